This is an optimization exercise on Yosys and OpenROAD, whose aim is small area, not a production implementation.
At most, simulation tests tie the RTL to the original design; equivalence was not proved.
Order is by start time. A run may have started before the one above it ended, and the first run may already hold edits.
Some runs may be left out. An edit can pass the tests and still lose a function that they never use.
No functional check of the RTL was part of run 3.
Power is estimated from default activity; no workload was simulated.

## flow/design.v

```verilog
module as608_fe (
    input  wire        clk,
    input  wire        rst,
    input  wire        bus_valid,
    input  wire        bus_we,
    input  wire [17:0] bus_addr,
    input  wire [1:0]  bus_size,      
    input  wire [31:0] bus_wdata,
    output reg  [31:0] bus_rdata,
    output reg         bus_err,
    input  wire        rx_valid,
    input  wire [7:0]  rx_data,
    output wire        tx_valid,
    output wire [7:0]  tx_data,
    input  wire        tick,
    input  wire        port_fault,
    output wire        irq
);
    localparam TXBUF_SIZE = 64;
    localparam RXBUF_SIZE = 64;
    localparam RXQ_DEPTH  = 32;
    localparam [7:0] KIND_CMD  = 8'h01;
    localparam [7:0] KIND_DATA = 8'h02;
    localparam [7:0] KIND_ACK  = 8'h07;
    localparam [7:0] KIND_END  = 8'h08;
    localparam [1:0] M_IDLE = 2'd0, M_TX = 2'd1, M_RX = 2'd2;
    localparam [2:0] OP_NONE = 3'd0, OP_RECV_FRAME = 3'd2;
    localparam [3:0] E_NONE = 4'h0, E_TIMEOUT = 4'h1, E_START = 4'h2, E_ADDRESS = 4'h3,
                     E_LENGTH = 4'h4, E_CHECKSUM = 4'h5, E_KIND = 4'h6, E_TRUNCATED = 4'h7,
                     E_OVERFLOW = 4'h8, E_TRANSPORT = 4'h9, E_ILLEGAL = 4'hA, E_TXLEN = 4'hB;
    reg        st_done, st_errf, st_rej, st_rxovf;
    reg [3:0]  st_err;
    reg [2:0]  irq_en;
    reg [31:0] addr_r;
    reg [1:0]  pkt_r;
    reg [15:0] flim_r;
    reg [31:0] tmo_r;
    reg [31:0] txlen_r;
    reg [7:0]  rxlen_r;
    reg [7:0]  rxi_kind, rxi_conf;
    reg        rxi_cv;
    reg [15:0] fcnt_r;
    reg [1:0]  e_mode;
    reg [2:0]  e_op;
    reg [31:0] e_adr;
    reg [1:0]  e_p;       
    reg [15:0] e_lim;
    reg [31:0] e_tmo;
    reg [7:0]  e_n;
    reg [7:0]  e_off;
    reg        e_last;
    reg [7:0]  e_i;
    reg [7:0]  e_m;
    reg [7:0]  e_fk;
    reg [15:0] e_acc;
    reg [15:0] e_hs;
    reg [31:0] e_ha;
    reg [15:0] e_hl;
    reg [15:0] e_ck;
    reg [31:0] e_tcnt;
    reg [7:0]  txbuf [0:TXBUF_SIZE-1];
    reg [7:0]  rxbuf [0:RXBUF_SIZE-1];
    reg [7:0]  rxq   [0:RXQ_DEPTH-1];
    reg [4:0]  rxq_rd, rxq_wr;
    reg [5:0]  rxq_cnt;
    wire busy = (e_mode != M_IDLE);
    wire [15:0] h_off = bus_addr[15:0];
    wire [1:0]  h_rgn = bus_addr[17:16];
    wire h_misal = (bus_size == 2'd1 && bus_addr[0]) ||
                   (bus_size == 2'd2 && bus_addr[1:0] != 2'b00) ||
                   (bus_size == 2'd3);
    wire h_berr  = bus_valid && (h_misal || (h_rgn == 2'd0 && bus_size != 2'd2));
    wire h_ok    = bus_valid && !h_berr;
    wire h_rd    = h_ok && !bus_we;
    wire h_regwr = h_ok && bus_we && h_rgn == 2'd0;
    wire h_txwr  = h_ok && bus_we && h_rgn == 2'd1 && h_off < TXBUF_SIZE;
    wire [2:0] h_nbytes = (bus_size == 2'd0) ? 3'd1 : (bus_size == 2'd1) ? 3'd2 : 3'd4;
    reg [31:0] rd_val;
    integer j;
    always @(*) begin
        rd_val = 32'h0;
        case (h_rgn)
            2'd0: begin
                case (h_off)
                    16'h0004: rd_val = {20'h0, st_err, 3'b000, st_rxovf, st_rej, st_errf, st_done, busy};
                    16'h0008: rd_val = {29'h0, irq_en};
                    16'h000C: rd_val = addr_r;
                    16'h0010: rd_val = {30'h0, pkt_r};
                    16'h0014: rd_val = {16'h0, flim_r};
                    16'h0018: rd_val = tmo_r;
                    16'h001C: rd_val = txlen_r;
                    16'h0020: rd_val = {24'h0, rxlen_r};
                    16'h0024: rd_val = {15'h0, rxi_cv, rxi_conf, rxi_kind};
                    16'h0028: rd_val = {16'h0, fcnt_r};
                    16'h002C: rd_val = {26'h0, rxq_cnt};
                    default:  rd_val = 32'h0;
                endcase
            end
            2'd1: begin
                for (j = 0; j < 4; j = j + 1)
                    if (j < h_nbytes && {16'h0, h_off} + j < TXBUF_SIZE)
                        rd_val[8*j +: 8] = txbuf[h_off[5:0] + j[5:0]];
            end
            2'd2: begin
                for (j = 0; j < 4; j = j + 1)
                    if (j < h_nbytes && {16'h0, h_off} + j < RXBUF_SIZE)
                        rd_val[8*j +: 8] = rxbuf[h_off[5:0] + j[5:0]];
            end
            default: rd_val = 32'h0;
        endcase
    end
    always @(posedge clk) begin
        if (rst) begin
            bus_rdata <= 32'h0;
            bus_err   <= 1'b0;
        end else begin
            bus_rdata <= h_rd ? rd_val : 32'h0;
            bus_err   <= h_berr;
        end
    end
    wire [15:0] tx_len_field = {8'h00, e_m} + 16'd3;
    wire [7:0]  tx_pidx      = e_off + e_i - 8'd9;
    reg  [7:0]  tx_byte;
    always @(*) begin
        if (e_i == 8'd0)                 tx_byte = 8'hEF;
        else if (e_i == 8'd1)            tx_byte = 8'h01;
        else if (e_i == 8'd2)            tx_byte = e_adr[31:24];
        else if (e_i == 8'd3)            tx_byte = e_adr[23:16];
        else if (e_i == 8'd4)            tx_byte = e_adr[15:8];
        else if (e_i == 8'd5)            tx_byte = e_adr[7:0];
        else if (e_i == 8'd6)            tx_byte = e_fk;
        else if (e_i == 8'd7)            tx_byte = tx_len_field[15:8];
        else if (e_i == 8'd8)            tx_byte = tx_len_field[7:0];
        else if ({1'b0, e_i} <= {1'b0, e_m} + 9'd8) tx_byte = txbuf[tx_pidx[5:0]];
        else if ({1'b0, e_i} == {1'b0, e_m} + 9'd9) tx_byte = e_acc[15:8];
        else                             tx_byte = e_acc[7:0];
    end
    assign tx_valid = (e_mode == M_TX);
    assign tx_data  = tx_byte;
    assign irq = (st_done & irq_en[0]) | (st_errf & irq_en[1]) |
                 ((st_rej | st_rxovf) & irq_en[2]);
    reg        n_done, n_errf, n_rej, n_rxovf;
    reg [3:0]  n_err;
    reg [2:0]  n_irq_en;
    reg [31:0] n_addr, n_tmo, n_txlen;
    reg [1:0]  n_pkt;
    reg [15:0] n_flim;
    reg [7:0]  n_rxlen, n_rxi_kind, n_rxi_conf;
    reg        n_rxi_cv;
    reg [15:0] n_fcnt;
    reg [1:0]  n_mode;
    reg [2:0]  n_op;
    reg [31:0] n_adr;
    reg [1:0]  n_p;
    reg [15:0] n_lim;
    reg [31:0] n_etmo;
    reg [7:0]  n_n, n_off, n_i, n_m, n_fk;
    reg        n_last;
    reg [15:0] n_acc, n_hs, n_hl, n_ck;
    reg [31:0] n_ha;
    reg [31:0] n_tcnt;
    reg [4:0]  n_rxq_rd, n_rxq_wr;
    reg [5:0]  n_rxq_cnt;
    reg        rxq_push;
    reg [4:0]  rxq_widx;
    reg        rxbuf_we;
    reg [5:0]  rxbuf_wa;
    reg [7:0]  rxbuf_wd;
    reg [31:0] w;
    reg [3:0]  cop;
    reg        illegal;
    reg [7:0]  b;
    reg [7:0]  cap;
    reg [16:0] rx_m17;
    reg [15:0] hl_full;
    reg [15:0] ck_full;
    reg [31:0] ha_full;
    reg [7:0]  base;
    reg        was_busy, was_rx;
    function [7:0] chunk_cap;
        input [1:0] code;
        begin
            case (code)
                2'd0: chunk_cap = 8'd29;
                2'd1: chunk_cap = 8'd61;
                2'd2: chunk_cap = 8'd125;
                default: chunk_cap = 8'd253;
            endcase
        end
    endfunction
    function [7:0] kind_of_k;
        input [1:0] k;
        begin
            case (k)
                2'd0: kind_of_k = KIND_CMD;
                2'd1: kind_of_k = KIND_DATA;
                2'd2: kind_of_k = KIND_ACK;
                default: kind_of_k = KIND_END;
            endcase
        end
    endfunction
    always @(*) begin
        n_done = st_done; n_errf = st_errf; n_rej = st_rej; n_rxovf = st_rxovf;
        n_err = st_err; n_irq_en = irq_en;
        n_addr = addr_r; n_tmo = tmo_r; n_txlen = txlen_r; n_pkt = pkt_r; n_flim = flim_r;
        n_rxlen = rxlen_r; n_rxi_kind = rxi_kind; n_rxi_conf = rxi_conf; n_rxi_cv = rxi_cv;
        n_fcnt = fcnt_r;
        n_mode = e_mode; n_op = e_op; n_adr = e_adr; n_p = e_p; n_lim = e_lim; n_etmo = e_tmo;
        n_n = e_n; n_off = e_off; n_i = e_i; n_m = e_m; n_fk = e_fk; n_last = e_last;
        n_acc = e_acc; n_hs = e_hs; n_hl = e_hl; n_ck = e_ck; n_ha = e_ha; n_tcnt = e_tcnt;
        n_rxq_rd = rxq_rd; n_rxq_wr = rxq_wr; n_rxq_cnt = rxq_cnt;
        rxq_push = 1'b0; rxq_widx = 5'd0;
        rxbuf_we = 1'b0; rxbuf_wa = 6'd0; rxbuf_wd = 8'd0;
        w = bus_wdata; cop = bus_wdata[3:0]; illegal = 1'b0;
        b = 8'd0; cap = 8'd0; rx_m17 = 17'd0; hl_full = 16'd0; ck_full = 16'd0;
        ha_full = 32'd0; base = 8'd0;
        was_busy = busy;
        was_rx = (e_mode == M_RX);
        if (h_regwr) begin
            case (h_off)
                16'h0000: begin
                    illegal = (cop >= 4'd6) || (w[31:6] != 26'd0) ||
                              (w[5:4] != 2'd0 && cop != 4'd1);
                    if (busy) begin
                        if (w != 32'd0) n_rej = 1'b1;
                    end else if (illegal) begin
                        n_done = 1'b0; n_errf = 1'b1; n_err = E_ILLEGAL;
                    end else if (cop == 4'd5) begin
                        n_done = 1'b1; n_errf = 1'b0; n_err = E_NONE;
                        n_rxq_rd = 5'd0; n_rxq_wr = 5'd0; n_rxq_cnt = 6'd0;
                    end else if (cop != 4'd0) begin
                        n_done = 1'b0; n_errf = 1'b0; n_err = E_NONE;
                        n_fcnt = 16'd0;
                        n_adr = addr_r; n_p = pkt_r; n_lim = flim_r; n_etmo = tmo_r;
                        n_op = cop[2:0];
                        if (cop == 4'd1 || cop == 4'd3) begin
                            if (txlen_r > TXBUF_SIZE) begin
                                n_errf = 1'b1; n_err = E_TXLEN;
                            end else begin
                                n_n = txlen_r[7:0];
                                n_off = 8'd0;
                                n_i = 8'd0; n_acc = 16'd0; n_mode = M_TX;
                                if (cop == 4'd1) begin
                                    n_m = txlen_r[7:0];
                                    n_fk = kind_of_k(w[5:4]);
                                    n_last = 1'b1;
                                end else begin
                                    cap = chunk_cap(pkt_r);
                                    n_m = (txlen_r[7:0] < cap) ? txlen_r[7:0] : cap;
                                    n_last = (n_m == txlen_r[7:0]);
                                    n_fk = n_last ? KIND_END : KIND_DATA;
                                end
                            end
                        end else begin
                            n_rxlen = 8'd0; n_rxi_kind = 8'd0; n_rxi_conf = 8'd0; n_rxi_cv = 1'b0;
                            n_mode = M_RX;
                            n_i = 8'd0; n_acc = 16'd0; n_m = 8'd0; n_fk = 8'd0;
                            n_hs = 16'd0; n_ha = 32'd0; n_hl = 16'd0; n_ck = 16'd0;
                            n_tcnt = tmo_r;
                        end
                    end
                end
                16'h0004: begin
                    if (w[1]) n_done  = 1'b0;
                    if (w[2]) n_errf  = 1'b0;
                    if (w[3]) n_rej   = 1'b0;
                    if (w[4]) n_rxovf = 1'b0;
                end
                16'h0008: n_irq_en = w[2:0];
                16'h000C: n_addr = w;
                16'h0010: n_pkt = w[1:0];
                16'h0014: n_flim = (w[15:0] == 16'd0) ? 16'd1 : w[15:0];
                16'h0018: n_tmo = (w == 32'd0) ? 32'd1 : w;
                16'h001C: n_txlen = w;
                default: ;
            endcase
        end
        if (e_mode == M_TX) begin
            if (e_i >= 8'd6 && {1'b0, e_i} <= {1'b0, e_m} + 9'd8)
                n_acc = e_acc + {8'h00, tx_byte};
            if ({1'b0, e_i} == {1'b0, e_m} + 9'd10) begin
                n_fcnt = fcnt_r + 16'd1;
                if (e_last) begin
                    n_mode = M_IDLE; n_done = 1'b1;
                end else begin
                    n_off = e_off + e_m;
                    cap = chunk_cap(e_p);
                    n_m = ((e_n - n_off) < cap) ? (e_n - n_off) : cap;
                    n_last = ((n_off + n_m) == e_n);
                    n_fk = n_last ? KIND_END : KIND_DATA;
                    n_i = 8'd0; n_acc = 16'd0;
                end
            end else begin
                n_i = e_i + 8'd1;
            end
        end else if (e_mode == M_RX && rxq_cnt != 6'd0) begin
            b = rxq[rxq_rd];
            n_rxq_rd = rxq_rd + 5'd1;
            n_rxq_cnt = n_rxq_cnt - 6'd1;
            n_i = e_i + 8'd1;
            if (e_i == 8'd0) begin
                n_hs = {b, 8'h00};
            end else if (e_i == 8'd1) begin
                n_hs = {e_hs[15:8], b};
                if (n_hs != 16'hEF01) begin
                    n_mode = M_IDLE; n_errf = 1'b1; n_err = E_START;
                end
            end else if (e_i >= 8'd2 && e_i <= 8'd5) begin
                ha_full = {e_ha[23:0], b};
                n_ha = ha_full;
                if (e_i == 8'd5 && ha_full != e_adr) begin
                    n_mode = M_IDLE; n_errf = 1'b1; n_err = E_ADDRESS;
                end
            end else if (e_i == 8'd6) begin
                n_fk = b;
                if (!(b == KIND_DATA || b == KIND_END ||
                      (e_op == OP_RECV_FRAME && (b == KIND_CMD || b == KIND_ACK)))) begin
                    n_mode = M_IDLE; n_errf = 1'b1; n_err = E_KIND;
                end
                n_acc = {8'h00, b};
            end else if (e_i == 8'd7) begin
                n_hl = {b, 8'h00};
                n_acc = e_acc + {8'h00, b};
            end else if (e_i == 8'd8) begin
                hl_full = {e_hl[15:8], b};
                n_hl = hl_full;
                n_acc = e_acc + {8'h00, b};
                rx_m17 = {1'b0, hl_full} - 17'd3;
                if (hl_full < 16'd3) begin
                    n_mode = M_IDLE; n_errf = 1'b1; n_err = E_LENGTH;
                end else if ({9'd0, rxlen_r} + rx_m17 > RXBUF_SIZE) begin
                    n_mode = M_IDLE; n_errf = 1'b1; n_err = E_OVERFLOW;
                end else begin
                    n_m = rx_m17[7:0];
                end
            end else if ({1'b0, e_i} <= {1'b0, e_m} + 9'd8) begin
                rxbuf_we = 1'b1;
                rxbuf_wa = rxlen_r[5:0] + e_i[5:0] - 6'd9;
                rxbuf_wd = b;
                n_acc = e_acc + {8'h00, b};
            end else if ({1'b0, e_i} == {1'b0, e_m} + 9'd9) begin
                n_ck = {b, 8'h00};
            end else begin
                ck_full = {e_ck[15:8], b};
                n_ck = ck_full;
                n_i = e_i;
                if (ck_full != e_acc) begin
                    n_mode = M_IDLE; n_errf = 1'b1; n_err = E_CHECKSUM;
                end else begin
                    base = rxlen_r;
                    n_rxlen = rxlen_r + e_m;
                    if (e_fk == KIND_ACK && e_m != 8'd0) begin
                        n_rxi_cv = 1'b1; n_rxi_conf = rxbuf[base[5:0]]; n_rxi_kind = e_fk;
                    end else begin
                        n_rxi_cv = 1'b0; n_rxi_conf = 8'd0; n_rxi_kind = e_fk;
                    end
                    n_fcnt = fcnt_r + 16'd1;
                    if (e_op == OP_RECV_FRAME) begin
                        n_mode = M_IDLE; n_done = 1'b1;
                    end else if (e_fk == KIND_END) begin
                        n_mode = M_IDLE; n_done = 1'b1;
                    end else if (n_fcnt == e_lim) begin
                        n_mode = M_IDLE; n_errf = 1'b1; n_err = E_TRUNCATED;
                    end else begin
                        n_i = 8'd0; n_acc = 16'd0; n_m = 8'd0; n_fk = 8'd0;
                        n_hs = 16'd0; n_ha = 32'd0; n_hl = 16'd0; n_ck = 16'd0;
                        n_tcnt = e_tmo;
                    end
                end
            end
        end
        if (port_fault && was_busy && n_mode != M_IDLE) begin
            n_mode = M_IDLE; n_errf = 1'b1; n_err = E_TRANSPORT;
        end
        if (tick && was_rx && n_mode == M_RX) begin
            n_tcnt = n_tcnt - 32'd1;
            if (n_tcnt == 32'd0) begin
                n_mode = M_IDLE; n_errf = 1'b1;
                n_err = (n_i == 8'd0) ? E_TIMEOUT : E_LENGTH;
            end
        end
        if (rx_valid) begin
            if (n_rxq_cnt < RXQ_DEPTH) begin
                rxq_push = 1'b1;
                rxq_widx = n_rxq_wr;
                n_rxq_wr = n_rxq_wr + 5'd1;
                n_rxq_cnt = n_rxq_cnt + 6'd1;
            end else begin
                n_rxovf = 1'b1;
            end
        end
    end
    always @(posedge clk) begin
        if (rst) begin
            st_done <= 1'b0; st_errf <= 1'b0; st_rej <= 1'b0; st_rxovf <= 1'b0;
            st_err <= 4'h0; irq_en <= 3'd0;
            addr_r <= 32'hFFFFFFFF; pkt_r <= 2'd0; flim_r <= 16'd4096; tmo_r <= 32'd1000;
            txlen_r <= 32'd0; rxlen_r <= 8'd0;
            rxi_kind <= 8'd0; rxi_conf <= 8'd0; rxi_cv <= 1'b0; fcnt_r <= 16'd0;
            e_mode <= M_IDLE; e_op <= OP_NONE; e_adr <= 32'd0; e_p <= 2'd0; e_lim <= 16'd0;
            e_tmo <= 32'd0; e_n <= 8'd0; e_off <= 8'd0; e_last <= 1'b0; e_i <= 8'd0;
            e_m <= 8'd0; e_fk <= 8'd0; e_acc <= 16'd0; e_hs <= 16'd0; e_ha <= 32'd0;
            e_hl <= 16'd0; e_ck <= 16'd0; e_tcnt <= 32'd0;
            rxq_rd <= 5'd0; rxq_wr <= 5'd0; rxq_cnt <= 6'd0;
        end else begin
            st_done <= n_done; st_errf <= n_errf; st_rej <= n_rej; st_rxovf <= n_rxovf;
            st_err <= n_err; irq_en <= n_irq_en;
            addr_r <= n_addr; pkt_r <= n_pkt; flim_r <= n_flim; tmo_r <= n_tmo;
            txlen_r <= n_txlen; rxlen_r <= n_rxlen;
            rxi_kind <= n_rxi_kind; rxi_conf <= n_rxi_conf; rxi_cv <= n_rxi_cv; fcnt_r <= n_fcnt;
            e_mode <= n_mode; e_op <= n_op; e_adr <= n_adr; e_p <= n_p; e_lim <= n_lim;
            e_tmo <= n_etmo; e_n <= n_n; e_off <= n_off; e_last <= n_last; e_i <= n_i;
            e_m <= n_m; e_fk <= n_fk; e_acc <= n_acc; e_hs <= n_hs; e_ha <= n_ha;
            e_hl <= n_hl; e_ck <= n_ck; e_tcnt <= n_tcnt;
            rxq_rd <= n_rxq_rd; rxq_wr <= n_rxq_wr; rxq_cnt <= n_rxq_cnt;
        end
    end
    always @(posedge clk) begin
        if (!rst && rxq_push)
            rxq[rxq_widx] <= rx_data;
        if (!rst && rxbuf_we)
            rxbuf[rxbuf_wa] <= rxbuf_wd;
        if (!rst && h_txwr) begin
            for (j = 0; j < 4; j = j + 1)
                if (j < h_nbytes)
                    txbuf[h_off[5:0] + j[5:0]] <= bus_wdata[8*j +: 8];
        end
    end
endmodule
```

## flow/run.sh

```bash
#!/bin/bash
# synth_recipe.tcl (not shown) runs the flow's synth.tcl, then flattens the netlist and writes it again
# the make line also repeats each setting of config.mk as NAME=value (left out here)
make -C /OpenROAD-flow-scripts/flow DESIGN_CONFIG=/design/flow/config.mk WORK_HOME=/design/flow/orfs CLKGATE_MAP_FILE= SYNTH_SCRIPT=/design/flow/synth_recipe.tcl finish
```

## flow/config.mk

```make
export PLATFORM = sky130hd
export DESIGN_NAME = as608_fe
export DESIGN_NICKNAME = as608_fe
export VERILOG_FILES = /design/flow/design.v
export SDC_FILE = /design/flow/constraint.sdc
export NUM_CORES = 8
export LEC_CHECK = 0
export CAP_MARGIN = 20
export CORE_MARGIN = 2
export CORE_UTILIZATION = 30
export SLEW_MARGIN = 20
```

## flow/constraint.sdc

```tcl
create_clock -name core_clock -period 15.0 [get_ports {clk}]
set_input_delay 3.0000 -clock core_clock [delete_from_list [all_inputs] [get_ports {clk}]]
set_output_delay 3.0000 -clock core_clock [all_outputs]
set_load 0.01 [all_outputs]
```

==> impl_metrics.toml, run 1 <==
[outcome]
outcome = "no timing/DRC/antenna violations"

[floorplan]
pin_count = 110
start_util_pct = 30.1
die_area_sq_mm = 0.431
dieHeight_um = 657
fp.dieW_um = 657
core_region_area_sq_mm = 0.424
core.rowCount = 239

[power_and_ir_drop]
p_int_mw = 8.59
p_leak_nw = 44.5
ir_drop_uv = 106
pwr-share-clk_pct = 44.0
powerDensity_mw_per_mm2 = 83.5
switching_share_pct = 27.7
p_total_mw = 11.9
pwr-share-comb_pct = 13.2
seq_power_share_pct = 42.8
p_switching_mw = 3.28

[place]
dp_hpwl_um = 392000
io_buffers = 109
place_ws_ns = 4.22
place_area_sq_mm = 0.135
gp_congestion = 1.04
dpl.cell_count = 16300

[grt]
track_usage_pct = 25.4
globalRouteOverflowTotal = 0
grt_max_degree = 177
grt_pass1_wl_um = 792000
grt_pass1_vias = 99700
antenna_found_initial = 45

[synthesis]
syn_nets = 11500
yosysTopAreaCell = "edfxtp_1"
synth_edf_count = 1280
ys_seq_area_share_pct = 37.0
synth_top_cell_area_share_pct = 30.1
async_flop_share_pct = 0
postSynthCellCount = 11300
ys_ff_latch = 1719
syn_area_sq_mm = 0.128
ys_types = 93
syn_area_per_cell_sq_um = 11.3
synthTopCellsByArea = "edfxtp_1 30%, mux4_2 30%, dfxtp_1 6.9%"
yosysWarnings = 1
synth_ff_type = "edfxtp_1"

[setup_path]
cpMostUsedCell = "a21oi_1"
path_cells = "inv_1, ha_1, inv_1, ha_4, fa_4, buf_4, mux4_2, mux2i_1, a21oi_1, a211oi_1, a211oi_2, a21oi_1, a21oi_1, a221oi_1, nor3_1, a211oi_1, o31ai_1, clkdlybuf4s50_1"
slowest_delay_ns = 1.25
crit_slowest_cell = "fa_4"
crit_family = "compound AO/OA/AOI/OAI gates"
ff2ff_path_depth = 28
crit-reg2reg-launch = "rxq_rd[0]"
cp_max_fo = 23
arrival_ns = 8.47
rrSetupSlack_ns = 4.07
reg2reg_to = "st_errf"
crit_start = "e_i[1]"
cp.required_ns = 12.00
crit_buf_inv = 4
crit_type = "reg -> out"
startpoint_type = "flop"
crit_path_end_kind = "output pin"

[min_path]
min_path_cells = 2
hold_start = "flim_r[3]"
hold_end = "e_lim[3]"
holdCritPathClass = "reg -> reg"

[clock_tree]
cts_hold_buf = 0
ctsLongestPathBuffers = 4
cts_setup_buffers = 0
root_buffer = "clkbuf_16"
htreeDepth = 4
numClockSinks = 1719
cts_inserted_buffers = 202
cts_tree = "built"
clkSlewWorstSetupHoldPaths_ns = 0.07
cts_resized = 0
clkLatencyLatePin_ns = 0.98

[drt]
routed_wirelength_um = 571000
wire_per_inst_um = 34.2
post-route-drc-count = 0
vias_per_cell = 6.57
first_pass_iters = 9
drtAntennaViolNets = 0
vias = 110000
drt-initial-drc-count = 19700

[timing]
slew_headroom_pct = 9.02
fin_ws_ns = 3.53
fin_hold_ws_ns = 0.445
fmax_ghz = 0.0872
maxSlewViolCount = 0
setup_viol = 0
tns_ns = 0
clock-skew-final_ns = 0.132
fin_crit_ns = 11.47
fin_crit_sh_pct = 76.5
worst_pin_slew_ns = 1.36
rsz0062_at_grt = "no"
hold_viol = 0

[final_layout]
stdcell_count = 16700
area_growth_pct = 11.2
drive_above_1_share_pct = 23.5
final_common_cell = "mux4_2"
final_cell_mix = "1678 x mux4_2, 1396 x nand2_1, 1280 x edfxtp_1"
fill_cells = 42200
utilization_pct = 33.5
nNetsFinal = 11000
final-seq-area_sq_mm = 0.0472
multi_input_area_sq_mm = 0.0765
fin_area_sq_mm = 0.142

[job]
drv_cap = 0
==> worst register-to-register path, delay by kind of cell (launching register included) <==
kind / cells / cell delay, ns
buffers and inverters: 4 / 1.54
muxes: 2 / 0.91
and+or+nand+nor: 13 / 4.36
DFF: 1 / 0.72
AOI/OAI and AO/OA: 7 / 2.37
adders and majority gates: 2 / 0.86
==> logic make-up after synthesis <==
group,after synthesis,share of synthesized area (%)
xor gates and xnor gates,244,1.70
AOI/OAI and AO/OA,2279,10.6
muxes,2263,34.2
adders and majority gates,129,1.32
DFF,1719,37.0
and+or+nand+nor,3412,11.6
buffers and inverters,1213,3.63
==> state kept, by name, summed over array words and instances, names as in the netlist, 24 cells and up <==
| register | cells |
|---|---|
| addr_r | 32 |
| bus_rdata | 32 |
| e_adr | 32 |
| e_ha | 24 |
| e_tcnt | 32 |
| e_tmo | 32 |
| rxbuf | 512 |
| rxq | 256 |
| tmo_r | 32 |
| txbuf | 512 |
| txlen_r | 32 |
==> worst max path at each step <==
stage / cells past startpoint / end / slack, ns
floorplan: 31 / st_err[2] / 4.28
global placement: 28 / st_err[2] / 4.30
detailed placement: 28 / st_err[2] / 4.22
CTS: 18 / tx_data[7] / 3.79
global route: 28 / st_errf / 3.41
finish: 18 / tx_data[7] / 3.53
==> synth_stat cells (25+ instances only) <==
cell type / number
and2_1: 35
ha_1: 120
nor4_1: 56
a211o_1: 40
a22oi_1: 147
a222oi_1: 27
nor2_1: 1094
a31oi_1: 74
mux2i_1: 547
or3_1: 46
a21oi_1: 708
nand4_1: 62
a21o_1: 30
o22ai_1: 43
nand2_1: 1398
clkbuf_1: 917
o211ai_1: 68
nor3_1: 156
nand2b_1: 25
o21ai_0: 838
nor2b_1: 76
inv_1: 94
mux4_2: 1678
xnor2_1: 147
or4_1: 32
nand3_1: 270
buf_1: 158
xor2_1: 94
mux2_2: 36
a221oi_1: 37
dfxtp_1: 439
and3_1: 50
edfxtp_1: 1280
a211oi_1: 32
==> final cells by class <==
cell class	instances	area share, %
Antenna cell	49	0.0863
Clock buffer	252	3.84
Multi-Input combinational cell	8327	53.8
Timing Repair Buffer	487	2.80
Tap cell	5663	4.99
Clock inverter	121	0.924
Sequential cell	1719	33.2
Inverter	101	0.276
==> power by group through the flow <==
| stage | Clock [mW] | Sequential [mW] | Combinational [mW] |
|---|---|---|---|
| finish | 5.23 | 5.08 | 1.57 |
| global route | 5.40 | 5.08 | 1.57 |
| CTS | 5.23 | 5.08 | 1.48 |
| detailed placement | 0 | 5.18 | 1.48 |
| global placement | 0 | 5.18 | 1.47 |
| floorplan | 0 | 5.18 | 0.911 |
==> routing by layer <==
metal  global-route usage, %  wire length (um)
met1                    32.1            199000
met2                    35.7            235000
met3                    10.3             92000
met4                    16.2             45000
met5                   0.665               584
==> run 2, diff against run 1 <==
==> flow/design.v (replaced) <==
module as608_fe (
    input  wire        clk,
    input  wire        rst,
    input  wire        bus_valid,
    input  wire        bus_we,
    input  wire [17:0] bus_addr,
    input  wire [1:0]  bus_size,      
    input  wire [31:0] bus_wdata,
    output reg  [31:0] bus_rdata,
    output reg         bus_err,
    input  wire        rx_valid,
    input  wire [7:0]  rx_data,
    output wire        tx_valid,
    output wire [7:0]  tx_data,
    input  wire        tick,
    input  wire        port_fault,
    output wire        irq
);
    localparam [3:0] E_TIMEOUT = 4'h1, E_START = 4'h2, E_ADDRESS = 4'h3,
                     E_LENGTH = 4'h4, E_CHECKSUM = 4'h5, E_KIND = 4'h6, E_TRUNCATED = 4'h7,
                     E_OVERFLOW = 4'h8, E_TRANSPORT = 4'h9, E_ILLEGAL = 4'hA, E_TXLEN = 4'hB;
    localparam [3:0] PH_PAY = 4'd9,  PH_CK1 = 4'd10, PH_CK2 = 4'd11,
                     PH_PAYF = 4'd12, PH_CK1N = 4'd14;
    integer i;
    reg        st_done, st_errf, st_rej, st_rxovf;
    reg [3:0]  st_err;
    reg [2:0]  irq_en;
    reg [31:0] addr_r;
    reg [1:0]  pkt_r;
    reg [15:0] flim_r;
    reg [31:0] tmo_r;
    reg [31:0] txlen_r;
    reg [6:0]  rxlen_r;
    reg        rxi_v;         
    reg [1:0]  rxi_k;         
    reg [7:0]  rxi_conf;      
    reg        rxi_cv;
    reg [15:0] fcnt_r;
    reg        m_tx, m_rx;    
    reg        e_bulk;
    reg [31:0] e_adr;
    reg [15:0] e_lim;
    reg [31:0] e_tmo;
    reg [31:0] e_tcnt;        
    reg [3:0]  ph;
    reg [6:0]  ptr;           
    reg [6:0]  mrem;          
    reg [6:0]  rest;          
    reg [1:0]  fk;            
    reg [15:0] acc;
    reg        fl;            
    reg [511:0] txb;
    reg [511:0] rxb;
    reg [255:0] rq;
    reg [4:0]   rq_rd;
    reg [5:0]   rq_cnt;
    wire busy = m_tx | m_rx;
    wire [1:0] h_rgn = bus_addr[17:16];
    wire       h_lo  = (bus_addr[15:6] == 10'd0);           
    wire       sz0 = (bus_size == 2'd0);
    wire       sz1 = (bus_size == 2'd1);
    wire       sz2 = (bus_size == 2'd2);
    wire h_misal = (sz1 && bus_addr[0]) || (sz2 && bus_addr[1:0] != 2'b00) ||
                   (bus_size == 2'd3);
    wire h_berr  = bus_valid && (h_misal || (h_rgn == 2'd0 && !sz2));
    wire h_ok    = bus_valid && !h_berr;
    wire h_rd    = h_ok && !bus_we && !rst;
    wire h_wr    = h_ok && bus_we;
    wire h_regwr = h_wr && h_rgn == 2'd0;
    wire h_txwr  = h_wr && h_rgn == 2'd1 && h_lo;
    reg [15:0] row;
    always @(*) begin
        for (i = 0; i < 16; i = i + 1)
            row[i] = (bus_addr[5:2] == i);
    end
    wire w_cmd  = h_regwr && h_lo && row[0];
    wire w_stat = h_regwr && h_lo && row[1];
    wire w_ien  = h_regwr && h_lo && row[2];
    wire w_adr  = h_regwr && h_lo && row[3];
    wire w_pkt  = h_regwr && h_lo && row[4];
    wire w_flim = h_regwr && h_lo && row[5];
    wire w_tmo  = h_regwr && h_lo && row[6];
    wire w_txl  = h_regwr && h_lo && row[7];
    wire rd_reg = h_rd && h_rgn == 2'd0 && h_lo;
    wire rd_tx  = h_rd && h_rgn == 2'd1 && h_lo;
    wire rd_rx  = h_rd && h_rgn == 2'd2 && h_lo;
    reg [31:0] lane_m;        
    always @(*) begin
        lane_m = 32'h0;
        for (i = 0; i < 16; i = i + 1)
            lane_m = lane_m | ({32{row[i] & rd_tx}} & txb[32*i +: 32])
                            | ({32{row[i] & rd_rx}} & rxb[32*i +: 32]);
    end
    reg [7:0] lane0;
    always @(*) begin
        case (bus_addr[1:0])
            2'd0: lane0 = lane_m[7:0];
            2'd1: lane0 = lane_m[15:8];
            2'd2: lane0 = lane_m[23:16];
            default: lane0 = lane_m[31:24];
        endcase
    end
    wire [7:0] lane1 = bus_addr[1] ? lane_m[31:24] : lane_m[15:8];
    wire [31:0] buf_rd = {sz2 ? lane_m[31:16] : 16'h0, sz0 ? 8'h0 : lane1, lane0};
    wire [7:0] rxi_kbyte = {4'h0, rxi_v & (rxi_k == 2'd3), rxi_v & (rxi_k == 2'd2),
                            rxi_v & (rxi_k[0] ^ rxi_k[1]), rxi_v & ~rxi_k[0]};
    reg [31:0] reg_rd;
    always @(*) begin
        reg_rd = ({32{row[1]}}  & {20'h0, st_err, 3'b000, st_rxovf, st_rej, st_errf, st_done, busy})
               | ({32{row[2]}}  & {29'h0, irq_en})
               | ({32{row[3]}}  & addr_r)
               | ({32{row[4]}}  & {30'h0, pkt_r})
               | ({32{row[5]}}  & {16'h0, flim_r})
               | ({32{row[6]}}  & tmo_r)
               | ({32{row[7]}}  & txlen_r)
               | ({32{row[8]}}  & {25'h0, rxlen_r})
               | ({32{row[9]}}  & {15'h0, rxi_cv, rxi_cv ? rxi_conf : 8'h0, rxi_kbyte})
               | ({32{row[10]}} & {16'h0, fcnt_r})
               | ({32{row[11]}} & {26'h0, rq_cnt});
    end
    wire [31:0] rd_val = buf_rd | ({32{rd_reg}} & reg_rd);
    always @(posedge clk) begin
        bus_rdata <= rd_val;
        bus_err   <= h_berr && !rst;
    end
    reg [7:0] q_b;
    always @(*) begin
        q_b = 8'h0;
        for (i = 0; i < 32; i = i + 1)
            q_b = q_b | ({8{rq_rd == i}} & rq[8*i +: 8]);
    end
    reg [63:0] pdec;
    always @(*) begin
        for (i = 0; i < 64; i = i + 1)
            pdec[i] = (ptr[5:0] == i);
    end
    reg [7:0] tx_pb;
    always @(*) begin
        tx_pb = 8'h0;
        for (i = 0; i < 64; i = i + 1)
            tx_pb = tx_pb | ({8{pdec[i]}} & txb[8*i +: 8]);
    end
    wire       is_pay = (ph == PH_PAY) || (ph == PH_PAYF);
    wire       is_ck1 = ph[3] & ph[1] & ~ph[0];
    wire       is_ck2 = ph[3] & ph[1] & ph[0];
    wire [1:0] kcode  = (m_tx & e_bulk) ? {rest == 7'd0, 1'b1} : fk;
    wire [7:0] kbyte  = {4'h0, kcode == 2'd3, kcode == 2'd2, kcode[0] ^ kcode[1], ~kcode[0]};
    wire [7:0] lbyte  = {1'b0, mrem} + 8'd3;
    reg [7:0] fbyte;
    always @(*) begin
        case (ph)
            4'd0: fbyte = 8'hEF;
            4'd1: fbyte = 8'h01;
            4'd2: fbyte = e_adr[31:24];
            4'd3: fbyte = e_adr[23:16];
            4'd4: fbyte = e_adr[15:8];
            4'd5: fbyte = e_adr[7:0];
            4'd6: fbyte = kbyte;
            4'd7: fbyte = 8'h00;
            4'd8: fbyte = lbyte;
            PH_PAY, PH_PAYF: fbyte = tx_pb;
            4'd10, 4'd14: fbyte = acc[15:8];
            default: fbyte = acc[7:0];
        endcase
    end
    assign tx_valid = m_tx;
    assign tx_data  = fbyte;
    assign irq = (st_done & irq_en[0]) | (st_errf & irq_en[1]) |
                 ((st_rej | st_rxovf) & irq_en[2]);
    reg        n_done, n_errf, n_rej, n_rxovf;
    reg [3:0]  n_err;
    reg [6:0]  n_rxlen;
    reg        n_rxi_v, n_rxi_cv;
    reg [1:0]  n_rxi_k;
    reg        conf_we;
    reg [15:0] n_fcnt;
    reg        n_tx, n_rx, n_bulk;
    reg        e_load;                   
    reg [3:0]  n_ph;
    reg [6:0]  n_ptr, n_mrem, n_rest;
    reg [1:0]  n_fk;
    reg [15:0] n_acc;
    reg        n_fl;
    reg [31:0] n_tcnt;
    reg        rb_we;
    reg        q_pop, q_push, q_flush;
    reg [5:0]  q_cnt1;
    reg [3:0]  cop;
    reg        illegal;
    reg [6:0]  cap, m0;
    reg [7:0]  m8;
    reg [8:0]  ovf_sum;
    reg        neq;
    reg        restart;
    reg [31:0] tc_base;
    reg        rx_go;
    always @(*) begin
        n_done = st_done; n_errf = st_errf; n_rej = st_rej; n_rxovf = st_rxovf;
        n_err = st_err;
        n_rxlen = rxlen_r; n_rxi_v = rxi_v; n_rxi_k = rxi_k; n_rxi_cv = rxi_cv;
        conf_we = 1'b0;
        n_fcnt = fcnt_r;
        n_tx = m_tx; n_rx = m_rx; n_bulk = e_bulk; e_load = 1'b0;
        n_ph = ph; n_ptr = ptr; n_mrem = mrem; n_rest = rest; n_fk = fk;
        n_acc = acc; n_fl = fl;
        rb_we = 1'b0; q_pop = 1'b0; q_flush = 1'b0;
        restart = 1'b0;
        cop = bus_wdata[3:0];
        illegal = (cop >= 4'd6) || (bus_wdata[31:6] != 26'd0) ||
                  (bus_wdata[5:4] != 2'd0 && cop != 4'd1);
        case (pkt_r)
            2'd0: cap = 7'd29;
            2'd1: cap = 7'd61;
            default: cap = 7'd127;
        endcase
        m0 = (txlen_r[6:0] < cap) ? txlen_r[6:0] : cap;
        m8 = q_b - 8'd3;
        ovf_sum = {2'b00, rxlen_r} + {1'b0, q_b};
        neq = (q_b != fbyte);
        if (w_cmd) begin
            if (busy) begin
                if (bus_wdata != 32'd0) n_rej = 1'b1;
            end else if (illegal) begin
                n_done = 1'b0; n_errf = 1'b1; n_err = E_ILLEGAL;
            end else if (cop == 4'd5) begin
                n_done = 1'b1; n_errf = 1'b0; n_err = 4'h0;
                q_flush = 1'b1;
            end else if (cop != 4'd0) begin
                n_done = 1'b0; n_errf = 1'b0; n_err = 4'h0;
                n_fcnt = 16'd0;
                e_load = 1'b1;
                n_bulk = (cop[0] & cop[1]) | cop[2];   
                n_ph = 4'd0; n_acc = 16'd0; n_ptr = 7'd0;
                if (cop[0]) begin
                    if (txlen_r[31:7] != 25'd0 || (txlen_r[6] && txlen_r[5:0] != 6'd0)) begin
                        n_errf = 1'b1; n_err = E_TXLEN;
                    end else begin
                        n_tx = 1'b1;
                        n_fk = bus_wdata[5:4];
                        if (cop[1]) begin
                            n_mrem = m0;
                            n_rest = txlen_r[6:0] - m0;
                        end else begin
                            n_mrem = txlen_r[6:0];
                            n_rest = 7'd0;
                        end
                    end
                end else begin
                    n_rx = 1'b1;
                    n_rxlen = 7'd0; n_rxi_v = 1'b0; n_rxi_k = 2'd0; n_rxi_cv = 1'b0;
                end
            end
        end
        if (w_stat) begin
            if (bus_wdata[1]) n_done  = 1'b0;
            if (bus_wdata[2]) n_errf  = 1'b0;
            if (bus_wdata[3]) n_rej   = 1'b0;
            if (bus_wdata[4]) n_rxovf = 1'b0;
        end
        rx_go = m_rx && rq_cnt != 6'd0;
        if (m_tx || rx_go) begin
            if (rx_go) q_pop = 1'b1;
            if ((ph[3:1] == 3'b011) || ph == 4'd8 || is_pay)
                n_acc = acc + {8'h00, m_tx ? fbyte : q_b};
            if (ph[3] == 1'b0) begin
                n_ph = ph + 4'd1;
            end else if (ph == 4'd8) begin
                n_ph = ((m_tx ? {1'b0, mrem} : m8) == 8'd0) ? PH_CK1N : PH_PAYF;
            end else if (is_pay) begin
                n_ph = (mrem == 7'd1) ? PH_CK1 : PH_PAY;
                n_ptr = ptr + 7'd1;
                n_mrem = mrem - 7'd1;
            end else if (is_ck1) begin
                n_ph = ph + 4'd1;
            end
            n_fl = ((ph == 4'd3 || ph == 4'd4) ? fl : 1'b0) | neq;
        end
        if (m_tx) begin
            if (is_ck2) begin
                n_fcnt = fcnt_r + 16'd1;
                n_ph = 4'd0; n_acc = 16'd0;
                if (rest == 7'd0) begin
                    n_tx = 1'b0; n_done = 1'b1;
                end else begin
                    n_mrem = (rest > 7'd29) ? 7'd29 : rest;
                    n_rest = (rest > 7'd29) ? rest - 7'd29 : 7'd0;
                end
            end
        end else if (rx_go) begin
            if (ph == 4'd1 || ph == 4'd5) begin
                if (fl || neq) begin
                    n_rx = 1'b0; n_errf = 1'b1; n_err = ph[2] ? E_ADDRESS : E_START;
                end
            end else if (ph == 4'd6) begin
                case (q_b)
                    8'h01: n_fk = 2'd0;
                    8'h02: n_fk = 2'd1;
                    8'h07: n_fk = 2'd2;
                    default: n_fk = 2'd3;
                endcase
                if (!(q_b == 8'h02 || q_b == 8'h08 ||
                      (!e_bulk && (q_b == 8'h01 || q_b == 8'h07)))) begin
                    n_rx = 1'b0; n_errf = 1'b1; n_err = E_KIND;
                end
            end else if (ph == 4'd8) begin
                n_mrem = m8[6:0];
                if (!fl && q_b < 8'd3) begin
                    n_rx = 1'b0; n_errf = 1'b1; n_err = E_LENGTH;
                end else if (fl || ovf_sum > 9'd67) begin
                    n_rx = 1'b0; n_errf = 1'b1; n_err = E_OVERFLOW;
                end
            end else if (is_pay) begin
                rb_we = 1'b1;
                if (ph[2]) conf_we = 1'b1;
            end else if (is_ck2) begin
                if (fl || neq) begin
                    n_rx = 1'b0; n_errf = 1'b1; n_err = E_CHECKSUM;
                end else begin
                    n_rxlen = ptr;
                    n_rxi_v = 1'b1; n_rxi_k = fk;
                    n_rxi_cv = (fk == 2'd2) && !ph[2];
                    n_fcnt = fcnt_r + 16'd1;
                    if (!e_bulk || fk == 2'd3) begin
                        n_rx = 1'b0; n_done = 1'b1;
                    end else if (n_fcnt == e_lim) begin
                        n_rx = 1'b0; n_errf = 1'b1; n_err = E_TRUNCATED;
                    end else begin
                        n_ph = 4'd0; n_acc = 16'd0;
                        restart = 1'b1;
                    end
                end
            end
        end
        if (port_fault && busy && (n_tx || n_rx)) begin
            n_tx = 1'b0; n_rx = 1'b0; n_errf = 1'b1; n_err = E_TRANSPORT;
        end
        tc_base = (restart || e_load) ? 32'd1 : e_tcnt;
        n_tcnt = tc_base;
        if (tick && m_rx && n_rx) begin
            n_tcnt = tc_base + 32'd1;
            if (tc_base == e_tmo) begin
                n_rx = 1'b0; n_errf = 1'b1;
                n_err = (n_ph == 4'd0) ? E_TIMEOUT : E_LENGTH;
            end
        end
        q_cnt1 = q_flush ? 6'd0 : rq_cnt - {5'd0, q_pop};
        q_push = rx_valid && !q_cnt1[5];
        if (rx_valid && q_cnt1[5]) n_rxovf = 1'b1;
    end
    always @(posedge clk) begin
        if (rst) begin
            st_done <= 1'b0; st_errf <= 1'b0; st_rej <= 1'b0; st_rxovf <= 1'b0;
            st_err <= 4'h0; irq_en <= 3'd0;
            addr_r <= 32'hFFFFFFFF; pkt_r <= 2'd0; flim_r <= 16'd4096; tmo_r <= 32'd1000;
            txlen_r <= 32'd0; rxlen_r <= 7'd0;
            rxi_v <= 1'b0; rxi_k <= 2'd0; rxi_cv <= 1'b0; fcnt_r <= 16'd0;
            m_tx <= 1'b0; m_rx <= 1'b0;
            rq_cnt <= 6'd0;
        end else begin
            st_done <= n_done; st_errf <= n_errf; st_rej <= n_rej; st_rxovf <= n_rxovf;
            st_err <= n_err;
            if (w_ien)  irq_en  <= bus_wdata[2:0];
            if (w_adr)  addr_r  <= bus_wdata;
            if (w_pkt)  pkt_r   <= bus_wdata[1:0];
            if (w_flim) flim_r  <= (bus_wdata[15:0] == 16'd0) ? 16'd1 : bus_wdata[15:0];
            if (w_tmo)  tmo_r   <= (bus_wdata == 32'd0) ? 32'd1 : bus_wdata;
            if (w_txl)  txlen_r <= bus_wdata;
            rxlen_r <= n_rxlen;
            rxi_v <= n_rxi_v; rxi_k <= n_rxi_k; rxi_cv <= n_rxi_cv; fcnt_r <= n_fcnt;
            m_tx <= n_tx; m_rx <= n_rx;
            rq_cnt <= q_cnt1 + {5'd0, q_push};
        end
    end
    always @(posedge clk) begin
        if (e_load) begin
            e_adr <= addr_r; e_lim <= flim_r; e_tmo <= tmo_r;
        end
        e_bulk <= n_bulk;
        e_tcnt <= n_tcnt;
        ph <= n_ph; ptr <= n_ptr; mrem <= n_mrem; rest <= n_rest; fk <= n_fk;
        acc <= n_acc; fl <= n_fl;
        if (conf_we) rxi_conf <= q_b;
        if (q_flush) rq_rd <= rq_rd + rq_cnt[4:0];
        else if (q_pop) rq_rd <= rq_rd + 5'd1;
    end
    wire [4:0] q_widx = rq_rd + rq_cnt[4:0];
    always @(posedge clk) begin
        for (i = 0; i < 32; i = i + 1)
            if (!rst && q_push && q_widx == i)
                rq[8*i +: 8] <= rx_data;
    end
    always @(posedge clk) begin
        for (i = 0; i < 64; i = i + 1)
            if (!rst && rb_we && pdec[i])
                rxb[8*i +: 8] <= q_b;
    end
    wire [7:0] wd0 = bus_wdata[7:0];
    wire [7:0] wd1 = sz0 ? bus_wdata[7:0] : bus_wdata[15:8];
    wire [7:0] wd2 = sz2 ? bus_wdata[23:16] : bus_wdata[7:0];
    wire [7:0] wd3 = sz0 ? bus_wdata[7:0] : sz1 ? bus_wdata[15:8] : bus_wdata[31:24];
    wire [31:0] wdw = {wd3, wd2, wd1, wd0};
    reg  [3:0] col;
    always @(*) begin
        col[0] = sz2 || (sz1 && !bus_addr[1]) || (sz0 && bus_addr[1:0] == 2'd0);
        col[1] = sz2 || (sz1 && !bus_addr[1]) || (sz0 && bus_addr[1:0] == 2'd1);
        col[2] = sz2 || (sz1 &&  bus_addr[1]) || (sz0 && bus_addr[1:0] == 2'd2);
        col[3] = sz2 || (sz1 &&  bus_addr[1]) || (sz0 && bus_addr[1:0] == 2'd3);
    end
    always @(posedge clk) begin
        for (i = 0; i < 64; i = i + 1)
            if (!rst && h_txwr && row[i/4] && col[i%4])
                txb[8*i +: 8] <= wdw[8*(i%4) +: 8];
    end
endmodule
==> flow/flow/run.sh (new file) <==
#!/bin/bash
# Layout flow: ORFS synthesis with an area-oriented ABC mapping script (the
# registers come out exactly as in the standard synthesis, only the
# combinational mapping differs), then the standard layout steps with
# CTS settings that avoid dummy loads and oversized clock buffers.
set -euo pipefail
W=$(pwd)
F=$W/flow

# synthesis script: the standard flow's own, with ORFS's synth.tcl patched to use our ABC script
sed -e "s#^source \$::env(SCRIPTS_DIR)/synth_preamble.tcl#source \$::env(SCRIPTS_DIR)/synth_preamble.tcl\nset abc_args [lreplace \$abc_args 1 1 $F/area.abc]\nputs \"abc args: \$abc_args\"#" \
    "$FLOW_HOME/scripts/synth.tcl" > "$W/own_synth.tcl"
grep -q "lreplace" "$W/own_synth.tcl"
sed -e "s#^source \$::env(SCRIPTS_DIR)/synth.tcl#source $W/own_synth.tcl#" "$W/synth_recipe.tcl" > "$W/own_synth_recipe.tcl"
grep -q "own_synth.tcl" "$W/own_synth_recipe.tcl"

# the make command line of standard.sh, with our synthesis script
MK=$(grep '^make ' "$W/standard.sh")
SYNTH_MK=$(echo "$MK" | sed -e "s#SYNTH_SCRIPT=[^ ]*#SYNTH_SCRIPT=$W/own_synth_recipe.tcl#" -e 's#"\${@:-finish}"#synth#')
echo "$SYNTH_MK" > "$W/own_synth_cmd.txt"
bash -c "$SYNTH_MK" > "$W/own_synth.log" 2>&1

export CTS_ARGS="-sink_clustering_enable -repair_clock_nets -dont_use_dummy_load -buf_list sky130_fd_sc_hd__clkbuf_4 -sink_clustering_size 8 -sink_clustering_max_diameter 30"
export BUFFER_PORTS_ARGS="-buffer_cell sky130_fd_sc_hd__buf_1"
bash "$W/standard.sh" finish > "$W/own_layout.log" 2>&1
==> flow/flow/area.abc (new file) <==
strash
&get -n
&st
&syn4
&dch
&nf -a -R 1000 -p
&st
&syn2
&dch
&nf -a -R 1000 -p
&put
==> flow/standard.sh (new file) <==
#!/bin/bash
# synth_recipe.tcl (not shown) runs the flow's synth.tcl, then flattens the netlist and writes it again
# the make line also repeats each setting of config.mk as NAME=value (left out here)
make -C /OpenROAD-flow-scripts/flow DESIGN_CONFIG=/design/flow/config.mk WORK_HOME=/design/flow/orfs CLKGATE_MAP_FILE= SYNTH_SCRIPT=/design/flow/synth_recipe.tcl "${@:-finish}"
--- a/flow/config.mk
+++ b/flow/config.mk
@@ -8,4 +8,5 @@
 export CAP_MARGIN = 20
 export CORE_MARGIN = 2
-export CORE_UTILIZATION = 30
+export CORE_UTILIZATION = 55
+export PLACE_DENSITY = 0.65
 export SLEW_MARGIN = 20
removed: flow/run.sh
==> run 2 against run 1 <==
Effect of this change:
- worst hold slack got worse by 0.020 ns
- fmax rose by 23%
- wire length fell by 42%
- via count is 50% lower
- register-to-register slack gained 1.6 ns
- critical endpoint is now st_err[2]
- largest power group is now sequential cells
- highest routed layer unchanged
==> impl_metrics.toml, run 2 <==
[outcome]
outcome = "no timing/DRC/antenna violations"

[timing]
tns_ns = 0
clock-skew-final_ns = 0.118
rsz0062_at_grt = "no"
setup_viol = 0
fmax_ghz = 0.107
slew_headroom_pct = 12.5
fin_crit_ns = 9.33
hold_viol = 0
worst_pin_slew_ns = 1.31
maxSlewViolCount = 0
fin_crit_sh_pct = 62.2

[synthesis]
async_flop_share_pct = 0
yosysMostFrequentCell = "edfxtp_1"
ys_seq_area_share_pct = 70.1
postSynthCellCount = 4725
syn_nets = 4852
synth_xor_area_share_pct = 1.46
syn_area_sq_mm = 0.0666
ys_top_cells_by_count = "1375 x edfxtp_1, 513 x a22oi_1, 466 x nor2_1"
synth_edf_count = 1375
synthMuxAreaShare_pct = 0.397
synth_top_cell_area_share_pct = 62.0
ys_types = 64
synthTopCellsByArea = "edfxtp_1 62%, dfxtp_1 8.1%, a22oi_1 5.8%"
synth_compound_area_share_pct = 16.8
yosys.area_share.simple_pct = 9.82
yosysWarnings = 1
synth_adder_area_share_pct = 1.17
synth_comb_area_leader = "compound AO/OA/AOI/OAI gates"
syn_area_per_cell_sq_um = 14.1
ys_ff_latch = 1643
synth_ff_type = "edfxtp_1"
yosysTopAreaCell = "edfxtp_1"

[drt]
drtAntennaViolNets = 0
first_pass_iters = 10
routed_wirelength_um = 329000
vias_per_cell = 7.90
drt-initial-drc-count = 12000
post-route-drc-count = 0
wire_per_inst_um = 46.8
vias = 55400

[setup_path]
arrival_ns = 10.51
cp.required_ns = 16.18
crit_start = "ptr[5]"
crit-reg2reg-launch = "ptr[5]"
cp_max_fo = 26
startpoint_type = "flop"
crit_path_end_kind = "flop"
crit_type = "reg -> reg"

[clock_tree]
clkSlewWorstSetupHoldPaths_ns = 0.08
cts_setup_buffers = 0
numClockSinks = 1643
root_buffer = "clkbuf_4"
cts_resized = 0
clkLatencyLatePin_ns = 1.38
cts_inserted_buffers = 328
cts_tree = "built"
cts_hold_buf = 0
htreeDepth = 5
ctsLongestPathBuffers = 4

[power_and_ir_drop]
powerDensity_mw_per_mm2 = 105
p_leak_nw = 23.5
ir_drop_uv = 90.6

[place]
dpl.cell_count = 6649
gp_congestion = 1.19
io_buffers = 109
dp_hpwl_um = 233000

[final_layout]
nNetsFinal = 5499
stdcell_count = 7020
drive_above_1_share_pct = 11.7
final_cell_mix = "1375 x edfxtp_1, 513 x a22oi_1, 416 x nor2_1"
area_growth_pct = 10.5
final_common_cell = "edfxtp_1"

[floorplan]
core_region_area_sq_mm = 0.120
fp.dieW_um = 352
core.rowCount = 127
dieHeight_um = 352
pin_count = 110
start_util_pct = 55.5
die_area_sq_mm = 0.124

[grt]
antenna_found_initial = 35
grt_pass1_vias = 50700
globalRouteOverflowTotal = 0
grt_pass1_wl_um = 437000
grt_max_degree = 72
track_usage_pct = 52.2

[job]
drv_cap = 0

[min_path]
hold_start = "addr_r[21]"
holdCritPathClass = "reg -> reg"
## run 2: area by class of cell
class                           count  area, sq um
Sequential cell                  1643        46700
Fill cell                        9374        46400
Multi-Input combinational cell   3034        20200
Clock buffer                      328         2460
Tap cell                         1612         2020
Timing Repair Buffer              317         1970
Inverter                           48          181
Antenna cell                       38         95.1
## run 2: cell families (layout without fill, tap and decap cells)
logic type | after synthesis | count (layout)
DFF | 1643 | 1643
AOI/OAI and AO/OA | 1459 | 1459
and+or+nand+nor | 1380 | 1380
xor gates and xnor gates | 111 | 111
adders and majority gates | 60 | 60
buffers and inverters | 48 | 693
muxes | 24 | 24
other | 0 | 38
## run 2: metrics by stage
stage                     hold slack [ns]  utilization [%]  setup WS [ns]  power, mW  area [sq um]
after global placement              0.439             59.1           5.93       5.29         70900
after CTS                           0.424             61.2           6.01       7.71         73400
after detailed placement            0.443             59.1           6.02       5.29         71000
final                               0.425             61.3           5.67       7.76         73600
after floorplan                     0.428                -           6.64       5.14         66600
after global routing                0.450             61.3           5.36       7.92         73500
## run 2: per-layer routing
metal  GRT usage, %  share of wire [%]  up-vias
met5           1.73               0.11        -
met4           43.4                 11       18
met3           21.5                 16     1707
met2           73.0                 41     6124
met1           62.9                 32    26700
li1               -                  -    20900
## run 2: worst max-delay path: stages, from the launching register on
cell      delay [ns]
dfxtp_1         0.66
or2_0           0.90
nor2_1          0.43
a22oi_1         0.31
nand4_1         0.31
or4_1           0.56
nor4_1          0.90
o221ai_1        0.37
xor2_1          0.23
nor4_1          0.32
nand3_1         0.17
or3_1           0.51
nor3_1          0.52
nand3_1         0.23
nand2_1         0.14
buf_4           0.30
nor2_1          0.09
a211oi_1        0.22
a41oi_1         0.07
a21oi_1         0.17
nand4_1         0.11
or4_1           0.41
nor4_1          0.70
a31o_1          0.22
or2_0           0.20
o22ai_1         0.11
## run 2: final timing paths
path	to	slack, ns	cells after the start
max	st_err[2]	5.67	25
min	e_adr[21]	0.42	0
max reg2reg	st_err[2]	5.67	25
min reg2reg	e_adr[21]	0.42	0
## run 2: report_power, final
part           total, mW  leakage (nW)  internal [mW]  switching (mW)
combinational      0.281          7.56         0.0571           0.223
clock               2.54          1.51          0.999            1.54
sequential          4.93          14.4           4.93         0.00773
total               7.76          23.5           5.98            1.77
==> run 3, diff against run 2 <==
--- a/flow/design.v
+++ b/flow/design.v
@@ -47,4 +47,5 @@
     reg [6:0]  mrem;          
     reg [6:0]  rest;          
+    reg [1:0]  e_cc;          
     reg [1:0]  fk;            
     reg [15:0] acc;
@@ -179,4 +180,5 @@
     reg [3:0]  n_ph;
     reg [6:0]  n_ptr, n_mrem, n_rest;
+    reg [1:0]  n_cc;
     reg [1:0]  n_fk;
     reg [15:0] n_acc;
@@ -188,5 +190,5 @@
     reg [3:0]  cop;
     reg        illegal;
-    reg [6:0]  cap, m0;
+    reg [6:0]  cap, mchunk;
     reg [7:0]  m8;
     reg [8:0]  ovf_sum;
@@ -202,5 +204,5 @@
         n_fcnt = fcnt_r;
         n_tx = m_tx; n_rx = m_rx; n_bulk = e_bulk; e_load = 1'b0;
-        n_ph = ph; n_ptr = ptr; n_mrem = mrem; n_rest = rest; n_fk = fk;
+        n_ph = ph; n_ptr = ptr; n_mrem = mrem; n_rest = rest; n_fk = fk; n_cc = e_cc;
         n_acc = acc; n_fl = fl;
         rb_we = 1'b0; q_pop = 1'b0; q_flush = 1'b0;
@@ -209,10 +211,10 @@
         illegal = (cop >= 4'd6) || (bus_wdata[31:6] != 26'd0) ||
                   (bus_wdata[5:4] != 2'd0 && cop != 4'd1);
-        case (pkt_r)
+        case (e_cc)
             2'd0: cap = 7'd29;
             2'd1: cap = 7'd61;
             default: cap = 7'd127;
         endcase
-        m0 = (txlen_r[6:0] < cap) ? txlen_r[6:0] : cap;
+        mchunk = (rest < cap) ? rest : cap;
         m8 = q_b - 8'd3;
         ovf_sum = {2'b00, rxlen_r} + {1'b0, q_b};
@@ -238,11 +240,6 @@
                         n_tx = 1'b1;
                         n_fk = bus_wdata[5:4];
-                        if (cop[1]) begin
-                            n_mrem = m0;
-                            n_rest = txlen_r[6:0] - m0;
-                        end else begin
-                            n_mrem = txlen_r[6:0];
-                            n_rest = 7'd0;
-                        end
+                        n_rest = txlen_r[6:0];
+                        n_cc = cop[1] ? (pkt_r[1] ? 2'd2 : {1'b0, pkt_r[0]}) : 2'd2;
                     end
                 end else begin
@@ -265,4 +262,8 @@
             if (ph[3] == 1'b0) begin
                 n_ph = ph + 4'd1;
+                if (m_tx && ph == 4'd0) begin
+                    n_mrem = mchunk;
+                    n_rest = rest - mchunk;
+                end
             end else if (ph == 4'd8) begin
                 n_ph = ((m_tx ? {1'b0, mrem} : m8) == 8'd0) ? PH_CK1N : PH_PAYF;
@@ -282,7 +283,4 @@
                 if (rest == 7'd0) begin
                     n_tx = 1'b0; n_done = 1'b1;
-                end else begin
-                    n_mrem = (rest > 7'd29) ? 7'd29 : rest;
-                    n_rest = (rest > 7'd29) ? rest - 7'd29 : 7'd0;
                 end
             end
@@ -336,7 +334,6 @@
         end
         tc_base = (restart || e_load) ? 32'd1 : e_tcnt;
-        n_tcnt = tc_base;
+        n_tcnt = tc_base + {31'd0, tick & m_rx};
         if (tick && m_rx && n_rx) begin
-            n_tcnt = tc_base + 32'd1;
             if (tc_base == e_tmo) begin
                 n_rx = 1'b0; n_errf = 1'b1;
@@ -378,5 +375,5 @@
         e_bulk <= n_bulk;
         e_tcnt <= n_tcnt;
-        ph <= n_ph; ptr <= n_ptr; mrem <= n_mrem; rest <= n_rest; fk <= n_fk;
+        ph <= n_ph; ptr <= n_ptr; mrem <= n_mrem; rest <= n_rest; fk <= n_fk; e_cc <= n_cc;
         acc <= n_acc; fl <= n_fl;
         if (conf_we) rxi_conf <= q_b;
--- a/flow/flow/run.sh
+++ b/flow/flow/run.sh
@@ -21,5 +21,5 @@
 bash -c "$SYNTH_MK" > "$W/own_synth.log" 2>&1
 
-export CTS_ARGS="-sink_clustering_enable -repair_clock_nets -dont_use_dummy_load -buf_list sky130_fd_sc_hd__clkbuf_4 -sink_clustering_size 8 -sink_clustering_max_diameter 30"
+export CTS_ARGS="-sink_clustering_enable -repair_clock_nets -dont_use_dummy_load -buf_list sky130_fd_sc_hd__clkbuf_16 -sink_clustering_size 24 -sink_clustering_max_diameter 50"
 export BUFFER_PORTS_ARGS="-buffer_cell sky130_fd_sc_hd__buf_1"
 bash "$W/standard.sh" finish > "$W/own_layout.log" 2>&1
==> run 3 against run 2 <==
Effect of this change:
- still clean on timing, DRC and antenna
- combinational power up 2%
- clock power up 23%
- count of clock-buffer cells in the layout down 194
- critical path type unchanged
- core utilization up 0.50 points
- largest cell class unchanged
- flip-flop and latch count up 2
- sequential share of layout area down 0.35 points
- global-route usage up 1.5 points
- fmax down 5.4%
- register-to-register slack worse by 0.54 ns
==> impl_metrics.toml, run 3 <==
[synthesis]
synth_edf_count = 1377
async_flop_share_pct = 0
yosysMostFrequentCell = "edfxtp_1"
ys_seq_area_share_pct = 70.5
ys_ff_latch = 1645
ys_types = 62
synth_top_cell_area_share_pct = 62.4
yosysTopAreaCell = "edfxtp_1"
syn_nets = 4798
ys_top_cells_by_count = "1377 x edfxtp_1, 594 x a22oi_1, 446 x nor2_1"
yosysWarnings = 1
syn_area_sq_mm = 0.0663
synthTopCellsByArea = "edfxtp_1 62%, dfxtp_1 8.1%, a22oi_1 6.7%"
syn_area_per_cell_sq_um = 14.2
postSynthCellCount = 4672
synth_ff_type = "edfxtp_1"

[drt]
drtAntennaViolNets = 0
first_pass_iters = 15
vias_per_cell = 8.21
routed_wirelength_um = 336000
vias = 55400
drt-initial-drc-count = 13700
wire_per_inst_um = 49.7
post-route-drc-count = 0

[clock_tree]
numClockSinks = 1645
htreeDepth = 4
ctsLongestPathBuffers = 3
cts_inserted_buffers = 134
cts_tree = "built"
root_buffer = "clkbuf_16"
cts_setup_buffers = 0
clkSlewWorstSetupHoldPaths_ns = 0.07
cts_hold_buf = 0
cts_resized = 0
clkLatencyLatePin_ns = 0.82

[timing]
setup_viol = 0
rsz0062_at_grt = "no"
fmax_ghz = 0.101
slew_headroom_pct = 13.2
fin_crit_sh_pct = 65.8
tns_ns = 0
hold_viol = 0
clock-skew-final_ns = 0.0979
maxSlewViolCount = 0
worst_pin_slew_ns = 1.30
fin_crit_ns = 9.86

[grt]
track_usage_pct = 53.7
grt_max_degree = 72
grt_pass1_vias = 48300
antenna_found_initial = 44
grt_pass1_wl_um = 436000
globalRouteOverflowTotal = 0

[floorplan]
core_region_area_sq_mm = 0.120
pin_count = 110
core.rowCount = 127
dieHeight_um = 351
die_area_sq_mm = 0.123
start_util_pct = 55.3
fp.dieW_um = 351

[setup_path]
crit_buf_inv = 1
crit_path_end_kind = "flop"
crit_type = "reg -> reg"
cp_max_fo = 38
startpoint_type = "flop"
crit_slowest_cell = "nor4_1"
slowest_delay_ns = 0.88
cp.required_ns = 15.66
arrival_ns = 10.53
crit_family = "simple AND/OR/NAND/NOR gates"

[place]
io_buffers = 109
dp_hpwl_um = 244000
gp_congestion = 1.16

[power_and_ir_drop]
p_total_mw = 8.36
p_leak_nw = 23.3
powerDensity_mw_per_mm2 = 113
ir_drop_uv = 120

[outcome]
outcome = "no timing/DRC/antenna violations"

[final_layout]
drive_above_1_share_pct = 8.28
final_common_cell = "edfxtp_1"
final_cell_mix = "1377 x edfxtp_1, 594 x a22oi_1, 396 x nor2_1"
nNetsFinal = 5235
area_growth_pct = 11.8
fill_cells = 9219

[job]
drv_cap = 0

[min_path]
holdCritPathClass = "reg -> reg"
==> run 3: cell types whose count changed after synthesis, sizes merged, moves of 20 or more <==
| cell | previous run | this run |
|---|---|---|
| a22oi | 513 | 594 |
| a22o | 279 | 231 |
| a221oi | 205 | 163 |
| nand4 | 107 | 143 |
| nand3 | 187 | 165 |
| nor2 | 466 | 446 |
==> run 3: per-layer routing <==
layer,track usage [%],vias to the layer above,wire length [um]
met5,3.57,-,972
met4,30.1,53,26100
met3,28.6,1441,64000
met2,70.4,6653,129000
met1,70.2,27100,116000
li1,-,20200,-
==> run 3: per-stage QoR <==
step | util, % | worst slack (ns) | hold slack (ns) | instance area, sq um | cells
finish | 61.8 | 5.14 | 0.454 | 74100 | 6756
global route | 61.8 | 4.97 | 0.463 | 74000 | 6722
CTS | 61.7 | 5.45 | 0.451 | 74000 | 6717
detailed placement | 58.9 | 5.42 | 0.445 | 70600 | 6583
global placement | 58.9 | 5.58 | 0.438 | 70600 | 6583
floorplan | - | 3.95 | 0.423 | 66300 | 4672
==> run 3: path summary, 6_finish.rpt <==
| check | startpoint | depth (start not counted) | slack [ns] | endpoint |
|---|---|---|---|---|
| worst max-delay path | ptr[2] | 26 | 5.14 | st_err[0] |
| worst min-delay path | addr_r[23] | 0 | 0.45 | e_adr[23] |
| worst max register to register | ptr[2] | 26 | 5.14 | st_err[0] |
| worst min register to register | addr_r[23] | 0 | 0.45 | e_adr[23] |
==> run 3: layout make-up <==
class                      count  area [sq um]  area share, %
antenna                       37          92.6          0.125
clock buffer                 134          3350           4.53
inverter                      48           181          0.245
multi-input combinational   2979         19900           26.8
sequential                  1645         46700           63.1
tap                         1612          2020           2.72
timing repair buffer         301          1860           2.51
==> run 3: cell families after synthesis <==
kind of cell / share of synthesized area [%]
fa+ha+maj: 1.16
buf+inv: 0.272
mux: 0.589
compound gates: 16.5
xor+xnor: 1.33
simple gates: 9.69
flops: 70.5
==> run 3: power breakdown <==
part | switching (mW) | internal, mW | total, mW
clock network | 1.54 | 1.57 | 3.12
registers | 0.00566 | 4.96 | 4.96
logic | 0.235 | 0.0507 | 0.286
==> run 4, diff against run 3 <==
--- a/flow/design.v
+++ b/flow/design.v
@@ -86,11 +86,20 @@
     wire rd_tx  = h_rd && h_rgn == 2'd1 && h_lo;
     wire rd_rx  = h_rd && h_rgn == 2'd2 && h_lo;
-    reg [31:0] lane_m;        
-    always @(*) begin
-        lane_m = 32'h0;
-        for (i = 0; i < 16; i = i + 1)
-            lane_m = lane_m | ({32{row[i] & rd_tx}} & txb[32*i +: 32])
-                            | ({32{row[i] & rd_rx}} & rxb[32*i +: 32]);
-    end
+    wire [31:0] hsel = {row & {16{rd_rx}}, row & {16{rd_tx}}};
+    wire [31:0] lane_m;
+    genvar g, k;
+    generate
+        for (g = 0; g < 32; g = g + 1) begin : g_lane
+            as608_fe_andor #(.N(32)) u_ao (.s(hsel), .d({rxb[480 + g], rxb[448 + g], rxb[416 + g], rxb[384 + g],
+                                                rxb[352 + g], rxb[320 + g], rxb[288 + g], rxb[256 + g],
+                                                rxb[224 + g], rxb[192 + g], rxb[160 + g], rxb[128 + g],
+                                                rxb[96 + g],  rxb[64 + g],  rxb[32 + g],  rxb[g],
+                                                txb[480 + g], txb[448 + g], txb[416 + g], txb[384 + g],
+                                                txb[352 + g], txb[320 + g], txb[288 + g], txb[256 + g],
+                                                txb[224 + g], txb[192 + g], txb[160 + g], txb[128 + g],
+                                                txb[96 + g],  txb[64 + g],  txb[32 + g],  txb[g]}),
+                                   .y(lane_m[g]));
+        end
+    endgenerate
     reg [7:0] lane0;
     always @(*) begin
@@ -104,31 +113,94 @@
     wire [7:0] lane1 = bus_addr[1] ? lane_m[31:24] : lane_m[15:8];
     wire [31:0] buf_rd = {sz2 ? lane_m[31:16] : 16'h0, sz0 ? 8'h0 : lane1, lane0};
-    wire [7:0] rxi_kbyte = {4'h0, rxi_v & (rxi_k == 2'd3), rxi_v & (rxi_k == 2'd2),
-                            rxi_v & (rxi_k[0] ^ rxi_k[1]), rxi_v & ~rxi_k[0]};
-    reg [31:0] reg_rd;
-    always @(*) begin
-        reg_rd = ({32{row[1]}}  & {20'h0, st_err, 3'b000, st_rxovf, st_rej, st_errf, st_done, busy})
-               | ({32{row[2]}}  & {29'h0, irq_en})
-               | ({32{row[3]}}  & addr_r)
-               | ({32{row[4]}}  & {30'h0, pkt_r})
-               | ({32{row[5]}}  & {16'h0, flim_r})
-               | ({32{row[6]}}  & tmo_r)
-               | ({32{row[7]}}  & txlen_r)
-               | ({32{row[8]}}  & {25'h0, rxlen_r})
-               | ({32{row[9]}}  & {15'h0, rxi_cv, rxi_cv ? rxi_conf : 8'h0, rxi_kbyte})
-               | ({32{row[10]}} & {16'h0, fcnt_r})
-               | ({32{row[11]}} & {26'h0, rq_cnt});
-    end
-    wire [31:0] rd_val = buf_rd | ({32{rd_reg}} & reg_rd);
+    wire [15:0] rrow      = row & {16{rd_reg}};
+    wire        rsel_kind = rrow[9] & rxi_v;
+    wire        rsel_conf = rrow[9] & rxi_cv;
+    wire [11:0] stat_w    = {st_err, 3'b000, st_rxovf, st_rej, st_errf, st_done, busy};
+    wire [3:0]  rxi_kraw  = {rxi_k == 2'd3, rxi_k == 2'd2, rxi_k[0] ^ rxi_k[1], ~rxi_k[0]};
+    wire [31:0] reg_rd;
+    as608_fe_andor #(.N(11)) u_rr0 (.s({rrow[11], rrow[10], rsel_kind, rrow[8], rrow[7], rrow[6], rrow[5], rrow[4], rrow[3], rrow[2], rrow[1]}),
+        .d({rq_cnt[0], fcnt_r[0], rxi_kraw[0], rxlen_r[0], txlen_r[0], tmo_r[0], flim_r[0], pkt_r[0], addr_r[0], irq_en[0], stat_w[0]}), .y(reg_rd[0]));
+    as608_fe_andor #(.N(11)) u_rr1 (.s({rrow[11], rrow[10], rsel_kind, rrow[8], rrow[7], rrow[6], rrow[5], rrow[4], rrow[3], rrow[2], rrow[1]}),
+        .d({rq_cnt[1], fcnt_r[1], rxi_kraw[1], rxlen_r[1], txlen_r[1], tmo_r[1], flim_r[1], pkt_r[1], addr_r[1], irq_en[1], stat_w[1]}), .y(reg_rd[1]));
+    as608_fe_andor #(.N(10)) u_rr2 (.s({rrow[11], rrow[10], rsel_kind, rrow[8], rrow[7], rrow[6], rrow[5], rrow[3], rrow[2], rrow[1]}),
+        .d({rq_cnt[2], fcnt_r[2], rxi_kraw[2], rxlen_r[2], txlen_r[2], tmo_r[2], flim_r[2], addr_r[2], irq_en[2], stat_w[2]}), .y(reg_rd[2]));
+    as608_fe_andor #(.N(9)) u_rr3 (.s({rrow[11], rrow[10], rsel_kind, rrow[8], rrow[7], rrow[6], rrow[5], rrow[3], rrow[1]}),
+        .d({rq_cnt[3], fcnt_r[3], rxi_kraw[3], rxlen_r[3], txlen_r[3], tmo_r[3], flim_r[3], addr_r[3], stat_w[3]}), .y(reg_rd[3]));
+    as608_fe_andor #(.N(8)) u_rr4 (.s({rrow[11], rrow[10], rrow[8], rrow[7], rrow[6], rrow[5], rrow[3], rrow[1]}),
+        .d({rq_cnt[4], fcnt_r[4], rxlen_r[4], txlen_r[4], tmo_r[4], flim_r[4], addr_r[4], stat_w[4]}), .y(reg_rd[4]));
+    as608_fe_andor #(.N(7)) u_rr5 (.s({rrow[11], rrow[10], rrow[8], rrow[7], rrow[6], rrow[5], rrow[3]}),
+        .d({rq_cnt[5], fcnt_r[5], rxlen_r[5], txlen_r[5], tmo_r[5], flim_r[5], addr_r[5]}), .y(reg_rd[5]));
+    as608_fe_andor #(.N(6)) u_rr6 (.s({rrow[10], rrow[8], rrow[7], rrow[6], rrow[5], rrow[3]}),
+        .d({fcnt_r[6], rxlen_r[6], txlen_r[6], tmo_r[6], flim_r[6], addr_r[6]}), .y(reg_rd[6]));
+    as608_fe_andor #(.N(5)) u_rr7 (.s({rrow[10], rrow[7], rrow[6], rrow[5], rrow[3]}),
+        .d({fcnt_r[7], txlen_r[7], tmo_r[7], flim_r[7], addr_r[7]}), .y(reg_rd[7]));
+    as608_fe_andor #(.N(7)) u_rr8 (.s({rrow[10], rsel_conf, rrow[7], rrow[6], rrow[5], rrow[3], rrow[1]}),
+        .d({fcnt_r[8], rxi_conf[0], txlen_r[8], tmo_r[8], flim_r[8], addr_r[8], stat_w[8]}), .y(reg_rd[8]));
+    as608_fe_andor #(.N(7)) u_rr9 (.s({rrow[10], rsel_conf, rrow[7], rrow[6], rrow[5], rrow[3], rrow[1]}),
+        .d({fcnt_r[9], rxi_conf[1], txlen_r[9], tmo_r[9], flim_r[9], addr_r[9], stat_w[9]}), .y(reg_rd[9]));
+    as608_fe_andor #(.N(7)) u_rr10 (.s({rrow[10], rsel_conf, rrow[7], rrow[6], rrow[5], rrow[3], rrow[1]}),
+        .d({fcnt_r[10], rxi_conf[2], txlen_r[10], tmo_r[10], flim_r[10], addr_r[10], stat_w[10]}), .y(reg_rd[10]));
+    as608_fe_andor #(.N(7)) u_rr11 (.s({rrow[10], rsel_conf, rrow[7], rrow[6], rrow[5], rrow[3], rrow[1]}),
+        .d({fcnt_r[11], rxi_conf[3], txlen_r[11], tmo_r[11], flim_r[11], addr_r[11], stat_w[11]}), .y(reg_rd[11]));
+    as608_fe_andor #(.N(6)) u_rr12 (.s({rrow[10], rsel_conf, rrow[7], rrow[6], rrow[5], rrow[3]}),
+        .d({fcnt_r[12], rxi_conf[4], txlen_r[12], tmo_r[12], flim_r[12], addr_r[12]}), .y(reg_rd[12]));
+    as608_fe_andor #(.N(6)) u_rr13 (.s({rrow[10], rsel_conf, rrow[7], rrow[6], rrow[5], rrow[3]}),
+        .d({fcnt_r[13], rxi_conf[5], txlen_r[13], tmo_r[13], flim_r[13], addr_r[13]}), .y(reg_rd[13]));
+    as608_fe_andor #(.N(6)) u_rr14 (.s({rrow[10], rsel_conf, rrow[7], rrow[6], rrow[5], rrow[3]}),
+        .d({fcnt_r[14], rxi_conf[6], txlen_r[14], tmo_r[14], flim_r[14], addr_r[14]}), .y(reg_rd[14]));
+    as608_fe_andor #(.N(6)) u_rr15 (.s({rrow[10], rsel_conf, rrow[7], rrow[6], rrow[5], rrow[3]}),
+        .d({fcnt_r[15], rxi_conf[7], txlen_r[15], tmo_r[15], flim_r[15], addr_r[15]}), .y(reg_rd[15]));
+    as608_fe_andor #(.N(4)) u_rr16 (.s({rrow[9], rrow[7], rrow[6], rrow[3]}),
+        .d({rxi_cv, txlen_r[16], tmo_r[16], addr_r[16]}), .y(reg_rd[16]));
+    as608_fe_andor #(.N(3)) u_rr17 (.s({rrow[7], rrow[6], rrow[3]}),
+        .d({txlen_r[17], tmo_r[17], addr_r[17]}), .y(reg_rd[17]));
+    as608_fe_andor #(.N(3)) u_rr18 (.s({rrow[7], rrow[6], rrow[3]}),
+        .d({txlen_r[18], tmo_r[18], addr_r[18]}), .y(reg_rd[18]));
+    as608_fe_andor #(.N(3)) u_rr19 (.s({rrow[7], rrow[6], rrow[3]}),
+        .d({txlen_r[19], tmo_r[19], addr_r[19]}), .y(reg_rd[19]));
+    as608_fe_andor #(.N(3)) u_rr20 (.s({rrow[7], rrow[6], rrow[3]}),
+        .d({txlen_r[20], tmo_r[20], addr_r[20]}), .y(reg_rd[20]));
+    as608_fe_andor #(.N(3)) u_rr21 (.s({rrow[7], rrow[6], rrow[3]}),
+        .d({txlen_r[21], tmo_r[21], addr_r[21]}), .y(reg_rd[21]));
+    as608_fe_andor #(.N(3)) u_rr22 (.s({rrow[7], rrow[6], rrow[3]}),
+        .d({txlen_r[22], tmo_r[22], addr_r[22]}), .y(reg_rd[22]));
+    as608_fe_andor #(.N(3)) u_rr23 (.s({rrow[7], rrow[6], rrow[3]}),
+        .d({txlen_r[23], tmo_r[23], addr_r[23]}), .y(reg_rd[23]));
+    as608_fe_andor #(.N(3)) u_rr24 (.s({rrow[7], rrow[6], rrow[3]}),
+        .d({txlen_r[24], tmo_r[24], addr_r[24]}), .y(reg_rd[24]));
+    as608_fe_andor #(.N(3)) u_rr25 (.s({rrow[7], rrow[6], rrow[3]}),
+        .d({txlen_r[25], tmo_r[25], addr_r[25]}), .y(reg_rd[25]));
+    as608_fe_andor #(.N(3)) u_rr26 (.s({rrow[7], rrow[6], rrow[3]}),
+        .d({txlen_r[26], tmo_r[26], addr_r[26]}), .y(reg_rd[26]));
+    as608_fe_andor #(.N(3)) u_rr27 (.s({rrow[7], rrow[6], rrow[3]}),
+        .d({txlen_r[27], tmo_r[27], addr_r[27]}), .y(reg_rd[27]));
+    as608_fe_andor #(.N(3)) u_rr28 (.s({rrow[7], rrow[6], rrow[3]}),
+        .d({txlen_r[28], tmo_r[28], addr_r[28]}), .y(reg_rd[28]));
+    as608_fe_andor #(.N(3)) u_rr29 (.s({rrow[7], rrow[6], rrow[3]}),
+        .d({txlen_r[29], tmo_r[29], addr_r[29]}), .y(reg_rd[29]));
+    as608_fe_andor #(.N(3)) u_rr30 (.s({rrow[7], rrow[6], rrow[3]}),
+        .d({txlen_r[30], tmo_r[30], addr_r[30]}), .y(reg_rd[30]));
+    as608_fe_andor #(.N(3)) u_rr31 (.s({rrow[7], rrow[6], rrow[3]}),
+        .d({txlen_r[31], tmo_r[31], addr_r[31]}), .y(reg_rd[31]));
+    wire [31:0] rd_val = buf_rd | reg_rd;
     always @(posedge clk) begin
         bus_rdata <= rd_val;
         bus_err   <= h_berr && !rst;
     end
-    reg [7:0] q_b;
+    reg [31:0] qsel;
     always @(*) begin
-        q_b = 8'h0;
         for (i = 0; i < 32; i = i + 1)
-            q_b = q_b | ({8{rq_rd == i}} & rq[8*i +: 8]);
+            qsel[i] = (rq_rd == i);
     end
+    wire [7:0] q_b;
+    generate
+        for (g = 0; g < 8; g = g + 1) begin : g_q
+            wire [31:0] qd;
+            for (k = 0; k < 32; k = k + 1) begin : g_k
+                assign qd[k] = rq[8*k + g];
+            end
+            as608_fe_andor #(.N(32)) u_ao (.s(qsel), .d(qd), .y(q_b[g]));
+        end
+    endgenerate
     reg [63:0] pdec;
     always @(*) begin
@@ -136,10 +208,16 @@
             pdec[i] = (ptr[5:0] == i);
     end
-    reg [7:0] tx_pb;
-    always @(*) begin
-        tx_pb = 8'h0;
-        for (i = 0; i < 64; i = i + 1)
-            tx_pb = tx_pb | ({8{pdec[i]}} & txb[8*i +: 8]);
-    end
+    wire [7:0] tx_pb, tpl, tph;
+    generate
+        for (g = 0; g < 8; g = g + 1) begin : g_tp
+            wire [63:0] td;
+            for (k = 0; k < 64; k = k + 1) begin : g_k
+                assign td[k] = txb[8*k + g];
+            end
+            as608_fe_andor #(.N(32)) u_lo (.s(pdec[31:0]),  .d(td[31:0]),  .y(tpl[g]));
+            as608_fe_andor #(.N(32)) u_hi (.s(pdec[63:32]), .d(td[63:32]), .y(tph[g]));
+        end
+    endgenerate
+    assign tx_pb = tpl | tph;
     wire       is_pay = (ph == PH_PAY) || (ph == PH_PAYF);
     wire       is_ck1 = ph[3] & ph[1] & ~ph[0];
@@ -410,2 +488,40 @@
     end
 endmodule
+module as608_fe_andor #(
+    parameter N = 3
+) (
+    input  wire [N-1:0] s,
+    input  wire [N-1:0] d,
+    output wire         y
+);
+    localparam G = N / 3;            
+    localparam R = N - 3 * G;        
+    wire [G:0] n;
+    genvar g;
+    generate
+        for (g = 0; g < G; g = g + 1) begin : g_a
+            as608_fe_aoi222 u (.A1(s[3*g]), .A2(d[3*g]), .B1(s[3*g+1]), .B2(d[3*g+1]),
+                               .C1(s[3*g+2]), .C2(d[3*g+2]), .Y(n[g]));
+        end
+        if (R == 2) begin : g_r2
+            as608_fe_aoi22 u (.A1(s[N-2]), .A2(d[N-2]), .B1(s[N-1]), .B2(d[N-1]), .Y(n[G]));
+        end else if (R == 1) begin : g_r1
+            assign n[G] = ~(s[N-1] & d[N-1]);
+        end else begin : g_r0
+            assign n[G] = 1'b1;
+        end
+    endgenerate
+    assign y = ~&n;
+endmodule
+module as608_fe_aoi222 (
+    input  wire A1, A2, B1, B2, C1, C2,
+    output wire Y
+);
+    assign Y = ~((A1 & A2) | (B1 & B2) | (C1 & C2));
+endmodule
+module as608_fe_aoi22 (
+    input  wire A1, A2, B1, B2,
+    output wire Y
+);
+    assign Y = ~((A1 & A2) | (B1 & B2));
+endmodule
==> flow/flow/run.sh (replaced) <==
#!/bin/bash
# Layout flow: ORFS synthesis with an area-oriented ABC mapping script, with
# the design's AND-OR-INVERT helper modules (as608_fe_aoi222/aoi22) kept as
# single library cells instead of being flattened into generic logic. The
# registers come out exactly as in the standard synthesis; only the
# combinational mapping differs. Then the standard layout steps, with CTS
# settings that avoid dummy loads and oversized clock buffers, and larger
# repair margins from global routing on.
set -euo pipefail
W=$(pwd)
F=$W/flow

# synthesis script: the standard flow's own, with ORFS's synth.tcl patched
sed -e "s#^source \$::env(SCRIPTS_DIR)/synth_preamble.tcl#source \$::env(SCRIPTS_DIR)/synth_preamble.tcl\nset abc_args [lreplace \$abc_args 1 1 $F/area.abc]\nputs \"abc args: \$abc_args\"#" \
    -e "s#^hierarchy -check -top \$::env(DESIGN_NAME)#hierarchy -check -top \$::env(DESIGN_NAME)\nif {[catch {blackbox as608_fe_aoi222 as608_fe_aoi22} bbmsg]} { puts \"no cell helpers: \$bbmsg\" } else { puts \"blackboxed cell helpers\" }#" \
    -e "s#^  log_cmd abc {\*}\$abc_args#  log_cmd abc {*}\$abc_args\n  chtype -map as608_fe_aoi222 sky130_fd_sc_hd__a222oi_1 -map as608_fe_aoi22 sky130_fd_sc_hd__a22oi_1\n  catch {delete as608_fe_aoi222 as608_fe_aoi22}#" \
    "$FLOW_HOME/scripts/synth.tcl" > "$W/own_synth.tcl"
[ "$(grep -c 'lreplace\|blackboxed cell helpers\|chtype -map' "$W/own_synth.tcl")" = 3 ]
sed -e "s#^source \$::env(SCRIPTS_DIR)/synth.tcl#source $W/own_synth.tcl#" "$W/synth_recipe.tcl" > "$W/own_synth_recipe.tcl"
grep -q "own_synth.tcl" "$W/own_synth_recipe.tcl"

# the make command line of standard.sh, with our synthesis script
MK=$(grep '^make ' "$W/standard.sh")
SYNTH_MK=$(echo "$MK" | sed -e "s#SYNTH_SCRIPT=[^ ]*#SYNTH_SCRIPT=$W/own_synth_recipe.tcl#" -e 's#"\${@:-finish}"#synth#')
echo "$SYNTH_MK" > "$W/own_synth_cmd.txt"
bash -c "$SYNTH_MK" > "$W/own_synth.log" 2>&1

export CTS_ARGS="-sink_clustering_enable -repair_clock_nets -dont_use_dummy_load -buf_list sky130_fd_sc_hd__clkbuf_8 -sink_clustering_size 14 -sink_clustering_max_diameter 60"
export BUFFER_PORTS_ARGS="-buffer_cell sky130_fd_sc_hd__buf_1"
# floorplan to CTS with the flow settings' repair margins
bash "$W/standard.sh" cts > "$W/own_layout.log" 2>&1
# global routing onwards: its repair (on global-route parasitics) aims further
# below the max-slew and max-capacitance limits, to leave room for detours of
# the detailed router
FIN_MK=$(echo "$MK" | sed -e 's#CAP_MARGIN=[0-9]*#CAP_MARGIN=45#' -e 's#SLEW_MARGIN=[0-9]*#SLEW_MARGIN=45#' -e 's#"\${@:-finish}"#finish#')
echo "$FIN_MK" > "$W/own_finish_cmd.txt"
bash -c "$FIN_MK" > "$W/own_finish.log" 2>&1
# write the final DEF (everything is up to date, so this only exports it)
bash "$W/standard.sh" finish > "$W/own_export.log" 2>&1
--- a/flow/config.mk
+++ b/flow/config.mk
@@ -7,6 +7,8 @@
 export LEC_CHECK = 0
 export CAP_MARGIN = 20
+export CELL_PAD_IN_SITES_DETAIL_PLACEMENT = 1
+export CELL_PAD_IN_SITES_GLOBAL_PLACEMENT = 1
 export CORE_MARGIN = 2
-export CORE_UTILIZATION = 55
-export PLACE_DENSITY = 0.65
+export CORE_UTILIZATION = 45
+export PLACE_DENSITY = 0.55
 export SLEW_MARGIN = 20
==> run 4 against run 3 <==
Effect of this change:
- die area increased by 19%
- critical path depth decreased by 14
- fmax increased by 12%
- still clean on timing, DRC and antenna
- cell area decreased by 2.6%
- highest routed layer unchanged
- worst hold slack got worse by 0.0061 ns
- core utilization decreased by 11 points
- largest cell class unchanged
- count of clock-buffer cells in the layout increased by 21
- setup slack improved by 1.1 ns
- via count decreased by 12%
- wire length decreased by 16%
- combinational power decreased by 3%
==> impl_metrics.toml, run 4 <==
[timing]
fin_crit_ns = 8.78
clock-skew-final_ns = 0.112
worst_pin_slew_ns = 0.980
slew_headroom_pct = 34.7
fin_ws_ns = 6.22
hold_viol = 0
fin_hold_ws_ns = 0.448
setup_viol = 0
rsz0062_at_grt = "no"
fmax_ghz = 0.114
maxSlewViolCount = 0
tns_ns = 0
fin_crit_sh_pct = 58.6

[clock_tree]
htreeDepth = 4
numClockSinks = 1645
cts_tree = "built"
root_buffer = "clkbuf_8"
clkLatencyLatePin_ns = 0.95
cts_setup_buffers = 0
clkSlewWorstSetupHoldPaths_ns = 0.09
cts_inserted_buffers = 155
ctsLongestPathBuffers = 3
cts_hold_buf = 0
cts_resized = 0

[synthesis]
ys_types = 61
synth_top_cell_area_share_pct = 63.7
postSynthCellCount = 4337
syn_nets = 4463
ys_seq_area_share_pct = 72.0
synth_ff_type = "edfxtp_1"
synth_edf_count = 1377
ys_top_cells_by_count = "1377 x edfxtp_1, 611 x a222oi_1, 460 x nor2_1"
ys_ff_latch = 1645
yosysTopAreaCell = "edfxtp_1"
syn_area_per_cell_sq_um = 15.0
yosysWarnings = 3
synthTopCellsByArea = "edfxtp_1 64%, a222oi_1 9.4%, dfxtp_1 8.3%"
async_flop_share_pct = 0
yosysMostFrequentCell = "edfxtp_1"
syn_area_sq_mm = 0.0649

[drt]
post-route-drc-count = 0
wire_per_inst_um = 41.9
routed_wirelength_um = 282000
drt-initial-drc-count = 10800
drtAntennaViolNets = 0
first_pass_iters = 17
vias_per_cell = 7.27
vias = 49000

[grt]
grt_pass1_vias = 46400
grt_max_degree = 72
antenna_found_initial = 42
track_usage_pct = 37.7
grt_pass1_wl_um = 384000
globalRouteOverflowTotal = 0

[final_layout]
final_common_cell = "edfxtp_1"
stdcell_count = 6735
utilization_pct = 50.3
fin_area_sq_mm = 0.0722
drive_above_1_share_pct = 11.6
area_growth_pct = 11.2
fill_cells = 14000
final_cell_mix = "1377 x edfxtp_1, 611 x a222oi_1, 349 x nor2_1"
nNetsFinal = 4945

[setup_path]
ff2ff_path_depth = 28
reg2reg_to = "e_tcnt[30]"
crit_family = "simple AND/OR/NAND/NOR gates"
crit_buf_inv = 3
cp-endpoint = "tx_data[0]"
crit_type = "reg -> out"
crit_path_end_kind = "output pin"
crit_start = "ptr[0]"
crit-reg2reg-launch = "ptr[0]"
rrSetupSlack_ns = 6.35
arrival_ns = 5.78
path_cells = "clkinv_1, ha_1, nand2_1, nor2_1, a222oi_1, nand4_1, or4_1, nor3_2, o21ai_0, o22ai_1, clkinv_1, buf_1"
startpoint_type = "flop"
cp.depth = 12
cp.required_ns = 12.00
slowest_delay_ns = 0.64
crit_slowest_cell = "nand2_1"
cp_max_fo = 8
cpMostUsedCell = "clkinv_1"

[power_and_ir_drop]
p_total_mw = 7.64
p_leak_nw = 22.4
powerDensity_mw_per_mm2 = 106
ir_drop_uv = 82.4

[floorplan]
pin_count = 110
fp.dieW_um = 384
start_util_pct = 45.3
core.rowCount = 139
dieHeight_um = 384
core_region_area_sq_mm = 0.143
die_area_sq_mm = 0.147

[place]
place_area_sq_mm = 0.0694
gp_congestion = 1.07
place_ws_ns = 6.35
dp_hpwl_um = 201000
io_buffers = 109
dpl.cell_count = 6531

[outcome]
outcome = "no timing/DRC/antenna violations"

[job]
drv_cap = 0

[min_path]
holdCritPathClass = "reg -> reg"
==> run 4: worst min-delay path by stage <==
| stage | slack [ns] | start | to | cells after the start |
|---|---|---|---|---|
| after global placement | 0.43 | rxi_v | rxi_v | 1 |
| final | 0.45 | addr_r[2] | e_adr[2] | 0 |
| after floorplan | 0.41 | e_tcnt[14] | e_tcnt[14] | 1 |
| after CTS | 0.44 | addr_r[2] | e_adr[2] | 0 |
| after detailed placement | 0.44 | rxi_v | rxi_v | 1 |
| after global routing | 0.45 | addr_r[2] | e_adr[2] | 0 |
==> run 4: layout make-up <==
class / count / area, sq um / share of cell area, %
Sequential cell: 1645 / 46700 / 64.7
Timing Repair Buffer: 325 / 2020 / 2.80
Clock buffer: 155 / 2130 / 2.96
Inverter: 50 / 188 / 0.260
Antenna cell: 15 / 37.5 / 0.0520
Tap cell: 1903 / 2380 / 3.30
Multi-Input combinational cell: 2642 / 18700 / 25.9
==> run 4: kinds of logic after synthesis <==
family	synth area share (%)
adders and majority gates	1.18
DFF	72.0
and+or+nand+nor	9.67
AOI/OAI and AO/OA	15.2
buffers and inverters	0.289
xor gates and xnor gates	1.38
muxes	0.268
==> run 4: power by group <==
part / total [mW] / internal, mW / switching, mW
logic: 0.277 / 0.0471 / 0.229
registers: 4.96 / 4.95 / 0.00580
clock network: 2.40 / 0.920 / 1.48
total: 7.64 / 5.92 / 1.72
==> run 4: per-layer routing <==
metal | vias to the layer above | track usage (%) | wire (um)
met2 | 3519 | 55.5 | 123000
met1 | 25200 | 52.8 | 110000
met4 | 12 | 17.0 | 14300
li1 | 19600 | - | -
met3 | 629 | 9.40 | 34900
met5 | - | 0 | 74
==> run 5, diff against run 4 <==
--- a/flow/flow/run.sh
+++ b/flow/flow/run.sh
@@ -5,6 +5,5 @@
 # registers come out exactly as in the standard synthesis; only the
 # combinational mapping differs. Then the standard layout steps, with CTS
-# settings that avoid dummy loads and oversized clock buffers, and larger
-# repair margins from global routing on.
+# settings that avoid dummy loads and oversized clock buffers.
 set -euo pipefail
 W=$(pwd)
@@ -28,12 +27,3 @@
 export CTS_ARGS="-sink_clustering_enable -repair_clock_nets -dont_use_dummy_load -buf_list sky130_fd_sc_hd__clkbuf_8 -sink_clustering_size 14 -sink_clustering_max_diameter 60"
 export BUFFER_PORTS_ARGS="-buffer_cell sky130_fd_sc_hd__buf_1"
-# floorplan to CTS with the flow settings' repair margins
-bash "$W/standard.sh" cts > "$W/own_layout.log" 2>&1
-# global routing onwards: its repair (on global-route parasitics) aims further
-# below the max-slew and max-capacitance limits, to leave room for detours of
-# the detailed router
-FIN_MK=$(echo "$MK" | sed -e 's#CAP_MARGIN=[0-9]*#CAP_MARGIN=45#' -e 's#SLEW_MARGIN=[0-9]*#SLEW_MARGIN=45#' -e 's#"\${@:-finish}"#finish#')
-echo "$FIN_MK" > "$W/own_finish_cmd.txt"
-bash -c "$FIN_MK" > "$W/own_finish.log" 2>&1
-# write the final DEF (everything is up to date, so this only exports it)
-bash "$W/standard.sh" finish > "$W/own_export.log" 2>&1
+bash "$W/standard.sh" finish > "$W/own_layout.log" 2>&1
==> run 5 against run 4 <==
Effect of this change:
- critical path type unchanged
- cell area down 0.80%
- flip-flop and latch count unchanged
- final cell count fell by 0.58%
- setup slack got worse by 0.28 ns
- combinational power shrank 3%
- clock skew is 0.0030 ns higher
- sequential share of layout area up 0.52 points
- die area unchanged
- wire length is 0.23% lower
- fmax is 3.0% lower
- largest cell class unchanged
- critical path depth unchanged
==> impl_metrics.toml, run 5 <==
[synthesis]
ys_ff_latch = 1645
ys_seq_area_share_pct = 72.0
synth_ff_type = "edfxtp_1"
synth_compound_area_share_pct = 15.2
yosysTopAreaCell = "edfxtp_1"
ys_types = 61
yosysWarnings = 3
syn_area_sq_mm = 0.0649
ys_top_cells_by_count = "1377 x edfxtp_1, 611 x a222oi_1, 460 x nor2_1"
syn_area_per_cell_sq_um = 15.0
synthMuxAreaShare_pct = 0.268
yosys.area_share.simple_pct = 9.67
synthTopCellsByArea = "edfxtp_1 64%, a222oi_1 9.4%, dfxtp_1 8.3%"
synth_edf_count = 1377
postSynthCellCount = 4337
async_flop_share_pct = 0
yosysMostFrequentCell = "edfxtp_1"
synth_xor_area_share_pct = 1.38
synth_comb_area_leader = "compound AO/OA/AOI/OAI gates"
synth_adder_area_share_pct = 1.18
synth_top_cell_area_share_pct = 63.7
syn_nets = 4463

[grt]
antenna_found_initial = 41
globalRouteOverflowTotal = 0
grt_pass1_wl_um = 384000
grt_pass1_vias = 46400
track_usage_pct = 37.7
grt_max_degree = 72

[timing]
setup_viol = 0
fin_ws_ns = 5.94
tns_ns = 0
clock-skew-final_ns = 0.115
fin_crit_sh_pct = 60.4
rsz0062_at_grt = "no"
slew_headroom_pct = 13.8
worst_pin_slew_ns = 1.29
maxSlewViolCount = 0
fmax_ghz = 0.110
hold_viol = 0
fin_crit_ns = 9.06

[setup_path]
crit_path_end_kind = "output pin"
slowest_delay_ns = 0.82
cpMostUsedCell = "clkinv_1"
arrival_ns = 6.06
startpoint_type = "flop"
cp.required_ns = 12.00
crit_type = "reg -> out"
path_cells = "clkinv_1, ha_1, nand2_1, nor2_1, a222oi_1, nand4_1, or4_1, nor3_1, o21ai_0, o22ai_1, clkinv_1, buf_1"
cp_max_fo = 8
crit_slowest_cell = "nor3_1"
ff2ff_path_depth = 28

[min_path]
min_path_cells = 0
holdCritPathClass = "reg -> reg"

[place]
io_buffers = 109
dpl.cell_count = 6531
gp_congestion = 1.07
place_ws_ns = 6.35
dp_hpwl_um = 201000

[floorplan]
dieHeight_um = 384
core_region_area_sq_mm = 0.143
start_util_pct = 45.3
pin_count = 110
core.rowCount = 139
die_area_sq_mm = 0.147
fp.dieW_um = 384

[drt]
wire_per_inst_um = 42.0
vias = 48600
post-route-drc-count = 0
drtAntennaViolNets = 0
first_pass_iters = 15
routed_wirelength_um = 281000
drt-initial-drc-count = 10700
vias_per_cell = 7.26

[clock_tree]
root_buffer = "clkbuf_8"
numClockSinks = 1645
clkSlewWorstSetupHoldPaths_ns = 0.10
cts_tree = "built"
htreeDepth = 4
ctsLongestPathBuffers = 3
cts_resized = 0
clkLatencyLatePin_ns = 0.95
cts_inserted_buffers = 155
cts_setup_buffers = 0
cts_hold_buf = 0

[final_layout]
final_cell_mix = "1377 x edfxtp_1, 611 x a222oi_1, 420 x nor2_1"
fill_cells = 14000
area_growth_pct = 10.3
nNetsFinal = 4911
drive_above_1_share_pct = 9.05
final_common_cell = "edfxtp_1"
stdcell_count = 6696

[power_and_ir_drop]
ir_drop_uv = 83.1
powerDensity_mw_per_mm2 = 107
p_leak_nw = 22.1

[job]
drv_cap = 0

[outcome]
outcome = "no timing/DRC/antenna violations"
==> run 5: final cells by class <==
cell class	instances	area, sq um	share of cell area, %
well taps	1903	2380	3.33
clock buffers	155	2130	2.98
flip-flops and latches	1645	46700	65.3
inverters	50	188	0.262
diodes	10	25.0	0.0350
repair buffers	291	1790	2.50
multi-input cells	2642	18300	25.6
==> run 5: power breakdown <==
part           total (mW)  leakage (nW)  switching, mW  internal (mW)
Clock                2.40          1.11           1.48          0.920
Sequential           4.96          14.3        0.00577           4.95
Combinational       0.270          6.61          0.225         0.0443
==> run 5: worst paths after layout <==
kind	startpoint	endpoint	slack, ns
max	ptr[1]	tx_data[0]	5.94
min	addr_r[2]	e_adr[2]	0.45
min reg2reg	addr_r[2]	e_adr[2]	0.45
max reg2reg	ptr[1]	e_tcnt[30]	6.12
==> run 5: per-layer routing <==
layer | up-vias | global-route usage, % | share of wire, %
li1 | 19500 | - | -
met1 | 25000 | 52.8 | 39
met2 | 3442 | 55.5 | 43
met3 | 619 | 9.40 | 12
met4 | 14 | 17.0 | 5.2
met5 | - | 0 | 0.033
==> run 5: worst max-delay path: cells and delay by family (launching register included) <==
| family | cells | cell delay [ns] |
|---|---|---|
| flops | 1 | 0.47 |
| buf+inv | 3 | 0.52 |
| simple gates | 5 | 2.52 |
| compound gates | 3 | 1.38 |
| fa+ha+maj | 1 | 0.26 |
==> run 5: metrics by stage <==
step                instance area [sq um]  power [mW]  hold slack (ns)  utilization [%]
CTS                                 71500        7.65            0.441             49.9
global placement                    69300        5.32            0.429             48.4
detailed placement                  69400        5.32            0.440             48.4
finish                              71600        7.63            0.450             49.9
global route                        71600        7.80            0.449             49.9
floorplan                           64900        5.14            0.414                -
==> run 5: logic make-up (layout without fill, tap and decap cells) <==
group	count (synthesis)	count (layout)
multiplexers	17	17
AND/OR/NAND/NOR	1318	1318
adder cells (fa/ha/maj)	59	59
buffers and inverters	50	496
flip-flops	1645	1645
other	0	10
XOR/XNOR	102	102
AO/OA/AOI/OAI	1146	1146
==> run 6, diff against run 5 <==
--- a/flow/flow/run.sh
+++ b/flow/flow/run.sh
@@ -27,3 +27,4 @@
 export CTS_ARGS="-sink_clustering_enable -repair_clock_nets -dont_use_dummy_load -buf_list sky130_fd_sc_hd__clkbuf_8 -sink_clustering_size 14 -sink_clustering_max_diameter 60"
 export BUFFER_PORTS_ARGS="-buffer_cell sky130_fd_sc_hd__buf_1"
+export RECOVER_POWER=100
 bash "$W/standard.sh" finish > "$W/own_layout.log" 2>&1
==> run 6 against run 5 <==
Effect of this change:
- first-iteration DRC count grew 0.25%
- global-route usage is the same
- cell area shrank 0.74%
- synthesized area is the same
- power is essentially flat
- count of clock-buffer cells in the layout is the same
- now fails the layout checks on capacitance limit, slew limit
- flip-flop and latch count is the same
- final cell count is essentially flat
- worst hold slack gained 0.0047 ns
- setup slack lost 1.3 ns
- synthesized cell count is the same
==> impl_metrics.toml, run 6 <==
[outcome]
outcome = "finished with violations"
so_faults = "capacitance limit, slew limit"

[power_and_ir_drop]
pwr-share-clk_pct = 31.5
pwr-share-comb_pct = 3.4
p_total_mw = 7.63
ir_drop_uv = 82.9
powerDensity_mw_per_mm2 = 107
seq_power_share_pct = 65.1
p_int_mw = 5.92
p_leak_nw = 21.6
p_switching_mw = 1.71
switching_share_pct = 22.4

[final_layout]
nNetsFinal = 4911
stdcell_count = 6694
drive_above_1_share_pct = 6.10
area_growth_pct = 9.51
final_cell_mix = "1377 x edfxtp_1, 611 x a222oi_1, 422 x nor2_1"
final_common_cell = "edfxtp_1"
utilization_pct = 49.6

[timing]
tns_ns = 0
fin_crit_sh_pct = 69.0
fin_ws_ns = 4.65
hold_viol = 0
fmax_ghz = 0.0966
maxSlewViolCount = 1571
setup_viol = 0
slew_headroom_pct = -174
clock-skew-final_ns = 0.113
rsz0062_at_grt = "no"
fin_crit_ns = 10.35
worst_pin_slew_ns = 4.11

[clock_tree]
ctsLongestPathBuffers = 3
clkLatencyLatePin_ns = 0.95
cts_tree = "built"
htreeDepth = 4
cts_inserted_buffers = 155
clkSlewWorstSetupHoldPaths_ns = 0.09
cts_resized = 0
cts_setup_buffers = 0
numClockSinks = 1645
root_buffer = "clkbuf_8"
cts_hold_buf = 0

[drt]
vias_per_cell = 7.27
route.met2.wl_um = 122000
post-route-drc-count = 0
drt-initial-drc-count = 10700
wl_met3_um = 33200
first_pass_iters = 15
maxUsedRoutingLayer = "met5"
drtAntennaViolNets = 0
wire_per_inst_um = 42.1
routed_wirelength_um = 282000
wl_met1_um = 111000
vias = 48700

[synthesis]
ys_ff_latch = 1645
yosysWarnings = 3
synth_edf_count = 1377
ys_types = 61
yosysTopAreaCell = "edfxtp_1"
yosysMostFrequentCell = "edfxtp_1"
synth_top_cell_area_share_pct = 63.7
ys_seq_area_share_pct = 72.0
async_flop_share_pct = 0
ys_top_cells_by_count = "1377 x edfxtp_1, 611 x a222oi_1, 460 x nor2_1"
syn_area_sq_mm = 0.0649
syn_area_per_cell_sq_um = 15.0
syn_nets = 4463
synthTopCellsByArea = "edfxtp_1 64%, a222oi_1 9.4%, dfxtp_1 8.3%"
postSynthCellCount = 4337
synth_ff_type = "edfxtp_1"

[setup_path]
crit-reg2reg-launch = "rq_rd[2]"
crit_buf_inv = 4
cp_max_fo = 70
cp.required_ns = 15.81
crit_family = "simple AND/OR/NAND/NOR gates"
slowest_delay_ns = 2.80
startpoint_type = "flop"
crit_path_end_kind = "flop"
crit_start = "rq_rd[2]"
cpMostUsedCell = "nor2_1"
crit_type = "reg -> reg"
arrival_ns = 11.16
crit_slowest_cell = "clkbuf_1"

[place]
place_ws_ns = 6.35
io_buffers = 109
dp_hpwl_um = 201000
gp_congestion = 1.07
dpl.cell_count = 6531

[floorplan]
start_util_pct = 45.3
core_region_area_sq_mm = 0.143
fp.dieW_um = 384
dieHeight_um = 384
pin_count = 110
core.rowCount = 139
die_area_sq_mm = 0.147

[min_path]
holdCritPathClass = "reg -> reg"
hold_start = "rxi_v"

[grt]
antenna_found_initial = 41
grt_pass1_vias = 46400
grt_pass1_wl_um = 384000
track_usage_pct = 37.7
globalRouteOverflowTotal = 0
grt_max_degree = 72

[job]
drv_cap = 52
==> run 6: cell counts after synthesis <==
Identical to the previous run, type by type.
==> run 6: worst paths after layout <==
check	slack, ns	cells after the start	end
min	0.45	1	rxi_v
max	4.65	26	e_tcnt[30]
max reg2reg	4.65	26	e_tcnt[30]
min reg2reg	0.45	1	rxi_v
==> run 6: area by class of cell <==
type	count	area (sq um)
inverter	50	188
multi-input combinational	2642	18200
timing repair buffer	291	1370
sequential	1645	46700
antenna	8	20.0
clock buffer	155	2130
fill	14100	72300
tap	1903	2380
==> run 6: cells by family after synthesis <==
kind of cell               Yosys count  synth area share (%)
muxes                               17                 0.268
buffers and inverters               50                 0.289
xor gates and xnor gates           102                  1.38
AOI/OAI and AO/OA                 1146                  15.2
adders and majority gates           59                  1.18
and+or+nand+nor                   1318                  9.67
DFF                               1645                  72.0
==> run 6: power by group through the flow <==
stage / Combinational (mW) / Clock [mW] / Sequential, mW
6_report: 0.263 / 2.40 / 4.97
5_1_grt: 0.265 / 2.57 / 4.97
4_1_cts: 0.260 / 2.43 / 4.96
3_5_place_dp: 0.259 / 0 / 5.06
3_3_place_gp: 0.255 / 0 / 5.06
2_1_floorplan: 0.0754 / 0 / 5.06
==> run 6: routing by layer <==
layer / track usage [%] / up-vias
met5: 0 / -
met4: 17.0 / 18
met3: 9.40 / 633
met2: 55.5 / 3422
met1: 52.8 / 25100
li1: - / 19500
==> run 6: metrics by stage <==
| stage | hold slack (ns) | area [sq um] |
|---|---|---|
| global route | 0.449 | 71000 |
| CTS | 0.441 | 71500 |
| finish | 0.454 | 71000 |
| global placement | 0.429 | 69300 |
| floorplan | 0.414 | 64900 |
| detailed placement | 0.440 | 69400 |
==> run 7, diff against run 6 <==
--- a/flow/flow/run.sh
+++ b/flow/flow/run.sh
@@ -27,4 +27,3 @@
 export CTS_ARGS="-sink_clustering_enable -repair_clock_nets -dont_use_dummy_load -buf_list sky130_fd_sc_hd__clkbuf_8 -sink_clustering_size 14 -sink_clustering_max_diameter 60"
 export BUFFER_PORTS_ARGS="-buffer_cell sky130_fd_sc_hd__buf_1"
-export RECOVER_POWER=100
 bash "$W/standard.sh" finish > "$W/own_layout.log" 2>&1
--- a/flow/config.mk
+++ b/flow/config.mk
@@ -10,5 +10,5 @@
 export CELL_PAD_IN_SITES_GLOBAL_PLACEMENT = 1
 export CORE_MARGIN = 2
-export CORE_UTILIZATION = 45
-export PLACE_DENSITY = 0.55
+export CORE_UTILIZATION = 52
+export PLACE_DENSITY = 0.62
 export SLEW_MARGIN = 20
==> run 7 against run 6 <==
Effect of this change:
- combinational power up 5%
- fmax grew 13%
- setup slack better by 1.2 ns
- clock skew up 0.012 ns
- non-clock buffer count is 25 higher
- now clean on timing, DRC and antenna
- highest routed layer unchanged
==> impl_metrics.toml, run 7 <==
[timing]
tns_ns = 0
slew_headroom_pct = 9.68
setup_viol = 0
clock-skew-final_ns = 0.125
fmax_ghz = 0.110
worst_pin_slew_ns = 1.35
fin_hold_ws_ns = 0.415
rsz0062_at_grt = "no"
fin_ws_ns = 5.88
fin_crit_sh_pct = 60.8
maxSlewViolCount = 0
hold_viol = 0
fin_crit_ns = 9.12

[floorplan]
die_area_sq_mm = 0.128
dieHeight_um = 357
start_util_pct = 52.4
core.rowCount = 129
pin_count = 110
core_region_area_sq_mm = 0.124
fp.dieW_um = 357

[grt]
grt_pass1_vias = 47900
track_usage_pct = 42.5
grt_pass1_wl_um = 378000
grt_max_degree = 71
globalRouteOverflowTotal = 0
antenna_found_initial = 26

[outcome]
outcome = "no timing/DRC/antenna violations"

[clock_tree]
htreeDepth = 4
cts_inserted_buffers = 151
clkLatencyLatePin_ns = 0.97
cts_hold_buf = 0
cts_setup_buffers = 0
clkSlewWorstSetupHoldPaths_ns = 0.10
root_buffer = "clkbuf_8"
ctsLongestPathBuffers = 3
numClockSinks = 1645
cts_resized = 0
cts_tree = "built"

[final_layout]
nNetsFinal = 4932
area_growth_pct = 10.3
fill_cells = 11700
final_common_cell = "edfxtp_1"
final_cell_mix = "1377 x edfxtp_1, 611 x a222oi_1, 421 x nor2_1"
drive_above_1_share_pct = 9.91

[synthesis]
syn_area_sq_mm = 0.0649
yosysTopAreaCell = "edfxtp_1"
yosysWarnings = 3
synthTopCellsByArea = "edfxtp_1 64%, a222oi_1 9.4%, dfxtp_1 8.3%"
synth_edf_count = 1377
ys_types = 61
async_flop_share_pct = 0
ys_top_cells_by_count = "1377 x edfxtp_1, 611 x a222oi_1, 460 x nor2_1"
synth_compound_area_share_pct = 15.2
syn_nets = 4463
syn_area_per_cell_sq_um = 15.0
ys_ff_latch = 1645
synth_xor_area_share_pct = 1.38
yosys.area_share.simple_pct = 9.67
postSynthCellCount = 4337
synth_ff_type = "edfxtp_1"
synth_comb_area_leader = "compound AO/OA/AOI/OAI gates"
synthMuxAreaShare_pct = 0.268
synth_top_cell_area_share_pct = 63.7
yosysMostFrequentCell = "edfxtp_1"
ys_seq_area_share_pct = 72.0
synth_adder_area_share_pct = 1.18

[power_and_ir_drop]
p_leak_nw = 22.2
powerDensity_mw_per_mm2 = 106
p_total_mw = 7.60
ir_drop_uv = 98.7

[setup_path]
crit_path_end_kind = "flop"
crit_family = "simple AND/OR/NAND/NOR gates"
arrival_ns = 9.86
cp_max_fo = 28
slowest_delay_ns = 0.77
crit_type = "reg -> reg"
crit_buf_inv = 4
crit_slowest_cell = "or4_1"
cp.required_ns = 15.74
startpoint_type = "flop"

[place]
gp_congestion = 1.08
io_buffers = 109
dp_hpwl_um = 197000
place_ws_ns = 5.79

[drt]
first_pass_iters = 31
drt-initial-drc-count = 11900
drtAntennaViolNets = 0
routed_wirelength_um = 274000
post-route-drc-count = 0
vias_per_cell = 7.74
wire_per_inst_um = 42.5
vias = 50000

[min_path]
holdCritPathClass = "reg -> reg"

[job]
drv_cap = 0
==> run 7: cell counts after synthesis <==
Identical to the previous run, type by type.
==> run 7: cell type report <==
cell class                      instances  area [sq um]  area share (%)
Clock buffer                          151          2080            2.91
Antenna cell                           13          32.5          0.0455
Timing Repair Buffer                  316          2010            2.81
Tap cell                             1637          2050            2.86
Multi-Input combinational cell       2642         18500            25.8
Sequential cell                      1645         46700            65.3
Inverter                               50           188           0.262
==> run 7: logic make-up after synthesis <==
family | after synthesis
buf+inv | 50
flops | 1645
fa+ha+maj | 59
compound gates | 1146
xor+xnor | 102
mux | 17
simple gates | 1318
==> run 7: per-stage QoR <==
step	cell area [sq um]	utilization (%)	std cells
floorplan	64900	-	4337
global placement	69000	55.7	6267
detailed placement	69400	56.0	6287
CTS	71400	57.7	6438
global route	71500	57.8	6444
finish	71500	57.8	6454
==> run 7: power by group <==
part / switching, mW / total [mW] / internal [mW]
Clock: 1.47 / 2.36 / 0.897
Sequential: 0.00681 / 4.96 / 4.95
Combinational: 0.231 / 0.276 / 0.0455
==> run 7: final timing paths <==
check | from | to | slack (ns) | cells after the start
hold reg to reg | addr_r[7] | e_adr[7] | 0.42 | 0
setup reg to reg | ptr[0] | st_err[2] | 5.88 | 29
hold / removal | addr_r[7] | e_adr[7] | 0.42 | 0
setup / recovery | ptr[0] | st_err[2] | 5.88 | 29
==> run 7: metal layers <==
metal / vias to the layer above / track usage (%) / wire length [um]
met5: - / 0 / 195
met1: 25200 / 58.3 / 101000
met4: 24 / 21.3 / 16800
met3: 821 / 13.1 / 39600
li1: 19600 / - / -
met2: 4375 / 61.4 / 117000
==> run 8, diff against run 7 <==
--- a/flow/design.v
+++ b/flow/design.v
@@ -34,5 +34,4 @@
     reg        rxi_v;         
     reg [1:0]  rxi_k;         
-    reg [7:0]  rxi_conf;      
     reg        rxi_cv;
     reg [15:0] fcnt_r;
@@ -53,4 +52,5 @@
     reg [511:0] txb;
     reg [511:0] rxb;
+    wire [7:0] rxi_conf = rxb[7:0];
     reg [255:0] rq;
     reg [4:0]   rq_rd;
@@ -252,5 +252,4 @@
     reg        n_rxi_v, n_rxi_cv;
     reg [1:0]  n_rxi_k;
-    reg        conf_we;
     reg [15:0] n_fcnt;
     reg        n_tx, n_rx, n_bulk;
@@ -279,5 +278,4 @@
         n_err = st_err;
         n_rxlen = rxlen_r; n_rxi_v = rxi_v; n_rxi_k = rxi_k; n_rxi_cv = rxi_cv;
-        conf_we = 1'b0;
         n_fcnt = fcnt_r;
         n_tx = m_tx; n_rx = m_rx; n_bulk = e_bulk; e_load = 1'b0;
@@ -388,5 +386,4 @@
             end else if (is_pay) begin
                 rb_we = 1'b1;
-                if (ph[2]) conf_we = 1'b1;
             end else if (is_ck2) begin
                 if (fl || neq) begin
@@ -455,5 +452,4 @@
         ph <= n_ph; ptr <= n_ptr; mrem <= n_mrem; rest <= n_rest; fk <= n_fk; e_cc <= n_cc;
         acc <= n_acc; fl <= n_fl;
-        if (conf_we) rxi_conf <= q_b;
         if (q_flush) rq_rd <= rq_rd + rq_cnt[4:0];
         else if (q_pop) rq_rd <= rq_rd + 5'd1;
==> flow/flow/area.abc (replaced) <==
strash
&get -n
&st
&syn4
&dch -f
&nf -a -R 1000 -p
&st
&syn4
&dch -f
&nf -a -R 1000 -p
&put
==> run 8 against run 7 <==
Effect of this change:
- still clean
- final cell count is 1.1% lower
- die area is 0.41% lower
- count of clock-buffer cells in the layout fell by 1
- critical path depth decreased by 3
- synthesized area fell by 0.42%
- first-iteration DRC count shrank 1.9%
- combinational power fell by 3%
- non-clock buffer count down 44
==> impl_metrics.toml, run 8 <==
[synthesis]
yosysWarnings = 3
syn_area_per_cell_sq_um = 15.0
async_flop_share_pct = 0
yosysTopAreaCell = "edfxtp_1"
synth_edf_count = 1369
synthTopCellsByArea = "edfxtp_1 64%, a222oi_1 9.6%, dfxtp_1 8.3%"
ys_types = 60
ys_top_cells_by_count = "1369 x edfxtp_1, 622 x a222oi_1, 431 x nor2_1"
synth_ff_type = "edfxtp_1"
postSynthCellCount = 4315
ys_ff_latch = 1637
ys_seq_area_share_pct = 71.9
syn_nets = 4441
synth_top_cell_area_share_pct = 63.6
yosysMostFrequentCell = "edfxtp_1"
syn_area_sq_mm = 0.0646

[clock_tree]
numClockSinks = 1637
cts_resized = 0
cts_tree = "built"
clkLatencyLatePin_ns = 0.94
cts_setup_buffers = 0
cts_hold_buf = 0
root_buffer = "clkbuf_8"
ctsLongestPathBuffers = 3
htreeDepth = 4
cts_inserted_buffers = 150
clkSlewWorstSetupHoldPaths_ns = 0.10

[floorplan]
dieHeight_um = 356
core.rowCount = 129
core_region_area_sq_mm = 0.123
fp.dieW_um = 356
pin_count = 110
die_area_sq_mm = 0.127
start_util_pct = 52.3

[place]
dpl.cell_count = 6222
dp_hpwl_um = 192000
io_buffers = 109
gp_congestion = 1.05
place_ws_ns = 5.56

[final_layout]
stdcell_count = 6385
nNetsFinal = 4865
final_common_cell = "edfxtp_1"
area_growth_pct = 9.68
drive_above_1_share_pct = 9.16
final_cell_mix = "1369 x edfxtp_1, 622 x a222oi_1, 388 x nor2_1"
fill_cells = 11700

[grt]
track_usage_pct = 42.2
grt_pass1_wl_um = 374000
grt_max_degree = 69
antenna_found_initial = 26
grt_pass1_vias = 47500
globalRouteOverflowTotal = 0

[setup_path]
crit_buf_inv = 3
cpMostUsedCell = "nor4_1"
cp_max_fo = 40
crit_path_end_kind = "flop"
ff2ff_path_depth = 26
crit_slowest_cell = "nor4_1"
cp.required_ns = 15.78
crit_type = "reg -> reg"
cp.depth = 26
crit_family = "simple AND/OR/NAND/NOR gates"
arrival_ns = 10.33
slowest_delay_ns = 1.06
startpoint_type = "flop"

[timing]
rsz0062_at_grt = "no"
fin_crit_ns = 9.55
maxSlewViolCount = 0
slew_headroom_pct = 10.6
hold_viol = 0
fin_ws_ns = 5.45
tns_ns = 0
setup_viol = 0
worst_pin_slew_ns = 1.33
clock-skew-final_ns = 0.101
fin_crit_sh_pct = 63.7
fmax_ghz = 0.105

[power_and_ir_drop]
seq_power_share_pct = 65.4
ir_drop_uv = 106
p_leak_nw = 22.1
pwr-share-comb_pct = 3.5
switching_share_pct = 22.3
pwr-share-clk_pct = 31.1
powerDensity_mw_per_mm2 = 107
p_int_mw = 5.86
p_switching_mw = 1.68

[min_path]
min_path_cells = 0
holdCritPathClass = "reg -> reg"

[drt]
routed_wirelength_um = 272000
drtAntennaViolNets = 0
post-route-drc-count = 0
vias_per_cell = 7.74
vias = 49400
first_pass_iters = 17
drt-initial-drc-count = 11700
wire_per_inst_um = 42.5

[outcome]
outcome = "no timing/DRC/antenna violations"

[job]
drv_cap = 0
-- run 8: changes by cell type after synthesis, moves of 17 or more --
| cell | before | now |
|---|---|---|
| a31oi_1 | 23 | 6 |
| clkinv_1 | 50 | 69 |
| nor2_1 | 460 | 431 |
| nor3_1 | 149 | 126 |
| o21ai_0 | 87 | 106 |
| xnor2_1 | 65 | 44 |
| xor2_1 | 37 | 66 |
-- run 8: power groups by stage --
stage	registers [mW]	logic, mW	clock network [mW]
detailed placement	5.04	0.253	0
global route	4.93	0.267	2.50
finish	4.93	0.268	2.35
global placement	5.04	0.244	0
floorplan	5.04	0.0785	0
CTS	4.93	0.252	2.35
-- run 8: cells by family after synthesis --
kind of cell	after synthesis	share of synthesized area [%]
buffers and inverters	69	0.401
DFF	1637	71.9
and+or+nand+nor	1271	9.40
xor gates and xnor gates	110	1.49
muxes	10	0.165
adders and majority gates	59	1.19
AOI/OAI and AO/OA	1159	15.4
-- run 8: per-layer routing --
layer	wire (um)	part of all wire [%]	global-route usage (%)	vias to the layer above
met3	41000	15	13.6	811
li1	-	-	-	19400
met2	115000	42	60.7	4207
met4	15700	5.8	20.1	28
met1	99400	37	58.2	25000
met5	184	0.068	0	-
-- run 8: final cells by class --
type	count	area [sq um]	share of cell area, %
sequential	1637	46500	65.6
multi-input combinational	2609	18300	25.8
clock buffer	150	2060	2.91
tap	1637	2050	2.89
timing repair buffer	272	1690	2.38
inverter	69	262	0.369
antenna	11	27.5	0.0388
-- run 8: final timing paths --
kind	slack (ns)	from	endpoint
max	5.45	ptr[2]	st_err[0]
min	0.45	addr_r[27]	e_adr[27]
min reg2reg	0.45	addr_r[27]	e_adr[27]
max reg2reg	5.45	ptr[2]	st_err[0]
-- run 8: metrics by stage --
step	hold slack, ns	cell area, sq um	util, %	power, mW
6_report	0.452	70900	57.4	7.55
2_1_floorplan	0.418	64600	-	5.11
3_3_place_gp	0.454	68400	55.4	5.28
3_5_place_dp	0.453	68700	55.7	5.29
4_1_cts	0.435	70800	57.3	7.54
5_1_grt	0.455	70800	57.4	7.70
==> run 9, diff against run 8 <==
--- a/flow/flow/run.sh
+++ b/flow/flow/run.sh
@@ -25,5 +25,5 @@
 bash -c "$SYNTH_MK" > "$W/own_synth.log" 2>&1
 
-export CTS_ARGS="-sink_clustering_enable -repair_clock_nets -dont_use_dummy_load -buf_list sky130_fd_sc_hd__clkbuf_8 -sink_clustering_size 14 -sink_clustering_max_diameter 60"
+export CTS_ARGS="-sink_clustering_enable -repair_clock_nets -dont_use_dummy_load -buf_list sky130_fd_sc_hd__clkbuf_8 -sink_clustering_size 14 -sink_clustering_max_diameter 70"
 export BUFFER_PORTS_ARGS="-buffer_cell sky130_fd_sc_hd__buf_1"
 bash "$W/standard.sh" finish > "$W/own_layout.log" 2>&1
==> run 9 against run 8 <==
Effect of this change:
- fmax grew 0.34%
- sequential power is essentially flat
- highest routed layer unchanged
- count of clock-buffer cells in the layout shrank 10
- largest cell class unchanged
- worst hold slack lost 0.0050 ns
- flip-flop and latch count is the same
==> impl_metrics.toml, run 9 <==
[grt]
grt_use_met1_pct = 58.5
grt_pass1_vias = 47400
track_usage_pct = 42.2
grt_use_met3_pct = 13.1
globalRouteOverflowTotal = 0
gr-usage-met2_pct = 60.7
gr-max-usage-layer = "met2"
grt_pass1_wl_um = 374000
antenna_found_initial = 17
grt_max_degree = 69

[clock_tree]
cts_setup_buffers = 0
cts_inserted_buffers = 140
root_buffer = "clkbuf_8"
clkLatencyLatePin_ns = 0.91
clkSlewWorstSetupHoldPaths_ns = 0.10
numClockSinks = 1637
cts_hold_buf = 0
cts_resized = 0
ctsLongestPathBuffers = 3
cts_tree = "built"
htreeDepth = 4

[setup_path]
ff2ff_path_depth = 28
crit_slowest_cell = "nor3_1"
cp.required_ns = 15.74
crit-reg2reg-launch = "ptr[2]"
cp_max_fo = 40
arrival_ns = 10.26
crit_start = "ptr[2]"
startpoint_type = "flop"
crit_path_end_kind = "flop"
crit_type = "reg -> reg"
slowest_delay_ns = 0.86

[place]
gp_congestion = 1.05
io_buffers = 109
dp_hpwl_um = 192000
place_ws_ns = 5.56

[floorplan]
dieHeight_um = 356
die_area_sq_mm = 0.127
start_util_pct = 52.3
pin_count = 110
core.rowCount = 129
core_region_area_sq_mm = 0.123
fp.dieW_um = 356

[synthesis]
ys_seq_area_share_pct = 71.9
async_flop_share_pct = 0
yosysWarnings = 3
ys_types = 60
postSynthCellCount = 4315
yosysMostFrequentCell = "edfxtp_1"
syn_nets = 4441
syn_area_per_cell_sq_um = 15.0
ys_top_cells_by_count = "1369 x edfxtp_1, 622 x a222oi_1, 431 x nor2_1"
syn_area_sq_mm = 0.0646
ys_ff_latch = 1637
synth_ff_type = "edfxtp_1"
synthTopCellsByArea = "edfxtp_1 64%, a222oi_1 9.6%, dfxtp_1 8.3%"
synth_edf_count = 1369
synth_top_cell_area_share_pct = 63.6
yosysTopAreaCell = "edfxtp_1"

[power_and_ir_drop]
p_leak_nw = 22.0
powerDensity_mw_per_mm2 = 106
ir_drop_uv = 114
p_total_mw = 7.47

[final_layout]
nNetsFinal = 4854
drive_above_1_share_pct = 8.99
final_cell_mix = "1369 x edfxtp_1, 622 x a222oi_1, 386 x nor2_1"
final_common_cell = "edfxtp_1"
area_growth_pct = 9.45

[timing]
tns_ns = 0
fmax_ghz = 0.105
worst_pin_slew_ns = 1.33
fin_crit_sh_pct = 63.5
setup_viol = 0
fin_crit_ns = 9.52
clock-skew-final_ns = 0.0870
slew_headroom_pct = 10.9
hold_viol = 0
fin_ws_ns = 5.48
maxSlewViolCount = 0
fin_hold_ws_ns = 0.447
rsz0062_at_grt = "no"

[drt]
drtAntennaViolNets = 0
routed_wirelength_um = 272000
wire_per_inst_um = 42.7
first_pass_iters = 17
drt-initial-drc-count = 11600
vias_per_cell = 7.75
vias = 49400
post-route-drc-count = 0

[min_path]
min_path_cells = 0
hold_start = "addr_r[5]"
holdCritPathClass = "reg -> reg"

[job]
drv_cap = 0

[outcome]
outcome = "no timing/DRC/antenna violations"
run 9: final timing paths:
| path | slack, ns | to |
|---|---|---|
| worst max register to register | 5.48 | st_err[0] |
| worst max-delay path | 5.48 | st_err[0] |
| worst min register to register | 0.45 | e_adr[5] |
| worst min-delay path | 0.45 | e_adr[5] |
run 9: per-stage QoR:
step / cell area (sq um) / utilization [%] / std cells
final: 70700 / 57.3 / 6371
after global routing: 70700 / 57.3 / 6365
after CTS: 70600 / 57.2 / 6362
after detailed placement: 68700 / 55.7 / 6222
after global placement: 68400 / 55.4 / 6210
after floorplan: 64600 / - / 4315
run 9: cell families after synthesis:
group | share of synthesized area (%)
xor+xnor | 1.49
compound gates | 15.4
fa+ha+maj | 1.19
flops | 71.9
buf+inv | 0.401
simple gates | 9.40
mux | 0.165
run 9: final cells by class:
| class | count | area (sq um) |
|---|---|---|
| sequential | 1637 | 46500 |
| antenna | 8 | 20.0 |
| inverter | 69 | 262 |
| timing repair buffer | 271 | 1680 |
| clock buffer | 140 | 1930 |
| fill | 11700 | 52800 |
| tap | 1637 | 2050 |
| multi-input combinational | 2609 | 18300 |
run 9: layer usage:
metal / part of all wire (%) / up-vias
li1: - / 19400
met1: 37 / 25000
met2: 43 / 4271
met3: 15 / 766
met4: 5.7 / 20
met5: 0.047 / -
run 9: critical path, delay by kind of cell (launching register included):
| family | cells | cell delay, ns |
|---|---|---|
| xor gates and xnor gates | 1 | 0.12 |
| AOI/OAI and AO/OA | 7 | 2.29 |
| buffers and inverters | 3 | 0.78 |
| and+or+nand+nor | 17 | 5.62 |
| DFF | 1 | 0.56 |
run 9: report_power, final:
part,internal [mW],switching (mW)
clock,0.835,1.44
sequential,4.93,0.00466
combinational,0.0430,0.225
total,5.81,1.67
==> run 10, diff against run 9 <==
==> flow/flow/area.abc (replaced) <==
strash
&get -n
&st
&dc2
&dch
&nf -a -R 1000 -p
&st
&dc2
&dch
&nf -a -R 1000 -p
&put
==> run 10 against run 9 <==
Effect of this change:
- still clean on timing, DRC and antenna
- sequential share of layout area is 0.44 points lower
- clock power hardly changed
- core utilization is 0.38 points higher
- critical path depth is 4 higher
- synthesized area is 0.11% lower
- die area is 0.11% lower
- sequential power hardly changed
- flip-flop and latch count stayed put
- combinational power is 140% higher
- register-to-register slack worse by 0.40 ns
- non-clock buffer count is 45 higher
- final cell count is 2.1% higher
==> impl_metrics.toml, run 10 <==
[drt]
wire_per_inst_um = 42.2
first_pass_iters = 17
post-route-drc-count = 0
drtAntennaViolNets = 0
routed_wirelength_um = 274000
drt-initial-drc-count = 12100
vias = 50200
vias_per_cell = 7.72

[min_path]
min_path_cells = 2
holdCritPathClass = "reg -> reg"

[floorplan]
core.rowCount = 129
fp.dieW_um = 356
dieHeight_um = 356
die_area_sq_mm = 0.127
pin_count = 110
core_region_area_sq_mm = 0.123
start_util_pct = 52.3

[synthesis]
ys_types = 60
syn_area_per_cell_sq_um = 14.6
synth_ff_type = "edfxtp_1"
syn_area_sq_mm = 0.0645
async_flop_share_pct = 0
synthTopCellsByArea = "edfxtp_1 64%, a222oi_1 9.6%, dfxtp_1 8.3%"
postSynthCellCount = 4406
ys_top_cells_by_count = "1369 x edfxtp_1, 616 x a222oi_1, 430 x nor2_1"
ys_seq_area_share_pct = 72.0
synth_top_cell_area_share_pct = 63.7
synth_edf_count = 1369
yosysTopAreaCell = "edfxtp_1"
yosysMostFrequentCell = "edfxtp_1"
yosysWarnings = 3
ys_ff_latch = 1637
syn_nets = 4532

[power_and_ir_drop]
powerDensity_mw_per_mm2 = 111
ir_drop_uv = 111
p_total_mw = 7.88
p_leak_nw = 22.1

[timing]
fin_ws_ns = 5.08
slew_headroom_pct = 12.5
rsz0062_at_grt = "no"
tns_ns = 0
maxSlewViolCount = 0
hold_viol = 0
setup_viol = 0
worst_pin_slew_ns = 1.31
fin_crit_ns = 9.92
clock-skew-final_ns = 0.107
fmax_ghz = 0.101
fin_crit_sh_pct = 66.1

[grt]
globalRouteOverflowTotal = 0
gr-max-usage-layer = "met2"
grt_pass1_vias = 48000
grt_use_met1_pct = 59.0
gr-usage-met2_pct = 62.6
grt_use_met3_pct = 12.3
track_usage_pct = 42.6
antenna_found_initial = 27
grt_max_degree = 87
grt_pass1_wl_um = 377000

[final_layout]
area_growth_pct = 10.3
drive_above_1_share_pct = 10.5
multi_input_area_sq_mm = 0.0185
stdcell_count = 6505
nNetsFinal = 4992
fin_area_sq_mm = 0.0712
final_common_cell = "edfxtp_1"
fill_cells = 11800
final_cell_mix = "1369 x edfxtp_1, 616 x a222oi_1, 390 x nor2_1"
final-seq-area_sq_mm = 0.0465

[clock_tree]
ctsLongestPathBuffers = 3
cts_setup_buffers = 0
numClockSinks = 1637
clkSlewWorstSetupHoldPaths_ns = 0.10
cts_inserted_buffers = 142
htreeDepth = 4
cts_tree = "built"
clkLatencyLatePin_ns = 0.93
cts_hold_buf = 0
root_buffer = "clkbuf_8"
cts_resized = 0

[setup_path]
slowest_delay_ns = 0.65
crit_slowest_cell = "nand2_1"
startpoint_type = "flop"
cpMostUsedCell = "nand4_1"
cp.required_ns = 15.78
arrival_ns = 10.70
crit_buf_inv = 3
crit_path_end_kind = "flop"
crit_type = "reg -> reg"
cp.depth = 32
ff2ff_path_depth = 32
cp_max_fo = 39
crit_family = "simple AND/OR/NAND/NOR gates"

[place]
dpl.cell_count = 6352
place_ws_ns = 5.32
dp_hpwl_um = 196000
place_area_sq_mm = 0.0689
io_buffers = 109
gp_congestion = 1.07

[job]
drv_cap = 0

[outcome]
outcome = "no timing/DRC/antenna violations"
[run 10: cell count changes after synthesis, moves of 30 or more]
cell / delta
a22oi_1: +41
o22a_1: -30
a21oi_1: +48
nand4_1: -33
nand2_1: +87
a22o_1: -89
o21ai_0: -30
nor3_1: +147
[run 10: cells by family (layout without fill, tap and decap cells)]
| family | Yosys count | in the layout | synth area share [%] |
|---|---|---|---|
| and+or+nand+nor | 1441 | 1441 | 10.5 |
| muxes | 5 | 5 | 0.0814 |
| DFF | 1637 | 1637 | 72.0 |
| other | 0 | 4 | 0 |
| AOI/OAI and AO/OA | 1112 | 1112 | 14.6 |
| xor gates and xnor gates | 95 | 95 | 1.29 |
| adders and majority gates | 59 | 59 | 1.19 |
| buffers and inverters | 57 | 515 | 0.332 |
[run 10: per-layer routing]
metal	share of wire, %	wire (um)
met5	0.12	317
met1	37	102000
met2	43	118000
met4	5.6	15400
met3	14	39100
[run 10: stage by stage]
step / hold WS (ns) / utilization [%]
2_1_floorplan: 0.428 / -
4_1_cts: 0.462 / 57.4
5_1_grt: 0.471 / 57.6
6_report: 0.465 / 57.6
3_3_place_gp: 0.438 / 55.8
3_5_place_dp: 0.444 / 55.8
[run 10: power breakdown]
| group | total, mW | internal (mW) | switching [mW] |
|---|---|---|---|
| combinational | 0.646 | 0.150 | 0.496 |
| clock | 2.28 | 0.847 | 1.43 |
| sequential | 4.95 | 4.92 | 0.0324 |
[run 10: worst register-to-register path, delay by kind of cell, from the launching register on]
family          cells  cell delay (ns)
simple gates       21             6.60
fa+ha+maj           2             0.45
flops               1             0.45
buf+inv             3             0.47
xor+xnor            2             0.35
compound gates      4             1.48
[run 10: layout make-up]
| cell class | instances | share of cell area, % |
|---|---|---|
| clock buffers | 142 | 2.75 |
| well taps | 1637 | 2.88 |
| flip-flops and latches | 1637 | 65.3 |
| diodes | 4 | 0.0141 |
| repair buffers | 316 | 2.79 |
| multi-input cells | 2712 | 26.0 |
| inverters | 57 | 0.301 |
[run 10: worst paths after layout]
check | slack, ns | endpoint | start
hold reg to reg | 0.47 | flim_r[12] | flim_r[12]
setup reg to reg | 5.08 | e_tcnt[31] | ptr[0]
setup / recovery | 5.08 | e_tcnt[31] | ptr[0]
hold / removal | 0.47 | flim_r[12] | flim_r[12]

## re-timing with driven ports
How much do the figures lean on ideal ports? The routed layouts below were timed once more, with nothing changed but the port constraints.
Step 1 (the two cells are an assumption about what drives the block):
set clk [get_ports {clk}]
set_driving_cell -lib_cell sky130_fd_sc_hd__clkbuf_16 $clk
set_driving_cell -lib_cell sky130_fd_sc_hd__buf_2 [delete_from_list [all_inputs] $clk]
Step 2 adds t to the input delays and takes it off the output delays; t is the mean of the earliest and latest rising clock arrival at the registers after step 1. Input paths then give back, and output paths get back, about the clock's delay inside the block.
a / b / c = ideal ports / drivers / drivers and shift; a / b = the first two.
| run | t (ns) | setup WS [ns] | worst setup path after step 2 | worst data-port slew with drivers (ns) | cell pins on the clock port's net |
|---|---|---|---|---|---|
| run 1 | 1.032 | 3.530 / 3.415 / 4.068 | register to register | 0.18 | 1 |
| run 2 | 1.398 | 5.672 / 5.672 / 5.672 | register to register | 0.23 | 1 |
| run 3 | 0.854 | 5.137 / 5.137 / 4.789 | input to register | 0.26 | 1 |
| run 4 | 0.974 | 6.216 / 6.140 / 6.346 | register to register | 0.23 | 1 |
| run 5 | 0.972 | 5.941 / 5.864 / 6.120 | register to register | 0.22 | 1 |
| run 6 | 0.972 | 4.648 / 4.648 / 4.608 | input to register | 0.23 | 1 |
| run 7 | 0.981 | 5.876 / 5.876 / 5.477 | input to register | 0.22 | 1 |
| run 8 | 0.968 | 5.450 / 5.450 / 5.301 | input to register | 0.18 | 1 |
| run 9 | 0.948 | 5.482 / 5.482 / 5.227 | input to register | 0.18 | 1 |
| run 10 | 0.956 | 5.078 / 5.078 / 5.078 | register to register | 0.11 | 1 |
For run 7, which loses most, drivers alone change the setup slack by 0.000 ns; drivers and shift together by -0.399 ns.
